Background: an optimization exercise with open tools, aiming at a short achievable clock period and few clock cycles. Do not read the settings as production practice.
Function was checked by simulation only, so behaviour that the tests miss may differ from the original.
Runs are listed by start time; runs that overlapped did not see each other's results, and the first one shown may already differ from the original design.
Some runs may be left out. An edit can pass the tests and still lose a function that they never use.
Power and IR drop assume default switching activity.

### design.v
module pulse_duration_classifier (
    input  wire        clk,
    input  wire        rst_n,
    input  wire        cmd_valid,
    output wire        cmd_ready,
    input  wire [31:0] cmd_data,
    output wire        rsp_valid,
    input  wire        rsp_ready,
    output wire [31:0] rsp_data,
    output wire        irq,
    output wire        busy
);
    localparam N_DUR    = 40;    
    localparam NRUN_MAX = 20;    
    localparam OP_NOP    = 8'h00, OP_RST   = 8'h01, OP_CLRD  = 8'h02, OP_CLRST = 8'h03;
    localparam OP_WR     = 8'h08, OP_WRH   = 8'h09, OP_RD    = 8'h0A, OP_RDD   = 8'h0B;
    localparam OP_RDF    = 8'h0C, OP_PUSHD = 8'h10, OP_PUSHT = 8'h11, OP_SETT  = 8'h12;
    localparam OP_WINCMP = 8'h20, OP_CLASS = 8'h21, OP_RECON = 8'h30, OP_VAL   = 8'h31;
    localparam OP_ENC    = 8'h32;
    localparam E_NONE = 8'd0, E_ILLEGAL = 8'd1, E_RESV = 8'd2, E_BADREG = 8'd3, E_RO = 8'd4;
    localparam E_FULL = 8'd5, E_INDEX = 8'd6, E_CFG = 8'd7, E_LEN = 8'd8;
    localparam R_OK = 3'd1, R_UNVAL = 3'd2, R_FEW = 3'd3, R_ALLAMBIG = 3'd4;
    localparam R_RANGE = 3'd5, R_COMBO = 3'd6;
    localparam S_IDLE = 3'd0, S_EXEC = 3'd1, S_CLS = 3'd2, S_CHK = 3'd3;
    localparam S_ENUM = 3'd4, S_FIN = 3'd5;
    reg  [4:0]  ctrl;
    reg  [23:0] mark_len, space_len, tol;
    reg  [5:0]  frame_len;
    reg  [7:0]  mincls;
    reg  [23:0] maxcomb;
    reg  [23:0] start_lo, start_hi, rgap0, rgap1, rtol;
    reg  [31:0] bs_lo;
    reg  [7:0]  bs_hi;
    reg  [5:0]  bs_len;
    reg  [23:0] last_ts;
    reg         st_done, st_err, st_armed, st_repeat;
    reg  [7:0]  errcode;
    reg  [2:0]  rres;
    reg  [23:0] dbuf [0:N_DUR-1];
    reg  [6:0]  dcnt;
    reg  [1:0]  fb [0:N_DUR-1];
    reg  [6:0]  fblen;
    reg  [6:0]  ncls, nruns;
    reg  [23:0] ncomb, ntried;
    reg  [10:0] vstat;
    reg  [31:0] csum;
    reg  [1:0]  cls;
    reg  [23:0] brk;
    reg  [2:0]  state;
    reg  [31:0] cq;           
    reg         rsp_valid_r;
    reg  [31:0] rsp_data_r;
    reg  [6:0]  ci;           
    reg         in_run;       
    reg  [31:0] wsum;         
    reg  [24:0] prod;         
    reg         range_fail;
    reg  [13:0] runmask [0:NRUN_MAX-1];   
    reg  [3:0]  runcnt  [0:NRUN_MAX-1];   
    reg  [3:0]  idx     [0:NRUN_MAX-1];   
    reg  [6:0]  wp;           
    reg  [4:0]  wj;           
    reg  [39:0] sbits;        
    reg  [6:0]  slen;         
    reg  [2:0]  res;          
    assign cmd_ready = rst_n & (state == S_IDLE) & ~rsp_valid_r;
    assign busy      = rst_n & (state != S_IDLE);
    assign rsp_valid = rst_n & rsp_valid_r;
    assign rsp_data  = rsp_data_r;
    wire accept = cmd_valid & cmd_ready;
    wire [1:0]  mode   = ctrl[1:0];
    wire        hexsel = ctrl[2];
    wire [24:0] gap    = {1'b0, mark_len} - {1'b0, space_len};
    wire        cfgok  = (space_len != 24'd0) && (mark_len > space_len) &&
                         ({1'b0, tol, 1'b0} <= {1'b0, gap});
    wire        frameok = ((mode == 2'd0) && (frame_len >= 6'd1) && (frame_len <= 6'd40)) ||
                          ((mode == 2'd1) && ((frame_len == 6'd16) || (frame_len == 6'd32))) ||
                          ((mode == 2'd2) && (frame_len == 6'd40));
    wire        irq_l  = (st_done & ctrl[3]) | (st_err & ctrl[4]);
    assign irq = rst_n & irq_l;
    function automatic near24(input [23:0] d, input [23:0] c, input [23:0] t);
        reg [24:0] diff;
        begin
            diff = (d >= c) ? ({1'b0, d} - {1'b0, c}) : ({1'b0, c} - {1'b0, d});
            near24 = (diff <= {1'b0, t});
        end
    endfunction
    function automatic [1:0] classify(input [23:0] d, input [23:0] m, input [23:0] s,
                                      input [23:0] t);
        begin
            if (near24(d, m, t))      classify = 2'd1;
            else if (near24(d, s, t)) classify = 2'd0;
            else                      classify = 2'd2;
        end
    endfunction
    function automatic nearw(input [31:0] w, input [31:0] c, input [23:0] t);
        reg [31:0] diff;
        begin
            diff = (w >= c) ? (w - c) : (c - w);
            nearw = (diff <= {8'd0, t});
        end
    endfunction
    function automatic [13:0] cands(input [31:0] w, input [23:0] m, input [23:0] s,
                                    input [23:0] t);
        reg [31:0] mm, ss;
        reg        n1s, n1m, n2ss, n2sm, n2mm, n3sss, n3ssm, n3smm, n3mmm;
        begin
            mm = {8'd0, m};
            ss = {8'd0, s};
            n1s   = nearw(w, ss, t);
            n1m   = nearw(w, mm, t);
            n2ss  = nearw(w, ss + ss, t);
            n2sm  = nearw(w, ss + mm, t);
            n2mm  = nearw(w, mm + mm, t);
            n3sss = nearw(w, ss + ss + ss, t);
            n3ssm = nearw(w, ss + ss + mm, t);
            n3smm = nearw(w, ss + mm + mm, t);
            n3mmm = nearw(w, mm + mm + mm, t);
            cands = {n3mmm, n3smm, n3smm, n3ssm, n3smm, n3ssm, n3ssm, n3sss,
                     n2mm, n2sm, n2sm, n2ss,
                     n1m, n1s};
        end
    endfunction
    function automatic [3:0] popcnt14(input [13:0] v);
        integer k;
        begin
            popcnt14 = 4'd0;
            for (k = 0; k < 14; k = k + 1)
                popcnt14 = popcnt14 + {3'd0, v[k]};
        end
    endfunction
    function automatic [3:0] popcnt8(input [7:0] v);
        integer k;
        begin
            popcnt8 = 4'd0;
            for (k = 0; k < 8; k = k + 1)
                popcnt8 = popcnt8 + {3'd0, v[k]};
        end
    endfunction
    wire [7:0]  op    = cq[31:24];
    wire [5:0]  rnum  = cq[21:16];
    wire [15:0] imm   = cq[15:0];
    wire [6:0]  xidx  = cq[6:0];
    wire [23:0] dval  = cq[23:0];
    wire is_nop = (op == OP_NOP),    is_rst  = (op == OP_RST),   is_clrd = (op == OP_CLRD);
    wire is_clrst = (op == OP_CLRST), is_wr  = (op == OP_WR),    is_wrh  = (op == OP_WRH);
    wire is_rd  = (op == OP_RD),     is_rdd  = (op == OP_RDD),   is_rdf  = (op == OP_RDF);
    wire is_pushd = (op == OP_PUSHD), is_pusht = (op == OP_PUSHT), is_sett = (op == OP_SETT);
    wire is_wincmp = (op == OP_WINCMP), is_class = (op == OP_CLASS);
    wire is_recon = (op == OP_RECON), is_val = (op == OP_VAL),   is_enc  = (op == OP_ENC);
    wire fmt_n = is_nop | is_rst | is_clrd | is_clrst | is_recon | is_val | is_enc;
    wire fmt_r = is_wr | is_wrh;
    wire fmt_q = is_rd;
    wire fmt_i = is_rdd | is_rdf;
    wire fmt_d = is_pushd | is_pusht | is_sett | is_wincmp | is_class;
    wire op_legal = fmt_n | fmt_r | fmt_q | fmt_i | fmt_d;
    wire resv = (fmt_n && (cq[23:0] != 24'd0)) ||
                (fmt_r && (cq[23:22] != 2'd0)) ||
                (fmt_q && ((cq[23:22] != 2'd0) || (cq[15:0] != 16'd0))) ||
                (fmt_i && (cq[23:7] != 17'd0));
    reg [7:0] ecode;
    always @* begin
        if (!op_legal)                                            ecode = E_ILLEGAL;
        else if (resv)                                            ecode = E_RESV;
        else if ((is_wr || is_wrh || is_rd) && (rnum >= 6'd35))   ecode = E_BADREG;
        else if ((is_wr || is_wrh) && (rnum >= 6'd16))            ecode = E_RO;
        else if ((is_pushd || is_pusht) && (dcnt == N_DUR))       ecode = E_FULL;
        else if (is_rdd && ({1'b0, xidx} >= {1'b0, dcnt}))        ecode = E_INDEX;
        else if (is_rdf && ({1'b0, xidx} >= {1'b0, fblen}))       ecode = E_INDEX;
        else if ((is_class && !cfgok) || (is_recon && !(cfgok && frameok)) ||
                 (is_val && !frameok) || (is_enc && !cfgok))      ecode = E_CFG;
        else if (is_enc && (bs_len > 6'd40))                      ecode = E_LEN;
        else                                                      ecode = E_NONE;
    end
    wire exec    = (state == S_EXEC);
    wire exec_ok = exec && (ecode == E_NONE);
    wire soft_rst = exec_ok && is_rst;
    wire [39:0] bsv = {bs_hi, bs_lo};
    wire        len32 = (bs_len == 6'd32);
    wire        len40 = (bs_len == 6'd40);
    wire [15:0] nec_hex  = len32 ? {bs_lo[31:24], hexsel ? bs_lo[7:0] : bs_lo[15:8]} : 16'd0;
    wire [15:0] nec_addr = len32 ? bs_lo[31:16] : 16'd0;
    wire [15:0] nec_cmd  = len32 ? bs_lo[15:0] : 16'd0;
    wire [15:0] dht_hum  = len40 ? {bs_hi, bs_lo[31:24]} : 16'd0;
    wire [15:0] traw     = bs_lo[23:8];
    wire [31:0] dht_temp = !len40 ? 32'd0 :
                           traw[15] ? (32'd0 - {17'd0, traw[14:0]}) : {17'd0, traw[14:0]};
    wire [7:0]  dht_csum = len40 ? bs_lo[7:0] : 8'd0;
    reg [31:0] regval;
    always @* begin
        case (rnum)
            6'd0:  regval = {27'd0, ctrl};
            6'd1:  regval = {8'd0, mark_len};
            6'd2:  regval = {8'd0, space_len};
            6'd3:  regval = {8'd0, tol};
            6'd4:  regval = {26'd0, frame_len};
            6'd5:  regval = {24'd0, mincls};
            6'd6:  regval = {8'd0, maxcomb};
            6'd7:  regval = {8'd0, start_lo};
            6'd8:  regval = {8'd0, start_hi};
            6'd9:  regval = {8'd0, rgap0};
            6'd10: regval = {8'd0, rgap1};
            6'd11: regval = {8'd0, rtol};
            6'd12: regval = bs_lo;
            6'd13: regval = {24'd0, bs_hi};
            6'd14: regval = {26'd0, bs_len};
            6'd15: regval = {8'd0, last_ts};
            6'd16: regval = {25'd0, irq_l, frameok, cfgok, st_repeat, st_armed, st_err, st_done};
            6'd17: regval = {24'd0, errcode};
            6'd18: regval = {29'd0, rres};
            6'd19: regval = {25'd0, dcnt};
            6'd20: regval = {25'd0, ncls};
            6'd21: regval = {25'd0, nruns};
            6'd22: regval = {8'd0, ncomb};
            6'd23: regval = {8'd0, ntried};
            6'd24: regval = {25'd0, fblen};
            6'd25: regval = {21'd0, vstat};
            6'd26: regval = csum;
            6'd27: regval = {30'd0, cls};
            6'd28: regval = {8'd0, brk};
            6'd29: regval = {16'd0, nec_hex};
            6'd30: regval = {16'd0, nec_addr};
            6'd31: regval = {16'd0, nec_cmd};
            6'd32: regval = {16'd0, dht_hum};
            6'd33: regval = dht_temp;
            6'd34: regval = {24'd0, dht_csum};
            default: regval = 32'd0;
        endcase
    end
    wire [39:0] enc_bits = bsv << (6'd40 - bs_len);
    wire [6:0]  dbuf_ra = (state == S_CLS) ? ci : xidx;
    wire [23:0] dbuf_rd = (dbuf_ra < N_DUR) ? dbuf[dbuf_ra[5:0]] : 24'd0;
    wire [1:0]  fb_rd   = (xidx < N_DUR) ? fb[xidx[5:0]] : 2'd0;
    wire [39:0] vin = (state == S_ENUM) ? sbits : bsv;
    reg  [3:0]  v_mm0, v_mm1;
    reg         v_protok;
    reg  [31:0] v_csum;
    reg  [7:0]  v_calc, v_read;
    always @* begin
        v_mm0 = 4'd0;
        v_mm1 = 4'd0;
        v_protok = 1'b1;
        v_csum = 32'd0;
        v_calc = vin[39:32] + vin[31:24] + vin[23:16] + vin[15:8];
        v_read = vin[7:0];
        case (mode)
            2'd1: begin
                if (frame_len == 6'd32) begin
                    v_mm0 = popcnt8(vin[31:24] ^ vin[23:16]);
                    v_mm1 = popcnt8(vin[15:8] ^ vin[7:0]);
                    v_protok = ((v_mm0 == 4'd0) || (v_mm0 == 4'd8)) &&
                               ((v_mm1 == 4'd0) || (v_mm1 == 4'd8));
                end else begin
                    v_mm0 = popcnt8(vin[15:8] ^ vin[7:0]);
                    v_protok = (v_mm0 == 4'd0) || (v_mm0 == 4'd8);
                end
            end
            2'd2: begin
                v_protok = (v_calc == v_read);
                v_csum = {v_calc - v_read, v_read - v_calc, v_read, v_calc};
            end
            default: ;
        endcase
    end
    wire [10:0] v_vstat = {v_protok, v_protok, 1'b1, v_mm1, v_mm0};
    wire [1:0]  c_sym    = classify(dbuf_rd, mark_len, space_len, tol);
    wire        c_end    = (ci == dcnt);
    wire        c_close  = in_run && (c_end || (c_sym != 2'd2));
    wire [13:0] c_mask   = cands(wsum, mark_len, space_len, tol);
    wire [3:0]  c_cnt    = popcnt14(c_mask);
    wire [28:0] c_prod   = prod * c_cnt;
    wire [24:0] c_prodsat = (c_prod > 29'h1000000) ? 25'h1000000 : c_prod[24:0];
    wire        c_range  = wsum > ({8'd0, mark_len} + {8'd0, mark_len} + {8'd0, mark_len} +
                                   {8'd0, tol});
    wire [13:0] e_mask = runmask[wj];
    wire [3:0]  e_n    = idx[wj];
    reg  [3:0]  e_sel;
    reg  [3:0]  e_k;
    reg         e_found;
    integer     t;
    always @* begin
        e_sel = 4'd0;
        e_found = 1'b0;
        e_k = 4'd0;
        for (t = 0; t < 14; t = t + 1) begin
            if (e_mask[t] && !e_found) begin
                if (e_k == e_n) begin
                    e_sel = t[3:0];
                    e_found = 1'b1;
                end
                e_k = e_k + 4'd1;
            end
        end
    end
    wire [1:0]  e_clen = (e_sel < 4'd2) ? 2'd1 : (e_sel < 4'd6) ? 2'd2 : 2'd3;
    wire [2:0]  e_cval = (e_sel < 4'd2) ? e_sel[2:0] :
                         (e_sel < 4'd6) ? (e_sel[2:0] - 3'd2) : (e_sel[2:0] - 3'd6);
    wire [1:0]  e_fb   = fb[wp[5:0]];
    wire        e_end  = (wp == fblen);
    wire        e_lenok = (slen == {1'b0, frame_len});
    wire        e_pass = e_lenok && v_protok;
    reg  [3:0]  idx_n [0:NRUN_MAX-1];
    reg         odo_carry;
    integer     j;
    always @* begin
        odo_carry = 1'b1;
        for (j = NRUN_MAX - 1; j >= 0; j = j - 1) begin
            idx_n[j] = idx[j];
            if ((j < nruns) && odo_carry) begin
                if ((idx[j] + 4'd1) < runcnt[j]) begin
                    idx_n[j] = idx[j] + 4'd1;
                    odo_carry = 1'b0;
                end else begin
                    idx_n[j] = 4'd0;
                end
            end
        end
    end
    wire [2:0] res_exhaust = ({1'b0, ncls} >= mincls) ? R_UNVAL : R_FEW;
    always @(posedge clk) begin
        if (!rst_n) begin
            state       <= S_IDLE;
            rsp_valid_r <= 1'b0;
            rsp_data_r  <= 32'd0;
            cq          <= 32'd0;
        end else begin
            if (rsp_valid_r && rsp_ready)
                rsp_valid_r <= 1'b0;
            case (state)
                S_IDLE: if (accept) begin
                    cq    <= cmd_data;
                    state <= S_EXEC;
                end
                S_EXEC: begin
                    state <= (exec_ok && is_recon) ? S_CLS : S_IDLE;
                    if (is_rd || is_rdd || is_rdf) begin
                        rsp_valid_r <= 1'b1;
                        if (ecode != E_NONE)  rsp_data_r <= 32'd0;
                        else if (is_rd)       rsp_data_r <= regval;
                        else if (is_rdd)      rsp_data_r <= {8'd0, dbuf_rd};
                        else                  rsp_data_r <= {30'd0, fb_rd};
                    end
                end
                S_CLS:  if (c_end) state <= S_CHK;
                S_CHK: begin
                    if (((ncls == 7'd0) && (nruns != 7'd0)) || range_fail ||
                        (prod > {1'b0, maxcomb}) || (prod == 25'd0))
                        state <= S_FIN;
                    else
                        state <= S_ENUM;
                end
                S_ENUM: if (e_end && (e_pass || odo_carry)) state <= S_FIN;
                S_FIN:  state <= S_IDLE;
                default: state <= S_IDLE;
            endcase
        end
    end
    integer i;
    always @(posedge clk) begin
        if (!rst_n || soft_rst) begin
            ctrl      <= 5'h04;
            mark_len  <= 24'd0;
            space_len <= 24'd0;
            tol       <= 24'd0;
            frame_len <= 6'd0;
            mincls    <= 8'd10;
            maxcomb   <= 24'd10000;
            start_lo  <= 24'd0;
            start_hi  <= 24'd0;
            rgap0     <= 24'd0;
            rgap1     <= 24'd0;
            rtol      <= 24'd0;
            bs_lo     <= 32'd0;
            bs_hi     <= 8'd0;
            bs_len    <= 6'd0;
            last_ts   <= 24'd0;
            st_done   <= 1'b0;
            st_err    <= 1'b0;
            st_armed  <= 1'b0;
            st_repeat <= 1'b0;
            errcode   <= 8'd0;
            rres      <= 3'd0;
            dcnt      <= 7'd0;
            fblen     <= 7'd0;
            ncls      <= 7'd0;
            nruns     <= 7'd0;
            ncomb     <= 24'd0;
            ntried    <= 24'd0;
            vstat     <= 11'd0;
            csum      <= 32'd0;
            cls       <= 2'd3;
            brk       <= 24'd0;
        end else begin
            if (exec && (ecode != E_NONE)) begin
                if (errcode == 8'd0) errcode <= ecode;
                st_err <= 1'b1;
            end
            if (exec_ok) begin
                case (op)
                    OP_CLRD: dcnt <= 7'd0;
                    OP_CLRST: begin
                        st_done <= 1'b0;
                        st_err  <= 1'b0;
                        errcode <= 8'd0;
                    end
                    OP_WR: case (rnum)
                        6'd0:  ctrl      <= imm[4:0];
                        6'd1:  mark_len  <= {8'd0, imm};
                        6'd2:  space_len <= {8'd0, imm};
                        6'd3:  tol       <= {8'd0, imm};
                        6'd4:  frame_len <= imm[5:0];
                        6'd5:  mincls    <= imm[7:0];
                        6'd6:  maxcomb   <= {8'd0, imm};
                        6'd7:  start_lo  <= {8'd0, imm};
                        6'd8:  start_hi  <= {8'd0, imm};
                        6'd9:  rgap0     <= {8'd0, imm};
                        6'd10: rgap1     <= {8'd0, imm};
                        6'd11: rtol      <= {8'd0, imm};
                        6'd12: bs_lo     <= {16'd0, imm};
                        6'd13: bs_hi     <= imm[7:0];
                        6'd14: bs_len    <= imm[5:0];
                        6'd15: last_ts   <= {8'd0, imm};
                        default: ;
                    endcase
                    OP_WRH: case (rnum)
                        6'd1:  mark_len[23:16]  <= imm[7:0];
                        6'd2:  space_len[23:16] <= imm[7:0];
                        6'd3:  tol[23:16]       <= imm[7:0];
                        6'd6:  maxcomb[23:16]   <= imm[7:0];
                        6'd7:  start_lo[23:16]  <= imm[7:0];
                        6'd8:  start_hi[23:16]  <= imm[7:0];
                        6'd9:  rgap0[23:16]     <= imm[7:0];
                        6'd10: rgap1[23:16]     <= imm[7:0];
                        6'd11: rtol[23:16]      <= imm[7:0];
                        6'd12: bs_lo[31:16]     <= imm;
                        6'd15: last_ts[23:16]   <= imm[7:0];
                        default: ;
                    endcase
                    OP_PUSHD: begin
                        dbuf[dcnt[5:0]] <= dval;
                        dcnt <= dcnt + 7'd1;
                    end
                    OP_PUSHT: begin
                        dbuf[dcnt[5:0]] <= dval - last_ts;
                        dcnt    <= dcnt + 7'd1;
                        last_ts <= dval;
                    end
                    OP_SETT: last_ts <= dval;
                    OP_WINCMP: begin
                        if ((dval >= start_lo) && (dval <= start_hi)) begin
                            st_repeat <= (mode == 2'd1) &&
                                         (((rgap0 != 24'd0) && near24(brk, rgap0, rtol)) ||
                                          ((rgap1 != 24'd0) && near24(brk, rgap1, rtol)));
                            st_armed  <= 1'b1;
                        end else begin
                            st_armed  <= 1'b0;
                            st_repeat <= 1'b0;
                            brk       <= dval;
                        end
                    end
                    OP_CLASS: cls <= classify(dval, mark_len, space_len, tol);
                    OP_VAL: begin
                        if (bs_len == frame_len) begin
                            vstat <= v_vstat;
                            csum  <= v_csum;
                        end else begin
                            vstat <= 11'd0;
                            csum  <= 32'd0;
                        end
                        st_done <= 1'b1;
                    end
                    OP_ENC: begin
                        for (i = 0; i < N_DUR; i = i + 1)
                            if (i < bs_len)
                                dbuf[i] <= enc_bits[39 - i] ? mark_len : space_len;
                        dcnt    <= {1'b0, bs_len};
                        st_done <= 1'b1;
                    end
                    OP_RECON: begin
                        ci         <= 7'd0;
                        in_run     <= 1'b0;
                        wsum       <= 32'd0;
                        prod       <= 25'd1;
                        range_fail <= 1'b0;
                        fblen      <= 7'd0;
                        ncls       <= 7'd0;
                        nruns      <= 7'd0;
                        bs_lo      <= 32'd0;
                        bs_hi      <= 8'd0;
                        bs_len     <= 6'd0;
                        vstat      <= 11'd0;
                        csum       <= 32'd0;
                        ncomb      <= 24'd0;
                        ntried     <= 24'd0;
                    end
                    default: ;
                endcase
            end
            if (state == S_CLS) begin
                if (c_close) begin
                    runmask[nruns[4:0] - 5'd1] <= c_mask;
                    runcnt[nruns[4:0] - 5'd1]  <= c_cnt;
                    prod       <= c_prodsat;
                    range_fail <= range_fail | c_range;
                end
                if (!c_end) begin
                    ci <= ci + 7'd1;
                    if (c_sym != 2'd2) begin
                        fb[fblen[5:0]] <= c_sym;
                        fblen  <= fblen + 7'd1;
                        ncls   <= ncls + 7'd1;
                        in_run <= 1'b0;
                    end else if (in_run) begin
                        wsum <= wsum + {8'd0, dbuf_rd};
                    end else begin
                        fb[fblen[5:0]] <= 2'd2;
                        fblen  <= fblen + 7'd1;
                        nruns  <= nruns + 7'd1;
                        in_run <= 1'b1;
                        wsum   <= {8'd0, dbuf_rd};
                    end
                end
            end
            if (state == S_CHK) begin
                for (i = 0; i < NRUN_MAX; i = i + 1)
                    idx[i] <= 4'd0;
                wp    <= 7'd0;
                wj    <= 5'd0;
                sbits <= 40'd0;
                slen  <= 7'd0;
                if ((ncls == 7'd0) && (nruns != 7'd0)) begin
                    res <= R_ALLAMBIG;
                end else if (range_fail) begin
                    res <= R_RANGE;
                end else begin
                    ncomb <= prod[24] ? 24'hFFFFFF : prod[23:0];
                    if (prod > {1'b0, maxcomb}) res <= R_COMBO;
                    else                        res <= res_exhaust;
                end
            end
            if (state == S_ENUM) begin
                if (!e_end) begin
                    wp <= wp + 7'd1;
                    if (e_fb != 2'd2) begin
                        sbits <= {sbits[38:0], e_fb[0]};
                        slen  <= slen + 7'd1;
                    end else begin
                        case (e_clen)
                            2'd1:    sbits <= {sbits[38:0], e_cval[0]};
                            2'd2:    sbits <= {sbits[37:0], e_cval[1:0]};
                            default: sbits <= {sbits[36:0], e_cval[2:0]};
                        endcase
                        slen <= slen + {5'd0, e_clen};
                        wj   <= wj + 5'd1;
                    end
                end else begin
                    ntried <= ntried + 24'd1;
                    if (e_lenok) begin
                        vstat <= v_vstat;
                        csum  <= v_csum;
                    end
                    if (e_pass) begin
                        bs_hi  <= sbits[39:32];
                        bs_lo  <= sbits[31:0];
                        bs_len <= frame_len;
                        res    <= R_OK;
                    end else begin
                        for (i = 0; i < NRUN_MAX; i = i + 1)
                            idx[i] <= idx_n[i];
                        wp    <= 7'd0;
                        wj    <= 5'd0;
                        sbits <= 40'd0;
                        slen  <= 7'd0;
                        res   <= res_exhaust;
                    end
                end
            end
            if (state == S_FIN) begin
                rres    <= res;
                st_done <= 1'b1;
            end
        end
    end
endmodule
### run.sh
#!/bin/bash
# synth_recipe.tcl (not shown) runs the flow's synth.tcl, then flattens the netlist and writes it again
# the make line also repeats each setting of config.mk as NAME=value (left out here)
make -C /OpenROAD-flow-scripts/flow DESIGN_CONFIG=/design/flow/config.mk WORK_HOME=/design/flow/orfs CLKGATE_MAP_FILE= SYNTH_SCRIPT=/design/flow/synth_recipe.tcl finish
### config.mk
export PLATFORM = sky130hd
export DESIGN_NAME = pulse_duration_classifier
export DESIGN_NICKNAME = pulse_duration_classifier
export VERILOG_FILES = /design/flow/design.v
export SDC_FILE = /design/flow/constraint.sdc
export NUM_CORES = 8
export LEC_CHECK = 0
export CAP_MARGIN = 20
export CORE_MARGIN = 2
export CORE_UTILIZATION = 30
export PLACE_DENSITY = 0.4
export SLEW_MARGIN = 20
### constraint.sdc
create_clock -name core_clock -period 20.0 [get_ports {clk}]
set_input_delay 4.0000 -clock core_clock [delete_from_list [all_inputs] [get_ports {clk}]]
set_output_delay 4.0000 -clock core_clock [all_outputs]
set_load 0.01 [all_outputs]
==> results of run 1 <==
-- routing by layer --
metal  GRT usage  vias to the layer above  part of all wire
met1      0.4385                    95871              0.42
met2      0.5005                     9728              0.43
met5           0                        -           0.00016
met4      0.1932                       28             0.071
met3     0.05398                     2243             0.080
li1            -                    82659                 -
-- per-stage QoR --
step                      hold slack (ns)  instances  instance area, sq um
after floorplan                    0.4240      22844                199600
after global placement             0.4368      31133                215100
after detailed placement           0.4430      31140                215300
after CTS                          0.4580      31738                226100
after global routing               0.4745      31755                226300
final                              0.4529      31815                226500
-- cell type report --
cell class	instances	area [sq um]
inverters	1092	4113
diodes	70	175.2
fillers	68794	436400
flip-flops and latches	2634	73800
clock buffers	440	9029
multi-input cells	17416	117600
repair buffers	1127	8990
clock inverters	157	1723
well taps	8879	11110
-- registers in the layout (all words and copies together), names as in the netlist, 25 cells and up, named ones only --
signal and count:
csum 32, runcnt 80, runmask 180, prod 25, wsum 32, rsp_data_r 32
idx 80, bs_lo 32, fb 80, sbits 40, cq 32, dbuf 1536
-- critical path: cells and delay by family, from the launching register on --
family,cells,cell delay (ns)
AO/OA/AOI/OAI,57,10.38
AND/OR/NAND/NOR,12,1.89
buffers and inverters,8,1.10
flip-flops,1,0.36
adder cells (fa/ha/maj),11,4.06
XOR/XNOR,2,0.39
multiplexers,1,0.34
-- cell families after synthesis --
logic type | Yosys count | synth area share
simple gates | 7014 | 0.1593
compound gates | 6902 | 0.2137
buf+inv | 2794 | 0.05313
flops | 2634 | 0.3686
fa+ha+maj | 1763 | 0.1148
mux | 995 | 0.05730
xor+xnor | 742 | 0.03318
-- synthesized netlist by cell type, drive strengths merged (59+ instances only) --
cell type | number | area, sq um
a211oi | 159 | 1224
o22ai | 72 | 450.4
a221oi | 109 | 960.9
o31ai | 66 | 514.2
nor3 | 268 | 1361
a31oi | 143 | 909.6
and2 | 131 | 822.0
o21a | 59 | 442.9
buf | 185 | 813.3
xor2 | 194 | 1707
mux2i | 828 | 8304
nand2b | 199 | 1245
a21o | 700 | 5255
a21boi | 101 | 758.2
a311oi | 306 | 2686
nor2 | 1395 | 5246
ha | 1646 | 20590
clkbuf | 1517 | 5694
a21oi | 2229 | 11170
inv | 1061 | 3983
a22oi | 205 | 1539
or4 | 62 | 476.7
or3 | 75 | 469.2
nand2 | 3013 | 11310
nor2b | 173 | 1082
o21ai | 1902 | 9527
xnor2 | 543 | 4805
o211ai | 105 | 788.3
nand4 | 298 | 1871
and3 | 302 | 1889
a22o | 94 | 823.3
nor4 | 94 | 603.1
dfxtp | 550 | 11010
o21bai | 300 | 2252
mux4 | 111 | 2500
fa | 115 | 2302
nand3 | 884 | 4434
edfxtp | 2084 | 62580
-- final timing paths --
path	endpoint	slack (ns)	cells after the start
max reg2reg	prod[4]$_DFFE_PP_	1.15	91
min reg2reg	csum[31]$_SDFF_PN0_	0.45	2
min	csum[31]$_SDFF_PN0_	0.45	2
max	prod[4]$_DFFE_PP_	1.15	91
-- power by group --
part | internal (mW) | switching [mW]
registers | 5.97 | 0.0679
logic | 1.35 | 2.71
clock network | 3.49 | 2.69
-- repair_timing --
| action | CTS | global route |
|---|---|---|
| setup buffers | 1 | 5 |
| gates resized for setup | 4 | 55 |
| pin swaps | 1 | 16 |
| endpoints found under the setup margin | 24 | 25 |
==> out/summary.txt, run 1 <==
outcome = finished clean
Final Max Slew Viols = 0
Worst Clk Skew = 0.1000 ns
Die W = 819.7 um
static leakage = 85.59 nW
cell count after synthesis = 22,844
Slew @ Worst Pin = 1.276 ns
fmax = 53.06 MHz
Final HPWL DP = 808.7 mm
hold_sp = csum[31]$_SDFF_PN0_
core area = 0.6629 sq mm
P per Cell Area = 71.84 mW/mm^2
critical path class = reg2reg
Arr. time, crit path = 19.56 ns
Routed Wire Length = 1150 mm
H-tree Lvls = 5
Yosys reg bits = 2,634
commonest non-fill, non-tap cells in the layout = 2,990 x nand2_1, 2,182 x a21oi_1, 2,084 x edfxtp_1
fin crit period = 18.85 ns
worst-path maximum fanout = 22
total die area = 0.6720 sq mm
Critical Path RT = 20.72 ns
Top FF cell, synth = edfxtp_1
row cnt = 299
Max VDD drop = 0.1157 mV
Synth cell types = 125
CP most frequent cell = a21oi_1
slowest cell delay on critical path = 0.59 ns
number of global-route vias before repair = 177,271
Synth Cell Area = 0.1996 sq mm
setup violators final = 0
Setup TNS = 0 ns
CP startpoint = mark_len[1]$_SDFFE_PN0P_
CTS tree = built
Tot Pwr = 16.27 mW
I/O pins = 72
gp weighted congestion = 1.018
Detailed Routing Iterations Pass 1 = 10
final worst-path cycle share = 0.9423
commonest non-fill, non-tap cell in the layout = nand2_1
initial antenna violation count = 147
Rel. slew slack = 0.1473
sequential share of the synthesized area = 0.3686
clock slew at reported path FFs = 0.06 ns
fraction of layout cells with a size suffix above 1 = 0.09739
final hold vios = 0
total global-route track usage = 0.3284
CTS Buf Count = 329
maximum number of pins on one net before global-route repair = 103
wire per inst = 36.16 um
worst slack at placement = -0.09944 ns
startpoint types = flop
Post-synth EDFFs = 2,084
Worst Hold Class = reg2reg
reg2reg start = mark_len[1]$_SDFFE_PN0P_
CTS Buffer Depth = 4
crit path capture type = flop
Starting Density = 0.3011
die height = 819.7 um
Detail Route Antenna Nets = 0
CTS root buffer = clkbuf_16
Max-Cap Viols = 0
vias per cell = 5.989
synthesized area per cell = 8.739 sq um
Port Buffers = 71
Core Util, Final = 0.3417
CP max-delay cell = or4b_4
detailed router's first-iteration violation count = 25,191
hold buffer count at cts = 0
asr flop ratio synth = 0
Area Overhead vs Synth = 13.46%
# clock sinks = 2,634
via count = 190,529
grt total ovfl = 0
global-route wire length before repair = 1547 mm
Syn. warnings = 3
Clk Latency, worst-skew pair = 1.05 ns
drt drc = 0
Layout Nets = 24,397
worst setup margin = 1.154 ns
Testbench counts, summed over its fixed seeds: cycles 73,078.
==> run 2, diff against run 1 <==
==> design.v (replaced) <==
module pulse_duration_classifier (
    input  wire        clk,
    input  wire        rst_n,
    input  wire        cmd_valid,
    output wire        cmd_ready,
    input  wire [31:0] cmd_data,
    output wire        rsp_valid,
    input  wire        rsp_ready,
    output wire [31:0] rsp_data,
    output wire        irq,
    output wire        busy
);
    localparam N_DUR    = 40;    
    localparam NRUN_MAX = 20;    
    localparam OP_NOP    = 8'h00, OP_RST   = 8'h01, OP_CLRD  = 8'h02, OP_CLRST = 8'h03;
    localparam OP_WR     = 8'h08, OP_WRH   = 8'h09, OP_RD    = 8'h0A, OP_RDD   = 8'h0B;
    localparam OP_RDF    = 8'h0C, OP_PUSHD = 8'h10, OP_PUSHT = 8'h11, OP_SETT  = 8'h12;
    localparam OP_WINCMP = 8'h20, OP_CLASS = 8'h21, OP_RECON = 8'h30, OP_VAL   = 8'h31;
    localparam OP_ENC    = 8'h32;
    localparam E_NONE = 8'd0, E_ILLEGAL = 8'd1, E_RESV = 8'd2, E_BADREG = 8'd3, E_RO = 8'd4;
    localparam E_FULL = 8'd5, E_INDEX = 8'd6, E_CFG = 8'd7, E_LEN = 8'd8;
    localparam R_OK = 3'd1, R_UNVAL = 3'd2, R_FEW = 3'd3, R_ALLAMBIG = 3'd4;
    localparam R_RANGE = 3'd5, R_COMBO = 3'd6;
    localparam S_IDLE = 4'd0, S_EXEC = 4'd1, S_RB   = 4'd2, S_MAIN  = 4'd3;
    localparam S_FOLD = 4'd5, S_TAB  = 4'd6, S_WAIT = 4'd7, S_BATCH = 4'd8;
    reg  [4:0]  ctrl;
    reg  [23:0] mark_len, space_len, tol;
    reg  [5:0]  frame_len;
    reg  [7:0]  mincls;
    reg  [23:0] maxcomb;
    reg  [23:0] start_lo, start_hi, rgap0, rgap1, rtol;
    reg  [31:0] bs_lo;
    reg  [7:0]  bs_hi;
    reg  [5:0]  bs_len;
    reg  [23:0] last_ts;
    reg         st_done, st_err, st_armed, st_repeat;
    reg  [7:0]  errcode;
    reg  [2:0]  rres;
    reg  [23:0] dbuf [0:N_DUR-1];
    reg  [6:0]  dcnt;
    reg  [1:0]  fb [0:N_DUR-1];
    reg  [6:0]  fblen;
    reg  [6:0]  ncls, nruns;
    reg  [23:0] ncomb, ntried;
    reg  [10:0] vstat;
    reg  [31:0] csum;
    reg  [1:0]  cls;
    reg  [23:0] brk;
    reg  [3:0]  state;
    reg  [31:0] cq;
    reg  [23:0] d_r;                      
    reg         rsp_valid_r;
    reg         sh_ok;                    
    reg  [1:0]  sh_fb [0:N_DUR-1];
    reg  [6:0]  sh_fblen, sh_ncls, sh_nruns;
    reg         sh_inrun;
    reg  [31:0] sh_wsum;                  
    reg  [24:0] prod_c;                   
    reg         range_c;
    reg         pre1;                     
    reg         hasA, hasB;               
    reg  [13:0] maskA, maskB;             
    reg  [24:0] tabA, tabB;               
    reg  [3:0]  cntB;                     
    reg  [13:0] rmask [0:NRUN_MAX-1];
    reg  [3:0]  rcnt  [0:NRUN_MAX-1];
    reg  [39:0] allf;                     
    reg  [5:0]  segend [0:NRUN_MAX];      
    reg  [5:0]  seglen [0:NRUN_MAX];      
    reg  [39:0] PS, MS, T;                
    reg  [39:0] ohMT, ohT;                
    reg  [6:0]  Mlen, Tlen, totfix;       
    reg  [39:0] PPS, MPS, ohPP;
    reg  [13:0] maskP;
    reg  [1:0]  L0P;
    reg         eng_t;                    
    reg  [13:0] mA_t, mB_t;               
    reg  [39:0] EP;
    reg  [6:0]  EPlen;
    reg  [24:0] xTA, xTB;
    reg  [39:0] xPS;
    reg  [6:0]  xtot;
    reg  [3:0]  pd [0:NRUN_MAX-1];        
    reg         pexr;                     
    reg  [4:0]  fj;
    reg  [6:0]  ri;
    reg  [1:0]  rb_ph;
    reg         rst_q;
    always @(posedge clk) rst_q <= rst_n;
    assign cmd_ready = rst_n & (~rst_q | ((state == S_IDLE) & ~rsp_valid_r));
    assign busy      = rst_n & rst_q & (state != S_IDLE);
    assign rsp_valid = rst_n & rst_q & rsp_valid_r;
    assign rsp_data  = e_rsp;
    wire accept = cmd_valid & cmd_ready;
    integer i, j, k, q;
    function automatic near24(input [23:0] d, input [23:0] c, input [23:0] t);
        reg [24:0] diff;
        begin
            diff = (d >= c) ? ({1'b0, d} - {1'b0, c}) : ({1'b0, c} - {1'b0, d});
            near24 = (diff <= {1'b0, t});
        end
    endfunction
    function automatic [3:0] popcnt14(input [13:0] v);
        integer n;
        begin
            popcnt14 = 4'd0;
            for (n = 0; n < 14; n = n + 1)
                popcnt14 = popcnt14 + {3'd0, v[n]};
        end
    endfunction
    function automatic [3:0] popcnt8(input [7:0] v);
        integer n;
        begin
            popcnt8 = 4'd0;
            for (n = 0; n < 8; n = n + 1)
                popcnt8 = popcnt8 + {3'd0, v[n]};
        end
    endfunction
    function automatic [4:0] candq(input integer n);
        integer m;
        begin
            if (n < 2)      begin m = n;     candq = {2'd1, m[2:0]}; end
            else if (n < 6) begin m = n - 2; candq = {2'd2, m[2:0]}; end
            else            begin m = n - 6; candq = {2'd3, m[2:0]}; end
        end
    endfunction
    function automatic [4:0] thq(input [13:0] mk, input integer n);
        integer m;
        reg [4:0] t;
        begin
            t = 5'd0;
            for (m = 0; m < n; m = m + 1)
                if (mk[m]) t = {t[3:0], 1'b1};
            thq = t;
        end
    endfunction
    function automatic [24:0] tab(input [13:0] mk, input absent);
        reg [4:0]  t;
        reg [19:0] e;
        reg [3:0]  ex;
        reg        big;
        integer n;
        begin
            e = 20'd0;
            ex = 4'd0;
            big = 1'b0;
            for (n = 0; n < 14; n = n + 1) begin
                t = thq(mk, n);
                if (mk[n]) begin
                    if (!t[0])         begin e[4:0]   = e[4:0]   | candq(n); ex[0] = 1'b1; end
                    if (t[0] && !t[1]) begin e[9:5]   = e[9:5]   | candq(n); ex[1] = 1'b1; end
                    if (t[1] && !t[2]) begin e[14:10] = e[14:10] | candq(n); ex[2] = 1'b1; end
                    if (t[2] && !t[3]) begin e[19:15] = e[19:15] | candq(n); ex[3] = 1'b1; end
                    if (t[3])          big = 1'b1;
                end
            end
            tab = absent ? {1'b0, 4'b0001, 20'd0} : {big, ex, e};
        end
    endfunction
    function automatic [13:0] trim4(input [13:0] mk);
        reg [4:0] t;
        integer n;
        begin
            for (n = 0; n < 14; n = n + 1) begin
                t = thq(mk, n);
                trim4[n] = mk[n] && t[3];
            end
        end
    endfunction
    function automatic [4:0] candsel(input [13:0] mk, input [3:0] kk);
        reg [3:0] r;
        integer n;
        begin
            candsel = 5'd0;
            r = 4'd0;
            for (n = 0; n < 14; n = n + 1) begin
                if (mk[n] && (r == kk))
                    candsel = candq(n);
                r = r + {3'd0, mk[n]};
            end
        end
    endfunction
    function automatic [39:0] placev(input [39:0] oh, input [2:0] v);
        begin
            placev = (v[0] ? oh : 40'd0) | (v[1] ? {oh[38:0], 1'b0} : 40'd0) |
                     (v[2] ? {oh[37:0], 2'b0} : 40'd0);
        end
    endfunction
    function automatic [39:0] splice(input [39:0] p, input [1:0] cl, input [2:0] cv,
                                     input [39:0] x, input [6:0] xl);
        reg [7:0] sh;
        begin
            sh = {1'b0, xl} + {6'd0, cl};
            splice = ((sh >= 8'd40) ? 40'd0 : (p << sh)) |
                     ((xl >= 7'd40) ? 40'd0 : ({37'd0, cv} << xl)) | x;
        end
    endfunction
    reg  [24:0] k_mlo, k_mhi, k_slo, k_shi;
    reg  [26:0] k_lo [0:8];
    reg  [26:0] k_hi [0:8];
    reg  [26:0] k_sum [0:8];
    reg  [25:0] k_rng;
    reg         cfgok_r, frameok_r;
    reg  [26:0] csum_k [0:8];
    always @* begin
        csum_k[0] = {3'd0, space_len};
        csum_k[1] = {3'd0, mark_len};
        csum_k[2] = {3'd0, space_len} + {3'd0, space_len};
        csum_k[3] = {3'd0, space_len} + {3'd0, mark_len};
        csum_k[4] = {3'd0, mark_len} + {3'd0, mark_len};
        csum_k[5] = {3'd0, space_len} + {3'd0, space_len} + {3'd0, space_len};
        csum_k[6] = {3'd0, space_len} + {3'd0, space_len} + {3'd0, mark_len};
        csum_k[7] = {3'd0, space_len} + {3'd0, mark_len} + {3'd0, mark_len};
        csum_k[8] = {3'd0, mark_len} + {3'd0, mark_len} + {3'd0, mark_len};
    end
    wire [1:0]  mode   = ctrl[1:0];
    wire        hexsel = ctrl[2];
    wire [24:0] gap    = {1'b0, mark_len} - {1'b0, space_len};
    wire        cfgok  = (space_len != 24'd0) && (mark_len > space_len) &&
                         ({1'b0, tol, 1'b0} <= {1'b0, gap});
    wire        frameok = ((mode == 2'd0) && (frame_len >= 6'd1) && (frame_len <= 6'd40)) ||
                          ((mode == 2'd1) && ((frame_len == 6'd16) || (frame_len == 6'd32))) ||
                          ((mode == 2'd2) && (frame_len == 6'd40));
    wire        irq_l  = (st_done & ctrl[3]) | (st_err & ctrl[4]);
    assign irq = rst_n & rst_q & irq_l;
    always @(posedge clk) begin
        k_mlo <= (mark_len >= tol) ? {1'b0, mark_len - tol} : 25'd0;
        k_mhi <= {1'b0, mark_len} + {1'b0, tol};
        k_slo <= (space_len >= tol) ? {1'b0, space_len - tol} : 25'd0;
        k_shi <= {1'b0, space_len} + {1'b0, tol};
        for (i = 0; i < 9; i = i + 1) begin
            k_sum[i] <= csum_k[i];
            k_lo[i] <= (k_sum[i] >= {3'd0, tol}) ? (k_sum[i] - {3'd0, tol}) : 27'd0;
            k_hi[i] <= k_sum[i] + {3'd0, tol};
        end
        k_rng <= {2'd0, mark_len} + {2'd0, mark_len} + {2'd0, mark_len} + {2'd0, tol};
        cfgok_r   <= rst_q & cfgok;
        frameok_r <= rst_q & frameok;
    end
    function automatic [1:0] classk(input [23:0] d);
        begin
            if (({1'b0, d} >= k_mlo) && ({1'b0, d} <= k_mhi))      classk = 2'd1;
            else if (({1'b0, d} >= k_slo) && ({1'b0, d} <= k_shi)) classk = 2'd0;
            else                                                     classk = 2'd2;
        end
    endfunction
    wire [39:0] bsv = {bs_hi, bs_lo};
    wire        len32 = (bs_len == 6'd32);
    wire        len40 = (bs_len == 6'd40);
    wire [15:0] nec_hex  = len32 ? {bs_lo[31:24], hexsel ? bs_lo[7:0] : bs_lo[15:8]} : 16'd0;
    wire [15:0] nec_addr = len32 ? bs_lo[31:16] : 16'd0;
    wire [15:0] nec_cmd  = len32 ? bs_lo[15:0] : 16'd0;
    wire [15:0] dht_hum  = len40 ? {bs_hi, bs_lo[31:24]} : 16'd0;
    wire [15:0] traw     = bs_lo[23:8];
    wire [31:0] dht_temp = !len40 ? 32'd0 :
                           traw[15] ? (32'd0 - {17'd0, traw[14:0]}) : {17'd0, traw[14:0]};
    wire [7:0]  dht_csum = len40 ? bs_lo[7:0] : 8'd0;
    wire [7:0]  a_op   = cmd_data[31:24];
    wire [5:0]  a_rnum = cmd_data[21:16];
    wire [6:0]  a_x    = cmd_data[6:0];
    wire        a_rd   = (a_op == OP_RD);
    wire        a_rdd  = (a_op == OP_RDD);
    wire        a_rdf  = (a_op == OP_RDF);
    wire        a_read = a_rd | a_rdd | a_rdf;
    reg [31:0] regv [0:34];
    always @* begin
        regv[0] = {27'd0, ctrl};
        regv[1] = {8'd0, mark_len};
        regv[2] = {8'd0, space_len};
        regv[3] = {8'd0, tol};
        regv[4] = {26'd0, frame_len};
        regv[5] = {24'd0, mincls};
        regv[6] = {8'd0, maxcomb};
        regv[7] = {8'd0, start_lo};
        regv[8] = {8'd0, start_hi};
        regv[9] = {8'd0, rgap0};
        regv[10] = {8'd0, rgap1};
        regv[11] = {8'd0, rtol};
        regv[12] = bs_lo;
        regv[13] = {24'd0, bs_hi};
        regv[14] = {26'd0, bs_len};
        regv[15] = {8'd0, last_ts};
        regv[16] = {25'd0, irq_l, frameok_r, cfgok_r, st_repeat, st_armed, st_err, st_done};
        regv[17] = {24'd0, errcode};
        regv[18] = {29'd0, rres};
        regv[19] = {25'd0, dcnt};
        regv[20] = {25'd0, ncls};
        regv[21] = {25'd0, nruns};
        regv[22] = {8'd0, ncomb};
        regv[23] = {8'd0, ntried};
        regv[24] = {25'd0, fblen};
        regv[25] = {21'd0, vstat};
        regv[26] = csum;
        regv[27] = {30'd0, cls};
        regv[28] = {8'd0, brk};
        regv[29] = {16'd0, nec_hex};
        regv[30] = {16'd0, nec_addr};
        regv[31] = {16'd0, nec_cmd};
        regv[32] = {16'd0, dht_hum};
        regv[33] = dht_temp;
        regv[34] = {24'd0, dht_csum};
    end
    wire a_nop = (a_op == OP_NOP),     a_rst   = (a_op == OP_RST),   a_clrd  = (a_op == OP_CLRD);
    wire a_clrst = (a_op == OP_CLRST), a_wr    = (a_op == OP_WR),    a_wrh   = (a_op == OP_WRH);
    wire a_pushd = (a_op == OP_PUSHD), a_pusht = (a_op == OP_PUSHT), a_sett  = (a_op == OP_SETT);
    wire a_wincmp = (a_op == OP_WINCMP), a_class = (a_op == OP_CLASS);
    wire a_recon = (a_op == OP_RECON), a_val   = (a_op == OP_VAL),   a_enc   = (a_op == OP_ENC);
    wire a_fmt_n = a_nop | a_rst | a_clrd | a_clrst | a_recon | a_val | a_enc;
    wire a_fmt_r = a_wr | a_wrh;
    wire a_fmt_i = a_rdd | a_rdf;
    wire a_fmt_d = a_pushd | a_pusht | a_sett | a_wincmp | a_class;
    wire a_legal = a_fmt_n | a_fmt_r | a_rd | a_fmt_i | a_fmt_d;
    wire a_resv  = (a_fmt_n && (cmd_data[23:0] != 24'd0)) ||
                   (a_fmt_r && (cmd_data[23:22] != 2'd0)) ||
                   (a_rd && ((cmd_data[23:22] != 2'd0) || (cmd_data[15:0] != 16'd0))) ||
                   (a_fmt_i && (cmd_data[23:7] != 17'd0));
    wire [6:0]  a_dcnt    = rst_q ? dcnt : 7'd0;
    wire [6:0]  a_fblen   = rst_q ? fblen : 7'd0;
    wire        a_cfgok   = rst_q & cfgok;
    wire        a_frameok = rst_q & frameok;
    wire [5:0]  a_bslen   = rst_q ? bs_len : 6'd0;
    wire [23:0] a_lastts  = rst_q ? last_ts : 24'd0;
    reg [7:0] a_ecode;
    always @* begin
        if (!a_legal)                                             a_ecode = E_ILLEGAL;
        else if (a_resv)                                          a_ecode = E_RESV;
        else if ((a_wr || a_wrh || a_rd) && (a_rnum >= 6'd35))    a_ecode = E_BADREG;
        else if ((a_wr || a_wrh) && (a_rnum >= 6'd16))            a_ecode = E_RO;
        else if ((a_pushd || a_pusht) && (a_dcnt == N_DUR))      a_ecode = E_FULL;
        else if (a_rdd && (a_x >= a_dcnt))                        a_ecode = E_INDEX;
        else if (a_rdf && (a_x >= a_fblen))                       a_ecode = E_INDEX;
        else if ((a_class && !a_cfgok) || (a_recon && !(a_cfgok && a_frameok)) ||
                 (a_val && !a_frameok) || (a_enc && !a_cfgok))  a_ecode = E_CFG;
        else if (a_enc && (a_bslen > 6'd40))                      a_ecode = E_LEN;
        else                                                      a_ecode = E_NONE;
    end
    reg  [34:0] rsel;                     
    reg  [39:0] dsel, fsel;               
    reg  [31:0] e_rsp;
    always @* begin
        e_rsp = 32'd0;
        for (i = 0; i < 35; i = i + 1)
            if (rsel[i]) e_rsp = e_rsp | regv[i];
        for (i = 0; i < N_DUR; i = i + 1) begin
            if (dsel[i]) e_rsp = e_rsp | {8'd0, dbuf[i]};
            if (fsel[i]) e_rsp = e_rsp | {30'd0, fb[i]};
        end
    end
    wire [7:0]  op    = cq[31:24];
    wire [5:0]  rnum  = cq[21:16];
    wire [15:0] imm   = cq[15:0];
    wire [6:0]  xidx  = cq[6:0];
    wire [23:0] dval  = cq[23:0];
    reg  is_rst, is_clrd, is_clrst, is_wr, is_wrh, is_pushd, is_pusht, is_sett;
    reg  is_wincmp, is_class, is_recon, is_val, is_enc, is_w123;
    reg  [7:0] ecode;
    wire exec    = (state == S_EXEC);
    wire exec_ok = exec && (ecode == E_NONE);
    wire soft_rst = exec_ok && is_rst;
    function automatic [27:0] valid8(input [39:0] vin, input [1:0] md, input [5:0] fl);
        reg [3:0] mm0, mm1;
        reg       pok;
        reg [7:0] calc, x0, x1;
        begin
            mm0 = 4'd0;
            mm1 = 4'd0;
            pok = 1'b1;
            calc = vin[39:32] + vin[31:24] + vin[23:16] + vin[15:8];
            case (md)
                2'd1: begin
                    if (fl == 6'd32) begin
                        x0 = vin[31:24] ^ vin[23:16];
                        x1 = vin[15:8] ^ vin[7:0];
                        mm0 = popcnt8(x0);
                        mm1 = popcnt8(x1);
                        pok = ((x0 == 8'h00) || (x0 == 8'hFF)) && ((x1 == 8'h00) || (x1 == 8'hFF));
                    end else begin
                        x0 = vin[15:8] ^ vin[7:0];
                        mm0 = popcnt8(x0);
                        pok = (x0 == 8'h00) || (x0 == 8'hFF);
                    end
                end
                2'd2: pok = (calc == vin[7:0]);
                default: ;
            endcase
            valid8 = {pok, pok, pok, 1'b1, mm1, mm0, calc, vin[7:0]};
        end
    endfunction
    function automatic [31:0] csumf(input [1:0] md, input [7:0] calc, input [7:0] rd);
        begin
            csumf = (md == 2'd2) ? {calc - rd, rd - calc, rd, calc} : 32'd0;
        end
    endfunction
    wire [27:0] vv_bs = valid8(bsv, mode, frame_len);
    wire        bigB = tabB[24];
    reg  [24:0] s2_rlo [0:8];             
    reg  [23:0] s2_rhi [0:8];
    reg  [8:0]  s2_rneg;
    reg  [24:0] s2_prod;
    reg         s2_range;
    reg  [15:0] s2_lenok, s2_pok;
    reg  [39:0] s2_str  [0:15];
    reg  [7:0]  s2_calc [0:15];
    reg  [7:0]  s2_mm   [0:15];           
    reg  [4:0]  s2_ord  [0:15];           
    reg  [4:0]  s2_V;
    reg         s2_last;
    function automatic [15:0] csa8(input [7:0] x, input [7:0] y, input [7:0] z);
        begin
            csa8 = {((x & y) | (x & z) | (y & z)), x ^ y ^ z};
        end
    endfunction
    function automatic protok(input [39:0] v, input [1:0] md, input [5:0] fl);
        reg [15:0] l1, l2, l3, l4;
        reg [7:0]  sa, sb, x0, x1;
        reg        ok;
        integer n;
        begin
            l1 = csa8(v[39:32], v[31:24], v[23:16]);
            l2 = csa8(v[15:8], ~v[7:0], 8'h01);
            l3 = csa8(l1[7:0], {l1[14:8], 1'b0}, l2[7:0]);
            l4 = csa8(l3[7:0], {l3[14:8], 1'b0}, {l2[14:8], 1'b0});
            sa = l4[7:0];
            sb = {l4[14:8], 1'b0};
            ok = !(sa[0] ^ sb[0]);
            for (n = 1; n < 8; n = n + 1)
                ok = ok && ((sa[n] ^ sb[n]) == (sa[n-1] | sb[n-1]));
            x0 = v[31:24] ^ v[23:16];
            x1 = v[15:8] ^ v[7:0];
            case (md)
                2'd1: protok = (fl == 6'd32) ?
                               (((x0 == 8'h00) || (x0 == 8'hFF)) && ((x1 == 8'h00) || (x1 == 8'hFF))) :
                               ((x1 == 8'h00) || (x1 == 8'hFF));
                2'd2: protok = ok;
                default: protok = 1'b1;
            endcase
        end
    endfunction
    reg  [32:0] c_dlo, c_dhi;
    reg  [31:0] c_W;
    reg  [28:0] c_prodm;
    reg  [7:0]  c_need;
    reg  [2:0]  c_cols, c_rows;
    reg  [1:0]  c_La, c_Lb;
    reg  [2:0]  c_va, c_vb;
    reg  [2:0]  c_Lab;
    reg  [39:0] c_str;
    reg  [39:0] c_ohA;
    reg         c_val;
    reg  [4:0]  c_ord;
    always @(posedge clk) begin
        c_W = sh_inrun ? sh_wsum : 32'd0;
        for (k = 0; k < 9; k = k + 1) begin
            c_dlo = {6'd0, k_lo[k]} - {1'b0, c_W};
            c_dhi = {6'd0, k_hi[k]} - {1'b0, c_W};
            s2_rlo[k] <= c_dlo[32] ? 25'd0 : (c_dlo > 33'h1000000) ? 25'h1000000 : c_dlo[24:0];
            s2_rneg[k] <= c_dhi[32];
            s2_rhi[k] <= (c_dhi >= 33'h1000000) ? 24'hFFFFFF : c_dhi[23:0];
        end
        c_prodm = (cntB[0] ? {4'd0, prod_c} : 29'd0) + (cntB[1] ? {3'd0, prod_c, 1'b0} : 29'd0) +
                  (cntB[2] ? {2'd0, prod_c, 2'b0} : 29'd0) + (cntB[3] ? {1'd0, prod_c, 3'b0} : 29'd0);
        s2_prod <= !sh_inrun ? prod_c :
                   (c_prodm > 29'h1000000) ? 25'h1000000 : c_prodm[24:0];
        s2_range <= range_c | (sh_inrun && (sh_wsum > {6'd0, k_rng}));
        c_need = {1'b0, frame_len} - {1'b0, xtot};
        c_cols = xTB[23] ? 3'd4 : xTB[22] ? 3'd3 : xTB[21] ? 3'd2 : xTB[20] ? 3'd1 : 3'd0;
        c_rows = bigB ? 3'd1 :
                 xTA[23] ? 3'd4 : xTA[22] ? 3'd3 : xTA[21] ? 3'd2 : xTA[20] ? 3'd1 : 3'd0;
        for (i = 0; i < 4; i = i + 1) begin
            for (j = 0; j < 4; j = j + 1) begin
                c_La = xTA[5*i+3 +: 2];
                c_va = xTA[5*i +: 3];
                c_Lb = xTB[5*j+3 +: 2];
                c_vb = xTB[5*j +: 3];
                c_Lab = {1'b0, c_La} + {1'b0, c_Lb};
                c_val = xTA[20+i] && xTB[20+j] && (!bigB || (i == 0));
                c_ohA = ohMT << c_Lb;
                c_str = (xPS << c_Lab) | (MS << c_Lb) | T |
                        placev(c_ohA, c_va) | placev(ohT, c_vb);
                s2_lenok[4*i+j] <= c_val && ({5'd0, c_Lab} == c_need);
                s2_str[4*i+j]   <= c_str;
                s2_pok[4*i+j]   <= protok(c_str, mode, frame_len);
                s2_calc[4*i+j]  <= c_str[39:32] + c_str[31:24] + c_str[23:16] + c_str[15:8];
                if (mode != 2'd1)
                    s2_mm[4*i+j] <= 8'd0;
                else if (frame_len == 6'd32)
                    s2_mm[4*i+j] <= {popcnt8(c_str[15:8] ^ c_str[7:0]), popcnt8(c_str[31:24] ^ c_str[23:16])};
                else
                    s2_mm[4*i+j] <= {4'd0, popcnt8(c_str[15:8] ^ c_str[7:0])};
                c_ord = i * c_cols + j + 1;
                s2_ord[4*i+j]   <= c_ord;
            end
        end
        c_ord = c_rows * c_cols;
        s2_V    <= c_ord;
        s2_last <= (eng_t ? pexr : pre1) &&
                   (bigB ? (!xTA[21] && !xTB[24]) : !xTA[24]);
    end
    reg  [15:0] ev_pass, ev_cand, ev_oh;
    reg         ev_any_l, ev_any_p, ev_seen, ev_pok;
    reg  [39:0] ev_str;
    reg  [7:0]  ev_calc;
    reg  [4:0]  ev_cnt;
    reg  [7:0]  ev_mm;
    reg  [10:0] ev_vstat;
    reg  [31:0] ev_csum;
    always @* begin
        ev_seen = 1'b0;
        for (i = 0; i < 16; i = i + 1) begin
            ev_pass[i] = s2_lenok[i] & s2_pok[i];
            ev_cand[i] = s2_lenok[i] & ~ev_seen;
            ev_seen = ev_seen | ev_pass[i];
        end
        ev_any_p = ev_seen;
        ev_any_l = |ev_cand;
        ev_seen = 1'b0;
        for (i = 15; i >= 0; i = i - 1) begin
            ev_oh[i] = ev_cand[i] & ~ev_seen;
            ev_seen = ev_seen | ev_cand[i];
        end
        ev_str = 40'd0;
        ev_calc = 8'd0;
        ev_mm = 8'd0;
        ev_pok = 1'b0;
        ev_cnt = 5'd0;
        for (i = 0; i < 16; i = i + 1) begin
            ev_str  = ev_str  | (ev_oh[i] ? s2_str[i] : 40'd0);
            ev_calc = ev_calc | (ev_oh[i] ? s2_calc[i] : 8'd0);
            ev_mm   = ev_mm   | (ev_oh[i] ? s2_mm[i] : 8'd0);
            ev_pok  = ev_pok  | (ev_oh[i] & s2_pok[i]);
            ev_cnt  = ev_cnt  | ((ev_oh[i] & ev_pass[i]) ? s2_ord[i] : 5'd0);
        end
        if (!ev_any_p) ev_cnt = s2_V;
        ev_vstat = {ev_pok, ev_pok, 1'b1, ev_mm};
        ev_csum  = csumf(mode, ev_calc, ev_str[7:0]);
    end
    wire [2:0]  res_exhaust = ({1'b0, sh_ncls} >= mincls) ? R_UNVAL : R_FEW;
    wire        do_main  = (exec_ok && is_recon && sh_ok) || (state == S_MAIN);
    wire        do_batch = (state == S_BATCH);
    wire        m_fail   = ((sh_ncls == 7'd0) && (sh_nruns != 7'd0)) || s2_range ||
                           (s2_prod > {1'b0, maxcomb}) || (s2_prod == 25'd0);
    reg  [3:0]  pd_n [0:NRUN_MAX-1];
    reg  [NRUN_MAX-1:0] pd_sat, pd_in;    
    reg         pd_c;
    always @* begin
        pd_c = 1'b1;
        for (i = NRUN_MAX - 1; i >= 0; i = i - 1) begin
            pd_n[i] = pd[i];
            if (pd_in[i] && pd_c) begin
                if (!pd_sat[i]) begin
                    pd_n[i] = pd[i] + 4'd1;
                    pd_c = 1'b0;
                end else begin
                    pd_n[i] = 4'd0;
                end
            end
        end
    end
    always @(posedge clk) begin
        for (i = 0; i < NRUN_MAX; i = i + 1) begin
            pd_in[i]  <= (i + 2 < sh_nruns);
            pd_sat[i] <= ((pd[i] + 4'd1) >= rcnt[i]);
        end
        for (i = 0; i < NRUN_MAX; i = i + 1)
            pd_hz[i] <= (pd[i] == 4'd0) || !(i + 3 < sh_nruns);
        pd_last <= sh_nruns[4:0] - 5'd3;
    end
    reg  [NRUN_MAX-1:0] pd_hz;            
    reg  [4:0]  pd_last;                  
    wire [13:0] cur_mA = eng_t ? mA_t : maskA;
    wire [13:0] cur_mB = eng_t ? mB_t : maskB;
    wire [24:0] cur_TA = xTA;
    wire [24:0] cur_TB = xTB;
    wire [1:0]  n_step = bigB ? (cur_TB[24] ? 2'd1 : cur_TA[21] ? 2'd2 : 2'd3) :
                                (cur_TA[24] ? 2'd0 : 2'd3);
    reg  [13:0] n_mA, n_mB;
    always @* begin
        case (n_step)
            2'd0: begin n_mA = trim4(cur_mA);             n_mB = cur_mB; end
            2'd1: begin n_mA = cur_mA;                    n_mB = trim4(cur_mB); end
            2'd2: begin n_mA = cur_mA & (cur_mA - 14'd1); n_mB = maskB; end
            default: begin n_mA = maskA;                  n_mB = maskB; end
        endcase
    end
    wire [24:0] n_tA = tab(n_mA, !hasA);
    wire [24:0] n_tB = tab(n_mB, !hasB);
    wire        n_fast = !pd_sat[pd_last] && (&pd_hz);
    wire [3:0]  n_d    = pd[pd_last] + 4'd1;
    reg  [4:0]  n_c;
    always @(posedge clk) n_c <= candsel(maskP, pd[sh_nruns[4:0] - 5'd3] + 4'd1);
    reg         n_pex;
    reg  [3:0]  n_pdj;
    always @* begin
        n_pex = 1'b1;
        for (i = 0; i < NRUN_MAX; i = i + 1) begin
            n_pdj = n_fast ? ((i == pd_last) ? n_d : pd[i]) : pd_n[i];
            if (pd_in[i] && ((n_pdj + 4'd1) != rcnt[i])) n_pex = 1'b0;
        end
    end
    wire        f_more = pd_in[fj];
    reg  [4:0]  f_c;
    reg  [39:0] f_seg;
    function automatic [39:0] segx(input [5:0] e, input [5:0] n);
        reg [39:0] x, m;
        begin
            x = allf >> (sh_ncls[5:0] - e);
            m = ~(40'hFFFFFFFFFF << n);
            segx = x & m;
        end
    endfunction
    reg  [6:0]  f_len;
    reg  [1:0]  f_ph;
    reg  [13:0] f_m;
    reg  [3:0]  f_d;
    always @(posedge clk) begin
        if (!rst_q) begin
            state       <= S_IDLE;
            rsp_valid_r <= 1'b0;
            eng_t       <= 1'b0;
            fj          <= 5'd0;
            f_ph        <= 2'd0;
            ri          <= 7'd0;
            rb_ph       <= 2'd0;
        end else begin
            if (rsp_valid_r && rsp_ready)
                rsp_valid_r <= 1'b0;
            case (state)
                S_EXEC: begin
                    state <= S_IDLE;
                    if (exec_ok && is_recon && !sh_ok) begin
                        state <= S_RB;
                        ri    <= 7'd0;
                        rb_ph <= 2'd0;
                    end
                end
                S_RB: begin
                    case (rb_ph)
                        2'd0: begin
                            if (ri == dcnt) state <= S_MAIN;
                            else begin
                                d_r   <= dbuf[ri[5:0]];
                                rb_ph <= 2'd1;
                            end
                        end
                        2'd1: begin
                            ri    <= ri + 7'd1;
                            rb_ph <= 2'd2;
                        end
                        default: rb_ph <= 2'd0;
                    endcase
                end
                S_FOLD: begin
                    if (f_ph == 2'd2) begin
                        fj   <= fj + 5'd1;
                        f_ph <= 2'd0;
                    end else if (f_ph == 2'd1) begin
                        f_ph <= 2'd2;
                    end else if (f_more) begin
                        f_ph <= 2'd1;
                    end else begin
                        state <= S_TAB;
                    end
                end
                S_TAB: state <= S_WAIT;
                S_WAIT: state <= S_BATCH;
                default: ;
            endcase
            if (do_main || do_batch) begin
                if (do_main && m_fail) begin
                    state <= S_IDLE;
                end else if (ev_any_p || s2_last) begin
                    state <= S_IDLE;
                    eng_t <= 1'b0;
                end else begin
                    eng_t <= 1'b1;
                    if (n_step == 2'd3) begin
                        fj    <= 5'd0;
                        f_ph  <= 2'd0;
                        state <= n_fast ? S_WAIT : S_FOLD;
                    end else begin
                        state <= S_WAIT;
                    end
                end
            end
        end
        if (accept) begin
            cq        <= cmd_data;
            is_rst    <= a_rst;
            is_clrd   <= a_clrd;
            is_clrst  <= a_clrst;
            is_wr     <= a_wr;
            is_wrh    <= a_wrh;
            is_pushd  <= a_pushd;
            is_pusht  <= a_pusht;
            is_sett   <= a_sett;
            is_wincmp <= a_wincmp;
            is_class  <= a_class;
            is_recon  <= a_recon;
            is_val    <= a_val;
            is_enc    <= a_enc;
            is_w123   <= (a_wr || a_wrh) &&
                         ((a_rnum == 6'd1) || (a_rnum == 6'd2) || (a_rnum == 6'd3));
            ecode     <= a_ecode;
            for (i = 0; i < 35; i = i + 1)
                rsel[i] <= a_rd && (a_ecode == E_NONE) && (a_rnum == i);
            for (i = 0; i < N_DUR; i = i + 1) begin
                dsel[i] <= a_rdd && (a_ecode == E_NONE) && (a_x == i);
                fsel[i] <= a_rdf && (a_ecode == E_NONE) && (a_x == i);
            end
            d_r       <= a_pusht ? (cmd_data[23:0] - a_lastts) : cmd_data[23:0];
            state     <= S_EXEC;
            if (a_read) rsp_valid_r <= 1'b1;
        end
    end
    always @(posedge clk) begin
        if (!rst_q || soft_rst) begin
            ctrl      <= 5'h04;
            mark_len  <= 24'd0;
            space_len <= 24'd0;
            tol       <= 24'd0;
            frame_len <= 6'd0;
            mincls    <= 8'd10;
            maxcomb   <= 24'd10000;
            start_lo  <= 24'd0;
            start_hi  <= 24'd0;
            rgap0     <= 24'd0;
            rgap1     <= 24'd0;
            rtol      <= 24'd0;
            bs_lo     <= 32'd0;
            bs_hi     <= 8'd0;
            bs_len    <= 6'd0;
            last_ts   <= 24'd0;
            st_done   <= 1'b0;
            st_err    <= 1'b0;
            st_armed  <= 1'b0;
            st_repeat <= 1'b0;
            errcode   <= 8'd0;
            rres      <= 3'd0;
            dcnt      <= 7'd0;
            fblen     <= 7'd0;
            ncls      <= 7'd0;
            nruns     <= 7'd0;
            ncomb     <= 24'd0;
            ntried    <= 24'd0;
            vstat     <= 11'd0;
            csum      <= 32'd0;
            cls       <= 2'd3;
            brk       <= 24'd0;
        end else begin
            if (exec && (ecode != E_NONE)) begin
                if (errcode == 8'd0) errcode <= ecode;
                st_err <= 1'b1;
            end
            if (exec_ok) begin
                if (is_clrd) dcnt <= 7'd0;
                if (is_clrst) begin
                        st_done <= 1'b0;
                        st_err  <= 1'b0;
                        errcode <= 8'd0;
                end
                if (is_wr) case (rnum)
                        6'd0:  ctrl      <= imm[4:0];
                        6'd1:  mark_len  <= {8'd0, imm};
                        6'd2:  space_len <= {8'd0, imm};
                        6'd3:  tol       <= {8'd0, imm};
                        6'd4:  frame_len <= imm[5:0];
                        6'd5:  mincls    <= imm[7:0];
                        6'd6:  maxcomb   <= {8'd0, imm};
                        6'd7:  start_lo  <= {8'd0, imm};
                        6'd8:  start_hi  <= {8'd0, imm};
                        6'd9:  rgap0     <= {8'd0, imm};
                        6'd10: rgap1     <= {8'd0, imm};
                        6'd11: rtol      <= {8'd0, imm};
                        6'd12: bs_lo     <= {16'd0, imm};
                        6'd13: bs_hi     <= imm[7:0];
                        6'd14: bs_len    <= imm[5:0];
                        6'd15: last_ts   <= {8'd0, imm};
                        default: ;
                    endcase
                if (is_wrh) case (rnum)
                        6'd1:  mark_len[23:16]  <= imm[7:0];
                        6'd2:  space_len[23:16] <= imm[7:0];
                        6'd3:  tol[23:16]       <= imm[7:0];
                        6'd6:  maxcomb[23:16]   <= imm[7:0];
                        6'd7:  start_lo[23:16]  <= imm[7:0];
                        6'd8:  start_hi[23:16]  <= imm[7:0];
                        6'd9:  rgap0[23:16]     <= imm[7:0];
                        6'd10: rgap1[23:16]     <= imm[7:0];
                        6'd11: rtol[23:16]      <= imm[7:0];
                        6'd12: bs_lo[31:16]     <= imm;
                        6'd15: last_ts[23:16]   <= imm[7:0];
                        default: ;
                    endcase
                if (is_pushd || is_pusht) begin
                        dbuf[dcnt[5:0]] <= d_r;
                        dcnt <= dcnt + 7'd1;
                end
                if (is_pusht || is_sett) last_ts <= dval;
                if (is_wincmp) begin
                        if ((dval >= start_lo) && (dval <= start_hi)) begin
                            st_repeat <= (mode == 2'd1) &&
                                         (((rgap0 != 24'd0) && near24(brk, rgap0, rtol)) ||
                                          ((rgap1 != 24'd0) && near24(brk, rgap1, rtol)));
                            st_armed  <= 1'b1;
                        end else begin
                            st_armed  <= 1'b0;
                            st_repeat <= 1'b0;
                            brk       <= dval;
                        end
                end
                if (is_class) cls <= classk(dval);
                if (is_val) begin
                        if (bs_len == frame_len) begin
                            vstat <= vv_bs[26:16];
                            csum  <= csumf(mode, vv_bs[15:8], vv_bs[7:0]);
                        end else begin
                            vstat <= 11'd0;
                            csum  <= 32'd0;
                        end
                        st_done <= 1'b1;
                end
                if (is_enc) begin
                        for (i = 0; i < N_DUR; i = i + 1)
                            if (i < bs_len)
                                dbuf[i] <= bsv[bs_len - 1 - i] ? mark_len : space_len;
                        dcnt    <= {1'b0, bs_len};
                        st_done <= 1'b1;
                end
            end
            if (do_main) begin
                for (i = 0; i < N_DUR; i = i + 1)
                    fb[i] <= sh_fb[i];
                fblen  <= sh_fblen;
                ncls   <= sh_ncls;
                nruns  <= sh_nruns;
                bs_lo  <= 32'd0;
                bs_hi  <= 8'd0;
                bs_len <= 6'd0;
                vstat  <= 11'd0;
                csum   <= 32'd0;
                ncomb  <= 24'd0;
                ntried <= 24'd0;
                if ((sh_ncls == 7'd0) && (sh_nruns != 7'd0)) begin
                    rres    <= R_ALLAMBIG;
                    st_done <= 1'b1;
                end else if (s2_range) begin
                    rres    <= R_RANGE;
                    st_done <= 1'b1;
                end else begin
                    ncomb <= s2_prod[24] ? 24'hFFFFFF : s2_prod[23:0];
                    if (s2_prod > {1'b0, maxcomb}) begin
                        rres    <= R_COMBO;
                        st_done <= 1'b1;
                    end else if (s2_prod == 25'd0) begin
                        rres    <= res_exhaust;
                        st_done <= 1'b1;
                    end else begin
                        ntried <= {19'd0, ev_cnt};
                        if (ev_any_l) begin
                            vstat <= ev_vstat;
                            csum  <= ev_csum;
                        end
                        if (ev_any_p) begin
                            bs_hi   <= ev_str[39:32];
                            bs_lo   <= ev_str[31:0];
                            bs_len  <= frame_len;
                            rres    <= R_OK;
                            st_done <= 1'b1;
                        end else if (s2_last) begin
                            rres    <= res_exhaust;
                            st_done <= 1'b1;
                        end
                    end
                end
            end
            if (do_batch) begin
                ntried <= ntried + {19'd0, ev_cnt};
                if (ev_any_l) begin
                    vstat <= ev_vstat;
                    csum  <= ev_csum;
                end
                if (ev_any_p) begin
                    bs_hi   <= ev_str[39:32];
                    bs_lo   <= ev_str[31:0];
                    bs_len  <= frame_len;
                    rres    <= R_OK;
                    st_done <= 1'b1;
                end else if (s2_last) begin
                    rres    <= res_exhaust;
                    st_done <= 1'b1;
                end
            end
        end
    end
    wire        ap_go   = (exec_ok && (is_pushd || is_pusht)) ||
                          ((state == S_RB) && (rb_ph == 2'd1));
    wire [1:0]  ap_sym  = classk(d_r);
    reg  [13:0] ap_mask;
    reg  [8:0]  ap_n;
    always @* begin
        for (k = 0; k < 9; k = k + 1)
            ap_n[k] = !s2_rneg[k] && ({1'b0, d_r} >= s2_rlo[k]) && (d_r <= s2_rhi[k]);
        ap_mask = {ap_n[8], ap_n[7], ap_n[7], ap_n[6], ap_n[7], ap_n[6], ap_n[6], ap_n[5],
                   ap_n[4], ap_n[3], ap_n[3], ap_n[2], ap_n[1], ap_n[0]};
    end
    wire [24:0] ap_tab = tab(ap_mask, 1'b0);
    wire sh_clear = (exec_ok && (is_rst || is_clrd)) || (exec_ok && is_recon && !sh_ok);
    wire sh_inval = exec_ok && (is_enc || is_w123 || is_rst);
    wire [3:0]  ap_cnt = popcnt14(ap_mask);
    wire        x_go  = (do_main && !m_fail) || do_batch;
    always @(posedge clk) begin
        if (sh_clear) begin
            xTA  <= {1'b0, 4'b0001, 20'd0};
            xTB  <= {1'b0, 4'b0001, 20'd0};
            xPS  <= 40'd0;
            xtot <= 7'd0;
        end else if (ap_go) begin
            if (ap_sym != 2'd2) begin
                xTA  <= tabA;
                xTB  <= tabB;
                xPS  <= {PS[38:0], 1'b0};
                xtot <= totfix + 7'd1;
            end else if (sh_inrun) begin
                xTA  <= tabA;
                xTB  <= ap_tab;
                xPS  <= PS;
                xtot <= totfix;
            end else begin
                xTA  <= tabB;
                xTB  <= ap_tab;
                xPS  <= (PS << tabA[4:3]) | placev(ohMT, tabA[2:0]) | MS;
                xtot <= totfix + {5'd0, tabA[4:3]};
            end
        end else if (x_go && !(ev_any_p || s2_last)) begin
            xTA <= n_tA;
            xTB <= n_tB;
            if ((n_step == 2'd3) && n_fast) begin
                xPS  <= (PPS << n_c[4:3]) | placev(ohPP, n_c[2:0]) | MPS;
                xtot <= totfix - {5'd0, L0P} + {5'd0, n_c[4:3]};
            end
        end else if (x_go) begin
            xTA  <= tabA;
            xTB  <= tabB;
            xPS  <= PS;
            xtot <= totfix;
        end else if (state == S_TAB) begin
            xPS  <= ({1'b0, Mlen} + {1'b0, Tlen} >= 8'd40) ? 40'd0 : (EP << (Mlen + Tlen));
            xtot <= EPlen + Mlen + Tlen;
        end
    end
    always @(posedge clk) begin
        if (!rst_q)        sh_ok <= 1'b0;
        else if (sh_clear) sh_ok <= 1'b1;
        else if (sh_inval) sh_ok <= 1'b0;
    end
    always @(posedge clk) begin
        if (sh_clear) begin
            sh_fblen <= 7'd0;
            sh_ncls  <= 7'd0;
            sh_nruns <= 7'd0;
            sh_inrun <= 1'b0;
            sh_wsum  <= 32'd0;
            prod_c   <= 25'd1;
            range_c  <= 1'b0;
            pre1     <= 1'b1;
            maskA    <= 14'd0;
            maskB    <= 14'd0;
            cntB     <= 4'd0;
            tabA     <= {1'b0, 4'b0001, 20'd0};
            tabB     <= {1'b0, 4'b0001, 20'd0};
            hasA     <= 1'b0;
            hasB     <= 1'b0;
            PS       <= 40'd0;
            MS       <= 40'd0;
            T        <= 40'd0;
            ohMT     <= 40'd1;
            ohT      <= 40'd1;
            Mlen     <= 7'd0;
            Tlen     <= 7'd0;
            totfix   <= 7'd0;
        end else begin
            if (ap_go) begin
                if (ap_sym != 2'd2) begin
                    sh_fb[sh_fblen[5:0]] <= ap_sym;
                    sh_fblen <= sh_fblen + 7'd1;
                    sh_ncls  <= sh_ncls + 7'd1;
                    if (sh_inrun) begin
                        rmask[sh_nruns[4:0] - 5'd1] <= maskB;
                        rcnt[sh_nruns[4:0] - 5'd1]  <= cntB;
                        prod_c   <= s2_prod;
                        range_c  <= s2_range;
                        sh_inrun <= 1'b0;
                    end
                    T      <= {T[38:0], ap_sym[0]};
                    allf   <= {allf[38:0], ap_sym[0]};
                    PPS    <= {PPS[38:0], 1'b0};
                    MPS    <= {MPS[38:0], 1'b0};
                    ohPP   <= {ohPP[38:0], 1'b0};
                    PS     <= {PS[38:0], 1'b0};
                    MS     <= {MS[38:0], 1'b0};
                    ohT    <= {ohT[38:0], 1'b0};
                    ohMT   <= {ohMT[38:0], 1'b0};
                    Tlen   <= Tlen + 7'd1;
                    totfix <= totfix + 7'd1;
                end else begin
                    maskB <= ap_mask;
                    tabB  <= ap_tab;
                    cntB  <= ap_cnt;
                    if (sh_inrun) begin
                        sh_wsum <= sh_wsum + {8'd0, d_r};
                    end else begin
                        sh_fb[sh_fblen[5:0]] <= 2'd2;
                        sh_fblen <= sh_fblen + 7'd1;
                        sh_nruns <= sh_nruns + 7'd1;
                        sh_inrun <= 1'b1;
                        sh_wsum  <= {8'd0, d_r};
                        PS     <= (PS << tabA[4:3]) | placev(ohMT, tabA[2:0]) | MS;
                        PPS    <= PS;
                        MPS    <= MS;
                        ohPP   <= ohMT;
                        maskP  <= maskA;
                        L0P    <= tabA[4:3];
                        totfix <= totfix + {5'd0, tabA[4:3]};
                        pre1   <= pre1 & !tabA[21];
                        hasA   <= hasB;
                        hasB   <= 1'b1;
                        maskA <= maskB;
                        tabA  <= tabB;
                        MS    <= T;
                        ohMT  <= ohT;
                        Mlen  <= Tlen;
                        T     <= 40'd0;
                        ohT   <= 40'd1;
                        Tlen  <= 7'd0;
                        segend[sh_nruns[4:0]] <= sh_ncls[5:0];
                        seglen[sh_nruns[4:0]] <= Tlen[5:0];
                    end
                end
            end
        end
    end
    always @(posedge clk) begin
        if (!rst_q || ((do_main || do_batch) && (ev_any_p || s2_last))) begin
            for (i = 0; i < NRUN_MAX; i = i + 1)
                pd[i] <= 4'd0;
        end
        if (((do_main && !m_fail) || do_batch) && !(ev_any_p || s2_last)) begin
            pexr   <= (n_step == 2'd3) ? n_pex : (do_main ? pre1 : pexr);
            mA_t   <= n_mA;
            mB_t   <= n_mB;
            if (n_step == 2'd3) begin
                if (n_fast) begin
                    pd[pd_last] <= n_d;
                end else begin
                    for (i = 0; i < NRUN_MAX; i = i + 1)
                        pd[i] <= pd_n[i];
                    EP    <= segx(segend[0], seglen[0]);
                    EPlen <= {1'b0, seglen[0]};
                end
            end
        end
        if ((state == S_FOLD) && (f_ph == 2'd0)) begin
            f_m   <= rmask[fj];
            f_d   <= pd[fj];
            f_seg <= segx(segend[fj + 5'd1], seglen[fj + 5'd1]);
            f_len <= {1'b0, seglen[fj + 5'd1]};
        end
        if ((state == S_FOLD) && (f_ph == 2'd1))
            f_c   <= candsel(f_m, f_d);
        if ((state == S_FOLD) && (f_ph == 2'd2)) begin
            EP    <= splice(EP, f_c[4:3], f_c[2:0], f_seg, f_len);
            EPlen <= EPlen + {5'd0, f_c[4:3]} + f_len;
        end
    end
endmodule
==> flow/run.sh (new file) <==
#!/bin/bash
# The standard layout (standard.sh: ORFS with the standard synthesis), with
# two placement/optimisation choices of its own:
#  - the port buffers are sky130_fd_sc_hd__buf_4 instead of the delay cell
#    buffer_ports picks by default;
set -euo pipefail
export BUFFER_PORTS_ARGS="-buffer_cell sky130_fd_sc_hd__buf_4"
export SETUP_SLACK_MARGIN=11
bash standard.sh > standard.log 2>&1
==> standard.sh (new file) <==
#!/bin/bash
# synth_recipe.tcl (not shown) runs the flow's synth.tcl, then flattens the netlist and writes it again
# the make line also repeats each setting of config.mk as NAME=value (left out here)
make -C /OpenROAD-flow-scripts/flow DESIGN_CONFIG=/design/flow/config.mk WORK_HOME=/design/flow/orfs CLKGATE_MAP_FILE= SYNTH_SCRIPT=/design/flow/synth_recipe.tcl "${@:-finish}"
removed: run.sh
==> out/summary.txt, run 2 <==
CTS Buf Count = 786
asr flop ratio synth = 0
Top reg by flops = dbuf
final worst-path cycle share = 0.4685
worst setup margin = 10.63 ns
most frequent cells after synthesis = 4,563 x nand2_1, 3,237 x dfxtp_1, 3,141 x ha_1
FILL cells = 146,308
Port Buffers = 71
grt total ovfl = 0
# clock sinks = 6,065
commonest non-fill, non-tap cells in the layout = 4,505 x nand2_1, 3,118 x ha_1, 3,061 x inv_1
die height = 1.205 mm
Top Layer Used = met5
I/O pins = 72
drt drc = 0
met3 WL = 333.2 mm
Setup TNS = 0 ns
maximum number of pins on one net before global-route repair = 159
commonest non-fill, non-tap cell in the layout = nand2_1
Rel. slew slack = 0.05516
initial antenna violation count = 451
Yosys top cell area share = 0.1963
via count = 404,833
Worst Clk Skew = 0.1550 ns
Worst Hold Class = reg2reg
area of the multi-input gates = 0.2626 sq mm
Starting Density = 0.3004
Detail Route Antenna Nets = 0
gp weighted congestion = 1.060
hold buffer count at cts = 0
fraction of layout cells with a size suffix above 1 = 0.1288
reg2reg start = mark_len[2]$_SDFFE_PP0P_
final hold vios = 0
worst slack at placement = 11.36 ns
total die area = 1.451 sq mm
number of flip-flops in the largest register = 1,536
met1 wire length = 1115 mm
H-tree Lvls = 6
crit path capture type = primary output
Post-synth EDFFs = 2,828
vias per cell = 6.243
outcome = finished clean
RR Endpoint = dsel[29]$_DFFE_PP_
cell count after synthesis = 45,590
Placed Cells = 62,969
R2R setup slack = 11.32 ns
final cell count without fillers = 64,849
number of global-route vias before repair = 376,193
met2 routed WL = 1092 mm
clock slew at reported path FFs = 0.06 ns
wire per inst = 42.34 um
Yosys reg bits = 6,065
Synth area leaders = edfxtp_1 20%, dfxtp_1 15%, ha_1 9.1%, mux4_2 7.9%, mux2i_1 4.8%
Synth area leader = edfxtp_1
Synth Cell Area = 0.4325 sq mm
Routed Wire Length = 2746 mm
Arr. time, crit path = 5.37 ns
CP startpoint = rsel[2]$_DFFE_PP_
Syn. warnings = 15
Worst R2R Path Depth = 28
Slew @ Worst Pin = 1.413 ns
sequential share of the synthesized area = 0.3462
most frequent cell after synthesis = nand2_1
CTS Buffer Depth = 5
critical path class = reg2out
Final Max Slew Viols = 0
worst-path maximum fanout = 14
Area Overhead vs Synth = 13.47%
total global-route track usage = 0.3629
core area = 1.440 sq mm
hold_ws = 0.3972 ns
Max-Cap Viols = 0
Die W = 1.205 mm
global-route wire length before repair = 3580 mm
row cnt = 441
CTS root buffer = clkbuf_16
Detailed Routing Iterations Pass 1 = 12
Critical Path RT = 16.00 ns
Top FF cell, synth = dfxtp_1
Clk Latency, worst-skew pair = 1.37 ns
fin crit period = 9.371 ns
Final HPWL DP = 2062 mm
setup violators final = 0
fmax = 106.7 MHz
detailed router's first-iteration violation count = 64,287
synthesized area per cell = 9.487 sq um
RSZ-0062 raised after global routing = yes
Layout Nets = 48,647
startpoint types = flop
Synth cell types = 124
register area = 0.1501 sq mm
CP Capture Point = rsp_data[13]
CTS tree = built
run 2: cell families after synthesis:
| logic type | count (synthesis) | share of synthesized area |
|---|---|---|
| mux | 3835 | 0.1333 |
| compound gates | 11099 | 0.1680 |
| buf+inv | 6584 | 0.05743 |
| simple gates | 12275 | 0.1322 |
| other cells | 1 | 0.000008670 |
| fa+ha+maj | 3891 | 0.1255 |
| xor+xnor | 1840 | 0.03739 |
| flops | 6065 | 0.3462 |
run 2: worst min path at each step:
stage	from	endpoint	slack [ns]	cells past startpoint
finish	sh_fb[34][0]$_DFFE_PP_	fb[34][0]$_DFFE_PP_	0.40	0
global placement	sh_fb[15][0]$_DFFE_PP_	fb[15][0]$_DFFE_PP_	0.40	0
detailed placement	sh_fb[15][0]$_DFFE_PP_	fb[15][0]$_DFFE_PP_	0.40	0
global route	sh_fb[22][0]$_DFFE_PP_	fb[22][0]$_DFFE_PP_	0.40	0
floorplan	xTB[23]$_SDFFE_PP0P_	s2_ord[7][3]$_DFF_P_	0.37	0
CTS	sh_fb[0][0]$_DFFE_PP_	fb[0][0]$_DFFE_PP_	0.40	0
run 2: critical path: stages (launching register included):
cell and delay [ns]:
edfxtp_1 0.35, buf_4 0.41, buf_4 0.43, a22oi_2 0.77
nand4_1 0.77, a2111oi_4 0.48, o211ai_1 0.43, buf_4 0.30
run 2: final cells by class:
cell class	instances	area share
Inverter	3125	0.02394
Antenna cell	397	0.002024
Clock buffer	1047	0.04487
Timing Repair Buffer	1803	0.02903
Clock inverter	420	0.01059
Sequential cell	6065	0.3059
Tap cell	19049	0.04856
Multi-Input combinational cell	32943	0.5351
run 2: metal layers:
metal,GRT usage,vias up
li1,-,165691
met1,0.4709,205999
met2,0.5042,26717
met3,0.1397,6312
met4,0.2220,114
met5,0.008034,-
run 2: through the flow:
step | area [sq um] | util
after global routing | 490100 | 0.3405
final | 490800 | 0.3409
after CTS | 489300 | 0.3399
after global placement | 461600 | 0.3206
after floorplan | 432500 | -
after detailed placement | 462000 | 0.3209
run 2: repair_timing:
action,in CTS,in global routing
setup buffers,1,0
cloned,0,0
gates resized for setup,14,17
setup endpoints to repair,16,13
pin swaps,1,7
Testbench counts for the RTL of run 2, summed over its fixed seeds: cycles 25,840.
Power of run 2 is left out: the tool's default activity adds up to more than one toggle a clock period on the data nets, which glitch-free logic cannot reach.
==> run 3, diff against run 2 <==
--- a/design.v
+++ b/design.v
@@ -88,8 +88,10 @@
     reg         rst_q;
     always @(posedge clk) rst_q <= rst_n;
-    assign cmd_ready = rst_n & (~rst_q | ((state == S_IDLE) & ~rsp_valid_r));
-    assign busy      = rst_n & rst_q & (state != S_IDLE);
+    reg         idle_q;                   
+    assign cmd_ready = rst_n & (~rst_q | (idle_q & ~rsp_valid_r));
+    assign busy      = rst_n & rst_q & ~idle_q;
     assign rsp_valid = rst_n & rst_q & rsp_valid_r;
-    assign rsp_data  = e_rsp;
+    reg  [31:0] rsp_data_r;
+    assign rsp_data  = rsp_data_r;
     wire accept = cmd_valid & cmd_ready;
     integer i, j, k, q;
@@ -201,5 +203,4 @@
     reg  [26:0] k_sum [0:8];
     reg  [25:0] k_rng;
-    reg         cfgok_r, frameok_r;
     reg  [26:0] csum_k [0:8];
     always @* begin
@@ -235,11 +236,27 @@
         end
         k_rng <= {2'd0, mark_len} + {2'd0, mark_len} + {2'd0, mark_len} + {2'd0, tol};
-        cfgok_r   <= rst_q & cfgok;
-        frameok_r <= rst_q & frameok;
     end
+    function automatic ge25(input [24:0] a, input [24:0] b);
+        reg [31:0] g, e;
+        integer w, n;
+        begin
+            g = 32'd0;
+            e = 32'hFFFFFFFF;
+            for (n = 0; n < 25; n = n + 1) begin
+                g[n] = a[n] & ~b[n];
+                e[n] = ~(a[n] ^ b[n]);
+            end
+            for (w = 1; w < 32; w = w * 2)
+                for (n = 0; n < 32; n = n + 2 * w) begin
+                    g[n] = g[n + w] | (e[n + w] & g[n]);
+                    e[n] = e[n + w] & e[n];
+                end
+            ge25 = g[0] | e[0];
+        end
+    endfunction
     function automatic [1:0] classk(input [23:0] d);
         begin
-            if (({1'b0, d} >= k_mlo) && ({1'b0, d} <= k_mhi))      classk = 2'd1;
-            else if (({1'b0, d} >= k_slo) && ({1'b0, d} <= k_shi)) classk = 2'd0;
+            if (ge25({1'b0, d}, k_mlo) && ge25(k_mhi, {1'b0, d}))      classk = 2'd1;
+            else if (ge25({1'b0, d}, k_slo) && ge25(k_shi, {1'b0, d})) classk = 2'd0;
             else                                                     classk = 2'd2;
         end
@@ -281,5 +298,5 @@
         regv[14] = {26'd0, bs_len};
         regv[15] = {8'd0, last_ts};
-        regv[16] = {25'd0, irq_l, frameok_r, cfgok_r, st_repeat, st_armed, st_err, st_done};
+        regv[16] = {25'd0, irq_l, frameok, cfgok, st_repeat, st_armed, st_err, st_done};
         regv[17] = {24'd0, errcode};
         regv[18] = {29'd0, rres};
@@ -335,15 +352,16 @@
         else                                                      a_ecode = E_NONE;
     end
-    reg  [34:0] rsel;                     
-    reg  [39:0] dsel, fsel;               
-    reg  [31:0] e_rsp;
+    reg  [31:0] a_rsp;
     always @* begin
-        e_rsp = 32'd0;
+        a_rsp = 32'd0;
         for (i = 0; i < 35; i = i + 1)
-            if (rsel[i]) e_rsp = e_rsp | regv[i];
-        for (i = 0; i < N_DUR; i = i + 1) begin
-            if (dsel[i]) e_rsp = e_rsp | {8'd0, dbuf[i]};
-            if (fsel[i]) e_rsp = e_rsp | {30'd0, fb[i]};
-        end
+            if (a_rd && (a_rnum == i))
+                a_rsp = a_rsp | (!rst_q ? ((i == 0) ? 32'd4 : (i == 5) ? 32'd10 :
+                                           (i == 6) ? 32'd10000 : (i == 27) ? 32'd3 : 32'd0)
+                                        : regv[i]);
+        for (i = 0; i < N_DUR; i = i + 1)
+            if (a_x[5:0] == i)
+                a_rsp = a_rsp | (a_rdd ? {8'd0, dbuf[i]} : 32'd0) | (a_rdf ? {30'd0, fb[i]} : 32'd0);
+        if (a_ecode != E_NONE) a_rsp = 32'd0;
     end
     wire [7:0]  op    = cq[31:24];
@@ -615,5 +633,5 @@
     always @(posedge clk) begin
         if (!rst_q) begin
-            state       <= S_IDLE;
+            state <= S_IDLE; idle_q <= 1'b1;
             rsp_valid_r <= 1'b0;
             eng_t       <= 1'b0;
@@ -627,7 +645,7 @@
             case (state)
                 S_EXEC: begin
-                    state <= S_IDLE;
+                    state <= S_IDLE; idle_q <= 1'b1;
                     if (exec_ok && is_recon && !sh_ok) begin
-                        state <= S_RB;
+                        state <= S_RB; idle_q <= 1'b0;
                         ri    <= 7'd0;
                         rb_ph <= 2'd0;
@@ -637,5 +655,5 @@
                     case (rb_ph)
                         2'd0: begin
-                            if (ri == dcnt) state <= S_MAIN;
+                            if (ri == dcnt) begin state <= S_MAIN; idle_q <= 1'b0; end
                             else begin
                                 d_r   <= dbuf[ri[5:0]];
@@ -659,16 +677,16 @@
                         f_ph <= 2'd1;
                     end else begin
-                        state <= S_TAB;
+                        state <= S_TAB; idle_q <= 1'b0;
                     end
                 end
-                S_TAB: state <= S_WAIT;
-                S_WAIT: state <= S_BATCH;
+                S_TAB: begin state <= S_WAIT; idle_q <= 1'b0; end
+                S_WAIT: begin state <= S_BATCH; idle_q <= 1'b0; end
                 default: ;
             endcase
             if (do_main || do_batch) begin
                 if (do_main && m_fail) begin
-                    state <= S_IDLE;
+                    state <= S_IDLE; idle_q <= 1'b1;
                 end else if (ev_any_p || s2_last) begin
-                    state <= S_IDLE;
+                    state <= S_IDLE; idle_q <= 1'b1;
                     eng_t <= 1'b0;
                 end else begin
@@ -677,7 +695,7 @@
                         fj    <= 5'd0;
                         f_ph  <= 2'd0;
-                        state <= n_fast ? S_WAIT : S_FOLD;
+                        state <= n_fast ? S_WAIT : S_FOLD; idle_q <= 1'b0;
                     end else begin
-                        state <= S_WAIT;
+                        state <= S_WAIT; idle_q <= 1'b0;
                     end
                 end
@@ -702,12 +720,7 @@
                          ((a_rnum == 6'd1) || (a_rnum == 6'd2) || (a_rnum == 6'd3));
             ecode     <= a_ecode;
-            for (i = 0; i < 35; i = i + 1)
-                rsel[i] <= a_rd && (a_ecode == E_NONE) && (a_rnum == i);
-            for (i = 0; i < N_DUR; i = i + 1) begin
-                dsel[i] <= a_rdd && (a_ecode == E_NONE) && (a_x == i);
-                fsel[i] <= a_rdf && (a_ecode == E_NONE) && (a_x == i);
-            end
+            if (a_read) rsp_data_r <= a_rsp;
             d_r       <= a_pusht ? (cmd_data[23:0] - a_lastts) : cmd_data[23:0];
-            state     <= S_EXEC;
+            state <= S_EXEC; idle_q <= 1'b0;
             if (a_read) rsp_valid_r <= 1'b1;
         end
@@ -900,5 +913,5 @@
     always @* begin
         for (k = 0; k < 9; k = k + 1)
-            ap_n[k] = !s2_rneg[k] && ({1'b0, d_r} >= s2_rlo[k]) && (d_r <= s2_rhi[k]);
+            ap_n[k] = !s2_rneg[k] && ge25({1'b0, d_r}, s2_rlo[k]) && ge25({1'b0, s2_rhi[k]}, {1'b0, d_r});
         ap_mask = {ap_n[8], ap_n[7], ap_n[7], ap_n[6], ap_n[7], ap_n[6], ap_n[6], ap_n[5],
                    ap_n[4], ap_n[3], ap_n[3], ap_n[2], ap_n[1], ap_n[0]};
--- a/flow/run.sh
+++ b/flow/run.sh
@@ -6,4 +6,4 @@
 set -euo pipefail
 export BUFFER_PORTS_ARGS="-buffer_cell sky130_fd_sc_hd__buf_4"
-export SETUP_SLACK_MARGIN=11
+export SETUP_SLACK_MARGIN=11.8
 bash standard.sh > standard.log 2>&1
--- a/config.mk
+++ b/config.mk
@@ -8,5 +8,5 @@
 export CAP_MARGIN = 20
 export CORE_MARGIN = 2
-export CORE_UTILIZATION = 30
-export PLACE_DENSITY = 0.4
+export CORE_UTILIZATION = 50
+export PLACE_DENSITY = 0.6
 export SLEW_MARGIN = 20
==> out/summary.txt, run 3 <==
CP startpoint = cmd_data[0]
Worst R2R Path Depth = 19
Synth area leaders = edfxtp_1 19%, dfxtp_1 15%, ha_1 9.2%, mux4_2 8.2%, mux2i_1 4.9%
setup violators final = 0
Die W = 928.6 um
CTS Buffer Depth = 4
Port Buffers = 71
outcome = complete, but fails checks
final worst-path cycle share = 0.4236
Final Max Slew Viols = 0
Critical Path RT = 20.92 ns
Max-Cap Viols = 1
Setup TNS = 0 ns
hold_sp = sh_fb[21][0]$_DFFE_PP_
fraction of layout cells with a size suffix above 1 = 0.1255
Top FF cell, synth = dfxtp_1
Layout Nets = 47,641
RR Endpoint = xPS[18]$_SDFFE_PP0P_
detailed router's first-iteration violation count = 83,219
total global-route track usage = 0.5363
main combinational cell family by area after synthesis = compound AO/OA/AOI/OAI gates
Syn. warnings = 15
crit path capture type = flop
initial antenna violation count = 439
Yosys top cell area share = 0.1928
Detailed Routing Iterations Pass 1 = 16
worst hold path cell count = 0
mux contribution to synthesized area = 0.1379
Arr. time, crit path = 9.39 ns
commonest non-fill, non-tap cell in the layout = nand2_1
fmax = 118.0 MHz
CP max-delay cell = a21oi_2
Worst Clk Skew = 0.1967 ns
Slew @ Worst Pin = 1.477 ns
Synth area leader = edfxtp_1
synthesized area per cell = 9.539 sq um
WP buf/inv = 3
most frequent cells after synthesis = 4,527 x nand2_1, 3,235 x dfxtp_1, 3,140 x ha_1
number of flip-flops in the largest register = 1,536
global-route wire length before repair = 3195 mm
core area = 0.8521 sq mm
Synth Cell Area = 0.4274 sq mm
wire per inst = 43.21 um
Rel. slew slack = 0.01235
slowest cell delay on critical path = 0.82 ns
clock slew at reported path FFs = 0.07 ns
final hold vios = 0
CTS Buf Count = 683
xor and xnor area share after synthesis = 0.03875
startpoint types = primary input
gp weighted congestion = 1.151
CTS root buffer = clkbuf_16
fin crit period = 8.472 ns
commonest non-fill, non-tap cells in the layout = 4,479 x nand2_1, 3,115 x ha_1, 3,047 x dfxtp_1
grt total ovfl = 0
sequential share of the synthesized area = 0.3444
H-tree Lvls = 6
CP top delay family = compound AO/OA/AOI/OAI gates
Cell Chain, Critical Path = buf_4, inv_1, ha_1, nor2b_1, o21a_1, o21ai_0, a21oi_2, buf_4, a311oi_1, o41ai_1, a2111oi_0, nor3_4, a31oi_1, a21oi_1, a31oi_1, xor2_1, nor2_1, xnor2_1, o21ai_0
Starting Density = 0.5016
Detail Route Antenna Nets = 0
layout violations = max-capacitance violations
Adder-Cell Fraction of Synth Area = 0.1270
asr flop ratio synth = 0
maximum number of pins on one net before global-route repair = 113
die height = 928.6 um
Routed Wire Length = 2423 mm
# clock sinks = 5,980
RSZ-0062 raised after global routing = yes
row cnt = 339
worst-path maximum fanout = 7
reg2reg start = d_r[14]$_DFFE_PP_
FILL cells = 74,020
R2R setup slack = 11.53 ns
Clk Latency, worst-skew pair = 1.31 ns
via count = 415,711
Hold EP = fb[21][0]$_DFFE_PP_
Top reg by flops = dbuf
Simple-Gate Fraction of Synth Area = 0.1278
area fraction in compound gates after synthesis = 0.1682
cell count after synthesis = 44,810
critical path class = in2reg
I/O pins = 72
drt drc = 0
Area Overhead vs Synth = 10.27%
vias per cell = 7.413
Post-synth EDFFs = 2,745
Synth cell types = 122
CTS tree = built
total die area = 0.8623 sq mm
Worst Hold Class = reg2reg
Final HPWL DP = 1781 mm
number of global-route vias before repair = 372,467
Yosys reg bits = 5,980
most frequent cell after synthesis = nand2_1
## run 3: logic make-up (layout without fill, tap and decap cells)
family,count (synthesis),in the layout
AO/OA/AOI/OAI,10933,10933
other,1,528
buffers and inverters,6343,5835
adder cells (fa/ha/maj),3891,3891
flip-flops,5980,5980
AND/OR/NAND/NOR,11869,11869
multiplexers,3909,3909
XOR/XNOR,1884,1884
## run 3: worst max path at each step
stage | to | slack (ns) | cells after the start
global placement | rsp_data_r[2]$_SDFFCE_PP0P_ | 9.72 | 13
global route | cmd_ready | 11.60 | 3
finish | d_r[23]$_DFFE_PP_ | 11.53 | 19
detailed placement | d_r[23]$_DFFE_PP_ | 10.29 | 19
CTS | busy | 11.62 | 4
floorplan | irq | 11.79 | 2
## run 3: final cells by class
class | instances | area, sq um | area share
antenna | 525 | 1314 | 0.002787
sequential | 5980 | 147600 | 0.3131
timing repair buffer | 1664 | 12850 | 0.02727
clock inverter | 385 | 5030 | 0.01067
clock buffer | 885 | 18720 | 0.03972
inverter | 2901 | 10900 | 0.02313
tap | 11253 | 14080 | 0.02987
multi-input combinational | 32489 | 260900 | 0.5534
## run 3: stage by stage
stage	utilization	instance area [sq um]	cells	hold slack, ns	setup WS [ns]
3_3_place_gp	0.5228	445500	54255	0.4012	9.719
3_5_place_dp	0.5230	445700	54265	0.4045	10.29
4_1_cts	0.5510	469500	55536	0.3773	11.62
5_1_grt	0.5520	470400	55691	0.3932	11.60
2_1_floorplan	-	427500	44812	0.3611	11.79
6_report	0.5531	471300	56082	0.3677	11.53
## run 3: what timing repair did
item | CTS | global route
setup buffers | 1 | 1
endpoints found under the setup margin | 7 | 87
pin swaps | 0 | 1
hold buffers | 0 | 0
resized for setup | 7 | 9
## run 3: worst register-to-register path, delay by kind of cell, from the launching register on
| kind | cells | cell delay [ns] |
|---|---|---|
| AOI/OAI and AO/OA | 7 | 1.45 |
| adders and majority gates | 1 | 0.39 |
| and+or+nand+nor | 5 | 0.72 |
| DFF | 1 | 1.18 |
| buffers and inverters | 6 | 4.54 |
## run 3: routing by layer
layer  GRT usage  vias up  share of wire
li1            -   162667              -
met1      0.6511   203215           0.35
met2      0.6737    39611           0.36
met3      0.3292     9940           0.19
met4      0.3841      278          0.092
met5      0.1148        -         0.0052
Testbench counts for the RTL of run 3, summed over its fixed seeds: cycles 25,840.
Power of run 3 is left out for the same reason.
==> run 4, diff against run 3 <==
--- a/config.mk
+++ b/config.mk
@@ -6,7 +6,7 @@
 export NUM_CORES = 8
 export LEC_CHECK = 0
-export CAP_MARGIN = 20
+export CAP_MARGIN = 35
 export CORE_MARGIN = 2
-export CORE_UTILIZATION = 50
-export PLACE_DENSITY = 0.6
-export SLEW_MARGIN = 20
+export CORE_UTILIZATION = 40
+export PLACE_DENSITY = 0.5
+export SLEW_MARGIN = 30
==> out/summary.txt, run 4 <==
Arr. time, crit path = 9.17 ns
Slew @ Worst Pin = 1.264 ns
startpoint types = flop
total global-route track usage = 0.4635
Detailed Routing Iterations Pass 1 = 13
Worst Clk Skew = 0.1500 ns
Routed Wire Length = 2608 mm
Synth area leader = edfxtp_1
crit path capture type = flop
clock slew at reported path FFs = 0.06 ns
CTS Buffer Depth = 5
commonest non-fill, non-tap cell in the layout = nand2_1
Worst Hold Class = reg2reg
Setup TNS = 0 ns
asr flop ratio synth = 0
Die W = 1.038 mm
CTS root buffer = clkbuf_16
Yosys reg bits = 5,980
final hold vios = 0
area post-placement = 0.4532 sq mm
commonest non-fill, non-tap cells in the layout = 4,471 x nand2_1, 3,114 x ha_1, 3,031 x dfxtp_1
sequential share of the synthesized area = 0.3444
vias per cell = 6.867
Synth area leaders = edfxtp_1 19%, dfxtp_1 15%, ha_1 9.2%, mux4_2 8.2%, mux2i_1 4.9%
# clock sinks = 5,980
detailed router's first-iteration violation count = 71,517
I/O pins = 72
cell count after synthesis = 44,810
H-tree Lvls = 6
initial antenna violation count = 532
fmax = 117.8 MHz
Rel. slew slack = 0.1550
fin crit period = 8.488 ns
most frequent cells after synthesis = 4,527 x nand2_1, 3,235 x dfxtp_1, 3,140 x ha_1
fraction of layout cells with a size suffix above 1 = 0.1353
core area = 1.065 sq mm
gp weighted congestion = 1.076
via count = 407,247
hold buffer count at cts = 0
Detail Route Antenna Nets = 1
critical path class = reg2reg
Post-synth EDFFs = 2,745
CTS tree = built
global-route wire length before repair = 3401 mm
final worst-path cycle share = 0.4244
grt total ovfl = 0
Synth Cell Area = 0.4274 sq mm
Core Util, Final = 0.4519
Critical Path RT = 20.68 ns
worst-path maximum fanout = 42
Final HPWL DP = 1962 mm
wire per inst = 43.98 um
row cnt = 379
Placed Cells = 57,348
number of flip-flops in the largest register = 1,536
RSZ-0062 raised after global routing = yes
drt drc = 0
Top reg by flops = dbuf
synthesized area per cell = 9.539 sq um
setup violators final = 0
total die area = 1.077 sq mm
Syn. warnings = 15
most frequent cell after synthesis = nand2_1
Starting Density = 0.4013
Clk Latency, worst-skew pair = 1.27 ns
die height = 1.038 mm
Port Buffers = 71
Yosys top cell area share = 0.1928
number of global-route vias before repair = 369,444
CTS Buf Count = 730
Max-Cap Viols = 0
outcome = complete, but fails checks
Final Max Slew Viols = 0
Layout Nets = 48,017
Synth cell types = 122
maximum number of pins on one net before global-route repair = 123
layout violations = antenna violations
Top FF cell, synth = dfxtp_1
Area Overhead vs Synth = 12.60%
post-route design area = 0.4813 sq mm
final cell count without fillers = 59,302
==> run 4: cell counts after synthesis <==
Identical to the previous run, type by type.
==> run 4: per-stage QoR <==
| stage | hold slack [ns] | worst slack [ns] |
|---|---|---|
| after floorplan | 0.3611 | 11.79 |
| after global placement | 0.4005 | 10.52 |
| after detailed placement | 0.4045 | 11.24 |
| after CTS | 0.3982 | 11.62 |
| after global routing | 0.3985 | 11.58 |
| final | 0.4094 | 11.51 |
==> run 4: cell type report <==
type / count / area (sq um)
Fill cell: 101339 / 583800
Multi-Input combinational cell: 32490 / 261600
Sequential cell: 5980 / 147600
Clock buffer: 940 / 19890
Tap cell: 14097 / 17640
Timing Repair Buffer: 1992 / 17300
Inverter: 2901 / 10900
Clock inverter: 414 / 5127
Antenna cell: 488 / 1221
==> run 4: worst max-delay path, cell delays in order (launching register included) <==
cell	delay [ns]
dfxtp_4	0.42
buf_4	0.59
buf_4	0.78
mux4_2	0.60
a2111oi_1	0.39
buf_4	0.25
nand4_1	0.71
fa_2	1.16
inv_1	0.11
fa_1	0.50
inv_1	0.05
fa_1	0.50
inv_1	0.04
ha_1	0.19
xnor2_1	0.20
xnor2_1	0.15
xnor2_1	0.10
xnor2_1	0.19
nand4_1	0.12
nand3_2	0.80
==> run 4: layer usage <==
metal / GRT usage / routed length, um
met5: 0.04860 / 8106
met4: 0.2772 / 186800
met3: 0.2359 / 409400
met2: 0.6066 / 989700
met1: 0.5978 / 1014000
==> run 4: what timing repair did <==
action,CTS,global route
pin swaps,0,0
gates cloned,0,1
gates resized for setup,7,4
setup endpoints to repair,9,22
setup buffers,2,3
==> run 4: path summary, 6_finish.rpt <==
check,startpoint,endpoint,slack (ns),cells past startpoint
hold / removal,sh_fb[23][0]$_DFFE_PP_,fb[23][0]$_DFFE_PP_,0.41,0
setup / recovery,xTB[3]$_SDFFE_PP0P_,s2_pok[0]$_SDFF_PP1_,11.51,19
setup reg to reg,xTB[3]$_SDFFE_PP0P_,s2_pok[0]$_SDFF_PP1_,11.51,19
hold reg to reg,sh_fb[23][0]$_DFFE_PP_,fb[23][0]$_DFFE_PP_,0.41,0
==> run 4: cell families after synthesis <==
group	synth area share
other	0.000008773
multiplexers	0.1379
flip-flops	0.3444
AND/OR/NAND/NOR	0.1278
XOR/XNOR	0.03875
adder cells (fa/ha/maj)	0.1270
buffers and inverters	0.05605
AO/OA/AOI/OAI	0.1682
Power of run 4 is left out for the same reason.
==> run 5, diff against run 4 <==
--- a/flow/run.sh
+++ b/flow/run.sh
@@ -7,3 +7,4 @@
 export BUFFER_PORTS_ARGS="-buffer_cell sky130_fd_sc_hd__buf_4"
 export SETUP_SLACK_MARGIN=11.8
+export MAX_REPAIR_ANTENNAS_ITER_DRT=10
 bash standard.sh > standard.log 2>&1
--- a/config.mk
+++ b/config.mk
@@ -8,5 +8,5 @@
 export CAP_MARGIN = 35
 export CORE_MARGIN = 2
-export CORE_UTILIZATION = 40
-export PLACE_DENSITY = 0.5
+export CORE_UTILIZATION = 35
+export PLACE_DENSITY = 0.45
 export SLEW_MARGIN = 30
==> out/summary.txt, run 5 <==
Synth cell types = 122
Post-synth EDFFs = 2,745
Slew @ Worst Pin = 1.185 ns
detailed router's first-iteration violation count = 59,146
critical path class = in2out
CTS Buf Count = 749
initial antenna violation count = 415
Port Buffers = 71
most frequent cell after synthesis = nand2_1
Synth area leaders = edfxtp_1 19%, dfxtp_1 15%, ha_1 9.2%, mux4_2 8.2%, mux2i_1 4.9%
startpoint types = primary input
Detailed Routing Iterations Pass 1 = 14
Top reg by flops = dbuf
wire per inst = 43.47 um
synthesized area per cell = 9.539 sq um
Synth Cell Area = 0.4274 sq mm
final hold vios = 0
global-route wire length before repair = 3474 mm
Yosys reg bits = 5,980
WP buf/inv = 2
asr flop ratio synth = 0
Critical Path RT = 16.00 ns
number of flip-flops in the largest register = 1,536
maximum number of pins on one net before global-route repair = 124
Syn. warnings = 15
Die W = 1.109 mm
Rel. slew slack = 0.2099
H-tree Lvls = 6
# clock sinks = 5,980
fin crit period = 8.390 ns
vias per cell = 6.463
Synth area leader = edfxtp_1
Cell Chain, Critical Path = buf_8, a21boi_4, buf_6
setup violators final = 0
crit path capture type = primary output
CTS tree = built
slowest cell delay on critical path = 0.15 ns
core area = 1.220 sq mm
Arr. time, crit path = 4.39 ns
commonest non-fill, non-tap cells in the layout = 4,467 x nand2_1, 3,113 x ha_1, 3,037 x dfxtp_1
Detail Route Antenna Nets = 0
die height = 1.109 mm
fmax = 119.2 MHz
Starting Density = 0.3504
sequential share of the synthesized area = 0.3444
Routed Wire Length = 2664 mm
number of global-route vias before repair = 366,943
RSZ-0062 raised after global routing = yes
total global-route track usage = 0.4160
via count = 396,101
Clk Latency, worst-skew pair = 1.28 ns
total die area = 1.230 sq mm
Layout Nets = 47,988
CP top delay family = buffers and inverters
Final Max Slew Viols = 0
Worst Hold Class = reg2reg
Yosys top cell area share = 0.1928
clock slew at reported path FFs = 0.06 ns
grt total ovfl = 0
gp weighted congestion = 1.038
Max-Cap Viols = 0
Top FF cell, synth = dfxtp_1
final worst-path cycle share = 0.4195
drt drc = 0
CTS root buffer = clkbuf_16
outcome = finished clean
Setup TNS = 0 ns
CP max-delay cell = buf_6
I/O pins = 72
commonest non-fill, non-tap cell in the layout = nand2_1
Area Overhead vs Synth = 13.04%
CTS Buffer Depth = 5
row cnt = 406
fraction of layout cells with a size suffix above 1 = 0.1348
cell count after synthesis = 44,810
worst-path maximum fanout = 4
most frequent cells after synthesis = 4,527 x nand2_1, 3,235 x dfxtp_1, 3,140 x ha_1
Final HPWL DP = 2006 mm
Worst Clk Skew = 0.1428 ns
[run 5: cell counts after synthesis]
Identical to the previous run, type by type.
[run 5: area by class of cell]
| type | instances | area (sq um) |
|---|---|---|
| antenna | 271 | 678.2 |
| clock buffer | 985 | 20870 |
| clock inverter | 395 | 4850 |
| fill | 119943 | 736500 |
| inverter | 2901 | 10910 |
| multi-input combinational | 32489 | 261400 |
| sequential | 5980 | 147600 |
| tap | 16320 | 20420 |
| timing repair buffer | 1945 | 16410 |
[run 5: logic make-up after synthesis]
family	count (synthesis)	share of synthesized area
compound gates	10933	0.1682
fa+ha+maj	3891	0.1270
buf+inv	6343	0.05605
flops	5980	0.3444
other cells	1	0.000008773
mux	3909	0.1379
simple gates	11869	0.1278
xor+xnor	1884	0.03875
[run 5: worst reg2reg max path, cell delays in order (launching register included)]
cell and delay, ns:
edfxtp_1 0.36, buf_4 0.56, buf_4 0.71, inv_1 0.48
ha_1 0.43, a21o_1 0.19, a21oi_1 0.14, nor2b_1 0.06
o21ai_0 0.14, nand4_1 0.10, nor2_1 0.15, a222oi_1 0.12
buf_4 0.30, a21oi_4 0.28, buf_4 0.30, buf_4 0.54
buf_4 0.52, buf_6 0.57, buf_4 0.64, buf_12 0.59
mux2_2 0.63
[run 5: timing repair]
action,CTS,global route
hold buffers,0,0
setup buffers,2,0
cloned,0,0
resized for setup,12,4
hold endpoints to repair,0,0
endpoints found under the setup margin,14,151
[run 5: routing by layer]
layer,vias up,share of wire,routed length [um],global-route usage
met3,5624,0.11,299100,0.1348
met4,120,0.081,216500,0.2813
met1,202133,0.40,1060000,0.5357
met2,25146,0.41,1088000,0.5920
met5,-,0.00037,999,0.0002701
li1,163078,-,-,-
[run 5: worst paths after layout]
| path | endpoint | start | cells past startpoint | slack (ns) |
|---|---|---|---|---|
| worst max-delay path | cmd_ready | rst_n | 3 | 11.61 |
| worst min register to register | fb[9][1]$_DFFE_PP_ | sh_fb[9][1]$_DFFE_PP_ | 0 | 0.40 |
| worst min-delay path | fb[9][1]$_DFFE_PP_ | sh_fb[9][1]$_DFFE_PP_ | 0 | 0.40 |
| worst max register to register | MPS[32]$_DFFE_PP_ | d_r[13]$_DFFE_PP_ | 20 | 11.92 |
[run 5: stage by stage]
step	util	area, sq um	instances	setup slack, ns	hold WS (ns)
floorplan	-	427500	44812	11.79	0.3611
global placement	0.3715	453100	59408	11.14	0.4033
detailed placement	0.3737	455800	59573	11.28	0.4045
CTS	0.3949	481600	60955	11.61	0.4120
global route	0.3957	482600	61070	11.61	0.4190
finish	0.3961	483200	61286	11.61	0.4020
Power of run 5 is left out for the same reason.

-- what the ideal ports hide --
The results above use ideal ports. As a check the final layouts listed here were re-extracted and re-timed, cells and wires unchanged. Step 1, drivers: a clkbuf_16 drives clk and a buf_2 each remaining input, both assumed. Step 2 adds t to the input delays and takes it off the output delays; t is the mean of the earliest and latest rising clock arrival at the registers after step 1. Input paths then give back, and output paths get back, about the clock's delay inside the block. Slacks: ideal / step 1 / step 2; pairs: ideal / step 1.
| run | shift t [ns] | setup slack, ns | hold slack, ns | clock arrival spread, ns |
|---|---|---|---|---|
| run 1 | 1.138 | 1.154 / 1.154 / 1.154 | 0.453 / 0.453 / 0.453 | 0.100 / 0.100 |
| run 2 | 1.461 | 10.629 / 10.460 / 10.892 | 0.397 / 0.397 / 0.397 | 0.168 / 0.168 |
| run 3 | 1.389 | 11.528 / 11.524 / 10.135 | 0.368 / 0.368 / 0.368 | 0.197 / 0.197 |
| run 4 | 1.357 | 11.512 / 11.512 / 11.040 | 0.409 / 0.409 / 0.409 | 0.151 / 0.151 |
| run 5 | 1.387 | 11.611 / 11.559 / 10.902 | 0.402 / 0.402 / 0.402 | 0.145 / 0.145 |
The setup slack of run 3, which loses most, moves by -0.004 ns with the drivers and by -1.393 ns with both steps.
